Source: an optimization exercise on an open RTL-to-GDS flow (aim: small area). Production flows keep margins and buffers that such runs may drop.
RTL that was checked went through simulation tests only; none was proved equivalent to the original.
Order is by start time. A run may have started before the one above it ended, and the first run may already hold edits.
Some runs may be left out. An edit can pass the tests and still lose a function that they never use.
The RTL of runs 6 and 7 was laid out without a check of its function.

### config.mk
export PLATFORM = sky130hd
export DESIGN_NAME = tsb_sensor
export DESIGN_NICKNAME = tsb_sensor
export VERILOG_FILES = /design/flow/design.v
export SDC_FILE = /design/flow/constraint.sdc
export NUM_CORES = 4
export LEC_CHECK = 0
export CAP_MARGIN = 20
export CORE_MARGIN = 2
export CORE_UTILIZATION = 40
export SLEW_MARGIN = 20
### constraint.sdc
create_clock -name core_clock -period 10.0 [get_ports {clk}]
set_input_delay 2.0000 -clock core_clock [delete_from_list [all_inputs] [get_ports {clk}]]
set_output_delay 2.0000 -clock core_clock [all_outputs]
set_load 0.01 [all_outputs]
### design.v
module tsb_sensor (
    input  wire        clk,
    input  wire        rst,           
    input  wire        cmd_we,
    input  wire [31:0] cmd,
    input  wire [31:0] arg,
    output wire        busy,
    output reg         done,
    output wire [7:0]  status,
    output reg  [31:0] val,
    input  wire        sns_in,
    output wire        sns_pull_low
);
    localparam [3:0] PH_IDLE       = 4'd0;
    localparam [3:0] PH_TMR_WAIT   = 4'd1;
    localparam [3:0] PH_IDLE_CHECK = 4'd2;
    localparam [3:0] PH_REQ_START  = 4'd3;
    localparam [3:0] PH_REQ_HOLD   = 4'd4;
    localparam [3:0] PH_POST_WAIT  = 4'd5;
    localparam [3:0] PH_ACK_LOW    = 4'd6;
    localparam [3:0] PH_ACK_HIGH   = 4'd7;
    localparam [3:0] PH_BIT_LOW    = 4'd8;
    localparam [3:0] PH_BIT_HIGH   = 4'd9;
    localparam [3:0] PH_DECODE     = 4'd10;
    reg  [3:0]  phase;
    reg  [31:0] cnt;             
    reg  [14:0] win;             
    reg  [7:0]  fb4;             
    reg  [2:0]  st;              
    reg         sns_meta, sns_sync;
    assign busy         = (phase != PH_IDLE);
    assign sns_pull_low = (phase == PH_REQ_HOLD);
    assign status       = {4'd0, st[2], 1'b0, st[1:0]};
    wire s = sns_sync;
    always @(posedge clk) begin
        sns_meta <= sns_in;
        sns_sync <= sns_meta;
    end
    wire cmd_hi0   = (cmd[23:0] == 24'd0);
    wire is_elap   = cmd_hi0 & (cmd[31:24] == 8'h01);
    wire is_rwait  = cmd_hi0 & (cmd[31:24] == 8'h02);
    wire is_sns    = cmd_hi0 & (cmd[31:24] == 8'h10);
    wire start     = (phase == PH_IDLE) & cmd_we;
    wire hold_end  = cnt[16] & cnt[15] & cnt[10] & cnt[9] & cnt[7] & cnt[5];
    wire post_end  = cnt[8] & cnt[7] & cnt[4];
    wire cnt_eq    = (cnt == val);
    wire timeout   = win[13] & win[10] & win[9] & win[8] & win[4];    
    wire long_bit  = (win >= 15'd500);                                
    wire in_bit    = (phase == PH_BIT_HIGH) ? long_bit : hold_end;
    wire shift     = (phase == PH_REQ_HOLD) | ((phase == PH_BIT_HIGH) & ~s);
    wire [7:0] csum = val[31:24] + val[23:16] + val[15:8] + val[7:0];
    wire       mism = (csum != fb4);
    always @(posedge clk) begin
        if ((start & is_rwait) | ((phase == PH_IDLE_CHECK) & s) |
            ((phase == PH_REQ_HOLD) & hold_end))
            cnt <= 32'd0;
        else
            cnt <= cnt + 32'd1;
    end
    always @(posedge clk) begin
        if ((phase == PH_IDLE_CHECK) | (phase == PH_ACK_HIGH) | (phase == PH_BIT_HIGH) |
            ((phase == PH_ACK_LOW) & ~s))
            win <= win + {14'd0, ~win[14]};
        else
            win <= 15'd0;
    end
    always @(posedge clk) begin
        if (start) begin
            val <= is_elap ? cnt : arg;
        end else if (shift) begin
            {val, fb4} <= {val[30:0], fb4, in_bit};
        end else if ((phase == PH_DECODE) & mism) begin
            val <= {16'd0, csum, fb4};
        end
    end
    always @(posedge clk) begin
        if (rst) begin
            phase <= PH_IDLE;
            done  <= 1'b0;
            st    <= 3'd0;
        end else begin
            done <= 1'b0;
            case (phase)
            PH_IDLE: begin
                if (cmd_we) begin
                    if (is_elap) begin
                        st   <= 3'd0;
                        done <= 1'b1;
                    end else if (is_rwait) begin
                        phase <= PH_TMR_WAIT;
                    end else if (is_sns) begin
                        phase <= PH_IDLE_CHECK;
                    end else begin
                        st   <= 3'b100;
                        done <= 1'b1;
                    end
                end
            end
            PH_TMR_WAIT: begin
                if (cnt_eq) begin
                    st    <= 3'd0;
                    done  <= 1'b1;
                    phase <= PH_IDLE;
                end
            end
            PH_IDLE_CHECK: begin
                if (s) begin
                    phase <= PH_REQ_START;
                end else if (timeout) begin
                    st    <= 3'd1;
                    done  <= 1'b1;
                    phase <= PH_IDLE;
                end
            end
            PH_REQ_START: phase <= PH_REQ_HOLD;
            PH_REQ_HOLD:  if (hold_end) phase <= PH_POST_WAIT;
            PH_POST_WAIT: if (post_end) phase <= PH_ACK_LOW;
            PH_ACK_LOW, PH_ACK_HIGH: begin
                if (timeout) begin
                    st    <= 3'd2;
                    done  <= 1'b1;
                    phase <= PH_IDLE;
                end else if (s == (phase == PH_ACK_LOW)) begin
                    phase <= (phase == PH_ACK_LOW) ? PH_ACK_HIGH : PH_BIT_LOW;
                end
            end
            PH_BIT_LOW: if (s) phase <= PH_BIT_HIGH;
            PH_BIT_HIGH: begin
                if (!s) phase <= val[31] ? PH_DECODE : PH_BIT_LOW;
            end
            PH_DECODE: begin
                st    <= mism ? 3'd3 : 3'd0;
                done  <= 1'b1;
                phase <= PH_IDLE;
            end
            default: phase <= PH_IDLE;
            endcase
        end
    end
endmodule
### run.sh
#!/bin/bash
# synth_recipe.tcl (not shown) runs the flow's synth.tcl, then flattens the netlist and writes it again
# the make line also repeats each setting of config.mk as NAME=value (left out here)
make -C /OpenROAD-flow-scripts/flow DESIGN_CONFIG=/design/flow/config.mk WORK_HOME=/design/flow/orfs CLKGATE_MAP_FILE= SYNTH_SCRIPT=/design/flow/synth_recipe.tcl finish
==> impl_metrics.json, run 1 <==
{
  "wire_per_inst_um": 19.1,
  "grt_pass1_vias": 4958,
  "worst_slack_ps": 4900,
  "synth_cell_type_count": 64,
  "syn_inst": 619,
  "gp_routability_congestion": 0.844,
  "boundaryPins": 111,
  "setup_tns_ps": 0,
  "yosys.area_share.simple_pct": 19.3,
  "drive_gt1_share_pct": 4.34,
  "dp_slack_ps": 4970,
  "period_share_pct": 51.0,
  "cts_sinks": 97,
  "criticalPathCategory": "flop to flop",
  "hold_violations": 0,
  "setup_violations": 0,
  "rsz0062_at_grt": "no",
  "critical_path.top_delay_family": "adder cells",
  "grt_usage_pct": 21.9,
  "routed_wirelength_mm": 17.2,
  "synth_enable_flop_cells": 40,
  "end_kind": "flop",
  "fin_skew_ps": 5.22,
  "postCtsSetupRepairBufs": 0,
  "dp_hpwl_mm": 12.9,
  "hp-class": "flop to flop",
  "synthAdderAreaFrac_pct": 6.97,
  "final_cell_mix": "clkdlybuf4s50_1 (105), nor2_1 (71), xor2_1 (63), dfxtp_1 (57), edfxtp_1 (40)",
  "viasPerCell": 5.54,
  "synthArstFlopShare_pct": 0,
  "cts_resized": 0,
  "slew_violations": 0,
  "slew_headroom_pct": 29.7,
  "maxCapViolations": 0,
  "rows": 44,
  "tightestPinTransition_ps": 1050,
  "final_nets": 803,
  "synthXorXnorAreaFrac_pct": 14.1,
  "final.min_clock_period_ps": 5100,
  "crit_chain": "fa_1 -> fa_1 -> ha_1 -> fa_1 -> a211oi_1 -> o21bai_1 -> a21oi_1 -> xor3_1 -> and4bb_2 -> o31ai_4 -> buf_4",
  "area_delta_synth_final_pct": 24.3,
  "synth_comb_area_leader": "simple AND/OR/NAND/NOR gates",
  "synth_compound_area_share_pct": 9.91,
  "status": "finished clean",
  "clock_latency_ps": 350,
  "drt_iter0_markers": 314,
  "cts.clk_slew.worst_paths_ps": 70,
  "die_x_um": 126,
  "cts_root_buf": "clkbuf_16",
  "synth_area_mm2": 0.00599,
  "die_h_um": 126,
  "htree_levels": 3,
  "drc": 0,
  "cts_tree": "built",
  "die_area_mm2": 0.0160,
  "final_common_cell": "clkdlybuf4s50_1",
  "postSynthAreaPerCell_um2": 9.68,
  "antennaDiodeCount": 0,
  "vias": 4979,
  "crit_arrival_ps": 5130,
  "ys_warn_count": 1,
  "io_buffers": 105,
  "ys.flop_type": "dfxtp_1",
  "postRouteAntennaNets": 0,
  "grt_max_degree": 43,
  "cp_max_fo": 22,
  "synth_seq_cells": 97,
  "core_region_area_mm2": 0.0146,
  "overflow": 0,
  "drt-pass1-iter-count": 5,
  "yosysSeqAreaShare_pct": 39.1,
  "slowest_delay_ps": 620,
  "synthMuxAreaShare_pct": 6.24,
  "start_kind": "flop",
  "crit_required_ps": 10020,
  "design_area_mm2": 0.00745,
  "start_util_pct": 41.1,
  "path_buf_inv": 1,
  "cts_buffer_depth": 2,
  "slowest_stage": "o31ai_4",
  "cpMostUsedCell": "fa_1",
  "numCtsBuffers": 9,
  "cts_hold_buffers": 0,
  "placed_cell_area_mm2": 0.00715,
  "antenna_found_initial": 0,
  "grt_pass1_wl_mm": 27.3,
  "max_freq_ghz": 0.196
}
-- per-layer routing --
layer	wire [um]	GRT usage (%)	up-vias
li1	-	-	2381
met1	7830	29.3	2392
met2	7920	35.8	189
met3	1130	5.10	17
met4	291	5.95	0
met5	0	0	-
-- through the flow --
step           std cells  util, %  hold slack (ps)
2_1_floorplan        623        -              310
3_3_place_gp         883     49.0              312
3_5_place_dp         883     49.0              324
4_1_cts              899     51.1              341
5_1_grt              899     51.1              360
6_report             899     51.1              340
-- cell families after synthesis --
group	Yosys count
xor gates and xnor gates	93
muxes	37
buffers and inverters	51
AOI/OAI and AO/OA	93
DFF	97
other	1
and+or+nand+nor	222
adders and majority gates	25
-- worst paths after layout --
kind	start	end	slack [ps]	cells after the start
worst max-delay path	val[1]$_DFFE_PP_	val[5]$_DFFE_PP_	4900	11
worst min-delay path	sns_meta$_DFF_P_	sns_sync$_DFF_P_	340	0
worst max register to register	val[1]$_DFFE_PP_	val[5]$_DFFE_PP_	4900	11
worst min register to register	sns_meta$_DFF_P_	sns_sync$_DFF_P_	340	0
-- flip-flops by register name, indices dropped and copies added (netlist names), 3 cells and up --
register  cells
fb4           8
cnt          32
val          32
st            3
win          15
phase         4
-- cells in the mapped netlist, drive strengths merged (10+ instances only) --
cell | count | share of area [%]
nand2b | 10 | 1.0
mux2i | 34 | 5.7
a22oi | 14 | 1.8
ha | 11 | 2.3
nor4 | 20 | 2.3
xor2 | 63 | 9.2
xnor2 | 28 | 4.1
nand2 | 37 | 2.3
nand4 | 15 | 1.6
dfxtp | 57 | 19
clkbuf | 15 | 1.0
edfxtp | 40 | 20
buf | 20 | 2.3
inv | 16 | 1.0
fa | 14 | 4.7
nor3 | 11 | 1.1
o21ai | 41 | 3.4
nor2 | 72 | 4.6
nand3 | 20 | 1.7
-- cell type report --
type,instances,area (um^2)
fill,1348,7140
multi-input combinational,475,3420
sequential,97,2340
timing repair buffer,111,1100
clock buffer,10,250
tap,184,230
inverter,16,60.1
clock inverter,6,47.5
Power of run 1 is not shown: the default activity estimate is doubtful for this run.
==> run 2, diff against run 1 <==
==> flow/run.sh (new file) <==
#!/bin/bash
# Standard layout, with the port buffers made from the smallest buffer cell.
set -euo pipefail
bash standard.sh "BUFFER_PORTS_ARGS=-buffer_cell sky130_fd_sc_hd__buf_1" finish > standard.log 2>&1
==> standard.sh (new file) <==
#!/bin/bash
# synth_recipe.tcl (not shown) runs the flow's synth.tcl, then flattens the netlist and writes it again
# the make line also repeats each setting of config.mk as NAME=value (left out here)
make -C /OpenROAD-flow-scripts/flow DESIGN_CONFIG=/design/flow/config.mk WORK_HOME=/design/flow/orfs CLKGATE_MAP_FILE= SYNTH_SCRIPT=/design/flow/synth_recipe.tcl "${@:-finish}"
--- a/config.mk
+++ b/config.mk
@@ -10,2 +10,3 @@
 export CORE_UTILIZATION = 40
+export CTS_BUF_LIST = sky130_fd_sc_hd__clkbuf_8
 export SLEW_MARGIN = 20
removed: run.sh
==> impl_metrics.json, run 2 <==
{
  "fin_skew_ps": 10.2,
  "cts_tree": "built",
  "slew_violations": 0,
  "final_nets": 802,
  "crit_arrival_ps": 4570,
  "drt-pass1-iter-count": 5,
  "wire_per_inst_um": 18.4,
  "cts_hold_buffers": 0,
  "synth_most_common_cell": "nor2_1",
  "grt_usage_pct": 21.0,
  "yosys.area.top_type_share_pct": 20.0,
  "yosysSeqAreaShare_pct": 39.1,
  "worst_r2r_startpoint": "val[1]$_DFFE_PP_",
  "drc": 0,
  "syn_inst": 619,
  "gp_routability_congestion": 0.845,
  "r2r-end": "val[21]$_DFFE_PP_",
  "viasPerCell": 5.49,
  "design_area_mm2": 0.00667,
  "synth_cell_type_count": 64,
  "hold_slack_ps": 338,
  "largestRegisters": "cnt: 32 flops, val: 32 flops, win: 15 flops",
  "final_cell_mix": "buf_1 (105), nor2_1 (71), xor2_1 (63), dfxtp_1 (57), edfxtp_1 (40)",
  "fillCellCount": 1431,
  "ys_warn_count": 1,
  "period_share_pct": 45.4,
  "synth_top_area_cell": "edfxtp_1",
  "setup_violations": 0,
  "grt_pass1_wl_mm": 26.2,
  "final.min_clock_period_ps": 4540,
  "io_buffers": 105,
  "antenna_found_initial": 0,
  "r2r_slack_ps": 5460,
  "area_delta_synth_final_pct": 11.3,
  "cp_max_fo": 32,
  "rr_worst_depth": 11,
  "numCtsBuffers": 9,
  "rsz0062_at_grt": "no",
  "rows": 44,
  "drt_iter0_markers": 440,
  "synth_seq_cells": 97,
  "cts_buffer_depth": 2,
  "cts_resized": 0,
  "ys_top_cells_by_count": "nor2_1 (71), xor2_1 (63), dfxtp_1 (57)",
  "start_util_pct": 41.1,
  "drive_gt1_share_pct": 4.34,
  "final_common_cell": "buf_1",
  "htree_levels": 3,
  "max_freq_ghz": 0.220,
  "die_x_um": 126,
  "synth_enable_flop_cells": 40,
  "postRouteAntennaNets": 0,
  "hp-class": "flop to flop",
  "die_h_um": 126,
  "cts_sinks": 97,
  "grt_max_degree": 43,
  "dp_slack_ps": 5460,
  "postCtsSetupRepairBufs": 0,
  "whs_endpoint": "sns_sync$_DFF_P_",
  "netlist_top_cells_area": "edfxtp_1 (20%), dfxtp_1 (19%), xor2_1 (9.2%)",
  "status": "finished clean",
  "top_layer_used": "met4",
  "wl_met2_mm": 7.23,
  "clock_latency_ps": 390,
  "hold_violations": 0,
  "maxCapViolations": 0,
  "placed_cell_area_mm2": 0.00649,
  "synthArstFlopShare_pct": 0,
  "crit_required_ps": 10040,
  "antennaDiodeCount": 0,
  "grt_pass1_vias": 4834,
  "criticalPathCategory": "flop to flop",
  "postSynthAreaPerCell_um2": 9.68,
  "cts_root_buf": "clkbuf_8",
  "whs_path_depth": 0,
  "core_region_area_mm2": 0.0146,
  "overflow": 0,
  "end_kind": "flop",
  "cts.clk_slew.worst_paths_ps": 100,
  "slew_headroom_pct": 29.7,
  "boundaryPins": 111,
  "tightestPinTransition_ps": 1050,
  "worst_slack_ps": 5460,
  "dp_hpwl_mm": 12.5,
  "setup_tns_ps": 0,
  "met3WireLength_mm": 1.11,
  "wl_met1_mm": 7.79,
  "synth_area_mm2": 0.00599,
  "start_kind": "flop",
  "routed_wirelength_mm": 16.5,
  "hp-start": "sns_meta$_DFF_P_",
  "vias": 4926,
  "ys.flop_type": "dfxtp_1",
  "die_area_mm2": 0.0160
}
## run 2: changes by cell type in the layout (fill, tap and decap cells not counted), sizes merged
cell and change:
buf +104, clkbuf -1, clkinvlp +2, clkinv -1, clkdlybuf4s50 -105
## run 2: stage by stage
stage	utilization, %	instances
after floorplan	-	623
after global placement	44.5	882
after detailed placement	44.5	882
after CTS	45.7	898
after global routing	45.7	898
final	45.7	898
## run 2: worst max-delay path by stage
stage                     start  slack, ps           endpoint  cells past startpoint
6_report       val[1]$_DFFE_PP_       5460  val[21]$_DFFE_PP_                     11
5_1_grt        val[1]$_DFFE_PP_       5250  val[31]$_DFFE_PP_                     11
4_1_cts        val[1]$_DFFE_PP_       5460  val[21]$_DFFE_PP_                     11
3_5_place_dp   val[1]$_DFFE_PP_       5460  val[25]$_DFFE_PP_                     11
3_3_place_gp   val[1]$_DFFE_PP_       5610  val[25]$_DFFE_PP_                     11
2_1_floorplan  val[1]$_DFFE_PP_       3750   val[0]$_DFFE_PP_                     10
## run 2: per-layer routing
layer	track usage, %	vias up
li1	-	2375
met1	29.8	2338
met2	31.6	191
met3	4.26	22
met4	8.08	0
met5	0	-
## run 2: logic make-up (layout without fill, tap and decap cells)
| logic type | Yosys count | after routing | synth area share [%] |
|---|---|---|---|
| AND/OR/NAND/NOR | 222 | 222 | 19.3 |
| multiplexers | 37 | 37 | 6.24 |
| other | 1 | 5 | 0.0626 |
| adder cells (fa/ha/maj) | 25 | 25 | 6.97 |
| AO/OA/AOI/OAI | 93 | 93 | 9.91 |
| buffers and inverters | 51 | 142 | 4.30 |
| XOR/XNOR | 93 | 93 | 14.1 |
| flip-flops | 97 | 97 | 39.1 |
## run 2: area by class of cell
cell class	count	area [um^2]	share of cell area (%)
clock buffers	9	124	1.86
clock inverters	7	52.6	0.788
inverters	16	60.1	0.901
multi-input cells	475	3430	51.4
flip-flops and latches	97	2340	35.1
well taps	184	230	3.45
repair buffers	110	432	6.47
## run 2: worst max-delay path: stages (launching register included)
cell      delay [ps]
edfxtp_1         480
fa_1             590
fa_1             420
ha_1             230
fa_1             420
a211oi_1         470
o21bai_1         140
a21oi_1          270
xor3_1           280
and4bb_2         270
o31ai_4          160
buf_4            440
Power of run 2 is not shown: the default activity estimate is doubtful for this run.
==> run 3, diff against run 2 <==
--- a/design.v
+++ b/design.v
@@ -26,3 +26,3 @@
     reg  [31:0] cnt;             
-    reg  [14:0] win;             
+    reg  [13:0] win;             
     reg  [7:0]  fb4;             
@@ -45,5 +45,5 @@
     wire post_end  = cnt[8] & cnt[7] & cnt[4];
-    wire cnt_eq    = (cnt == val);
+    wire cnt_eq = &(cnt | ~val);
     wire timeout   = win[13] & win[10] & win[9] & win[8] & win[4];    
-    wire long_bit  = (win >= 15'd500);                                
+    wire long_bit  = (win >= 14'd500);                                
     wire in_bit    = (phase == PH_BIT_HIGH) ? long_bit : hold_end;
@@ -62,5 +62,5 @@
             ((phase == PH_ACK_LOW) & ~s))
-            win <= win + {14'd0, ~win[14]};
+            win <= win + {13'd0, ~((phase == PH_BIT_HIGH) & win[9])};
         else
-            win <= 15'd0;
+            win <= 14'd0;
     end
@@ -68,3 +68,3 @@
         if (start) begin
-            val <= is_elap ? cnt : arg;
+            val <= cmd[24] ? cnt : arg;    
         end else if (shift) begin
==> flow/run.sh (replaced) <==
#!/bin/bash
# Layout: the standard flow (standard.sh) with these changes:
#  - synthesis: the standard synthesis script, but the combinational logic is
#    mapped by flow/abc.script (area-oriented) and the separate adder-cell step
#    is skipped; the registers are made exactly as in the standard synthesis;
#  - the port buffers use the smallest buffer cell (buf_1);
#  - clock tree: clkbuf_8 buffers, without dummy loads.
# Each tool's full output stays in orfs/logs/; make's output is in standard.log.
set -euo pipefail
here=$(pwd)
export FLOW_NO_ADDER_STEP=1
bash standard.sh "SYNTH_SCRIPT=$here/flow/my_synth.tcl" \
  "BUFFER_PORTS_ARGS=-buffer_cell sky130_fd_sc_hd__buf_1" \
  "CTS_ARGS=-sink_clustering_enable -repair_clock_nets -buf_list sky130_fd_sc_hd__clkbuf_8 -dont_use_dummy_load" \
  finish > standard.log 2>&1
==> flow/abc.script (new file) <==
strash
&get -n
&fraig -x
&put
scorr
dc2
strash
&get -n
&deepsyn -T 20
&put
dch -f
amap
==> flow/my_synth.tcl (new file) <==
proc synth {args} { yosys synth -nofsm -noshare {*}$args }
# The standard synthesis, with the combinational mapping done by abc.script beside this file.
set my_abc_script [file join [file dirname [file normalize [info script]]] abc.script]
proc abc {args} {
  set i [lsearch -exact $args -script]
  if { $i >= 0 } { set args [lreplace $args [expr {$i + 1}] [expr {$i + 1}] $::my_abc_script] }
  yosys abc {*}$args
}
if {[info exists ::env(FLOW_NO_ADDER_STEP)]} { unset ::env(ADDER_MAP_FILE) }
source $::env(SCRIPTS_DIR)/synth.tcl
# left out here: clear keep_hierarchy, flatten, clean up, hide names made inside functions, write 1_2_yosys.v
--- a/config.mk
+++ b/config.mk
@@ -10,3 +10,2 @@
 export CORE_UTILIZATION = 40
-export CTS_BUF_LIST = sky130_fd_sc_hd__clkbuf_8
 export SLEW_MARGIN = 20
==> impl_metrics.json, run 3 <==
{
  "tightestPinTransition_ps": 1120,
  "cts_hold_buffers": 0,
  "die_h_um": 115,
  "cts_resized": 0,
  "drc": 0,
  "synthArstFlopShare_pct": 0,
  "period_share_pct": 51.4,
  "syn_inst": 607,
  "boundaryPins": 111,
  "core_region_area_mm2": 0.0120,
  "worst_r2r_startpoint": "val[17]$_DFFE_PP_",
  "r2r-end": "val[15]$_DFFE_PP_",
  "max_freq_ghz": 0.195,
  "cts.clk_slew.worst_paths_ps": 90,
  "cts_root_buf": "clkbuf_8",
  "synth_cell_type_count": 37,
  "viasPerCell": 5.72,
  "start_util_pct": 41.0,
  "slew_headroom_pct": 25.1,
  "synth_enable_flop_cells": 40,
  "grt_max_degree": 33,
  "end_kind": "flop",
  "fin_skew_ps": 20.6,
  "hp-start": "sns_meta$_DFF_P_",
  "cts_tree": "built",
  "yosys.area.top_type_share_pct": 24.4,
  "criticalPathCategory": "flop to flop",
  "cts_buffer_depth": 2,
  "numCtsBuffers": 9,
  "utilization_pct": 47.0,
  "setup_violations": 0,
  "vias": 4984,
  "ys_warn_count": 1,
  "cts_sinks": 96,
  "start_kind": "flop",
  "synth_most_common_cell": "nor2_1",
  "whs_path_depth": 0,
  "synth_area_mm2": 0.00493,
  "synth_top_area_cell": "edfxtp_1",
  "slew_violations": 0,
  "maxCapViolations": 0,
  "gp_routability_congestion": 0.888,
  "htree_levels": 3,
  "synth_seq_cells": 96,
  "slowest_stage": "edfxtp_1",
  "final_cell_mix": "nor2_1 (108), buf_1 (105), clkinv_1 (78), nand2_1 (59), dfxtp_1 (56)",
  "placed_cell_area_mm2": 0.00552,
  "die_area_mm2": 0.0132,
  "cpMostUsedCell": "nor2_1",
  "setup_tns_ps": 0,
  "largestRegisters": "cnt: 32 flops, val: 32 flops, win: 14 flops",
  "dp_hpwl_mm": 11.7,
  "postSynthAreaPerCell_um2": 8.12,
  "drive_gt1_share_pct": 2.21,
  "grt_pass1_vias": 4834,
  "ys.flop_type": "dfxtp_1",
  "rsz0062_at_grt": "no",
  "crit_required_ps": 10020,
  "wire_per_inst_um": 17.5,
  "die_x_um": 115,
  "drt-pass1-iter-count": 5,
  "r2r_slack_ps": 4860,
  "whs_endpoint": "sns_sync$_DFF_P_",
  "grt_pass1_wl_mm": 24.3,
  "final_nets": 794,
  "overflow": 0,
  "hp-class": "flop to flop",
  "grt_usage_pct": 23.7,
  "io_buffers": 105,
  "postCtsSetupRepairBufs": 0,
  "rows": 40,
  "final.min_clock_period_ps": 5140,
  "postRouteAntennaNets": 0,
  "yosysSeqAreaShare_pct": 47.1,
  "cp_max_fo": 32,
  "ys_top_cells_by_count": "nor2_1 (109), clkinv_1 (78), nand2_1 (59)",
  "slowest_delay_ps": 440,
  "crit_arrival_ps": 5160,
  "hold_violations": 0,
  "area_delta_synth_final_pct": 14.7,
  "design_area_mm2": 0.00565,
  "final_common_cell": "nor2_1",
  "netlist_top_cells_area": "edfxtp_1 (24%), dfxtp_1 (23%), nor2_1 (8.3%)",
  "antennaDiodeCount": 0,
  "routed_wirelength_mm": 15.3,
  "clock_latency_ps": 390,
  "rr_worst_depth": 29,
  "drt_iter0_markers": 491,
  "antenna_found_initial": 0,
  "status": "finished clean"
}
==> run 3: changes by cell type in the layout (fill, tap and decap cells not counted), moves of 22 or more <==
cell | before | now
a21oi_1 | 9 | 41
nand2_1 | 37 | 59
o21ai_1 | 30 | 0
mux2i_1 | 34 | 0
o21ai_0 | 11 | 42
clkinv_1 | 0 | 78
xnor2_1 | 28 | 0
xor2_1 | 63 | 0
o22ai_1 | 1 | 26
nor2_1 | 71 | 108
==> run 3: metal layers <==
| metal | track usage (%) | routed length, um | vias to the layer above |
|---|---|---|---|
| met4 | 8.92 | 338 | 0 |
| met5 | 0 | 0 | - |
| li1 | - | - | 2446 |
| met3 | 4.80 | 1070 | 28 |
| met2 | 40.9 | 7350 | 204 |
| met1 | 29.4 | 6510 | 2306 |
==> run 3: kinds of logic after synthesis <==
group | synth area share, %
other | 0.0761
AO/OA/AOI/OAI | 24.4
flip-flops | 47.1
AND/OR/NAND/NOR | 21.7
buffers and inverters | 6.70
==> run 3: worst max-delay path, delay by kind of cell (launching register included) <==
family                 cells  cell delay (ps)
AOI/OAI and AO/OA         13             2100
buffers and inverters      3              720
DFF                        1              440
and+or+nand+nor           13             1490
==> run 3: stage by stage <==
stage	setup WS, ps	cells	hold slack (ps)
detailed placement	4910	862	323
global placement	5040	862	325
global route	4300	871	362
floorplan	4570	611	310
finish	4860	871	344
CTS	4890	871	345
==> run 3: area by class of cell <==
class                      count  area, um^2
tap                          147         184
inverter                      78         293
timing repair buffer         109         424
multi-input combinational    432        2300
clock buffer                   9         124
fill                        1228        6360
sequential                    96        2320
==> run 3: worst max path at each step <==
stage / slack (ps) / endpoint / startpoint / cells after the start
2_1_floorplan: 4570 / val[0]$_DFFE_PP_ / phase[0]$_SDFFE_PP0P_ / 7
3_3_place_gp: 5040 / val[26]$_DFFE_PP_ / val[17]$_DFFE_PP_ / 29
3_5_place_dp: 4910 / val[23]$_DFFE_PP_ / val[17]$_DFFE_PP_ / 29
4_1_cts: 4890 / val[0]$_DFFE_PP_ / val[17]$_DFFE_PP_ / 29
5_1_grt: 4300 / val[15]$_DFFE_PP_ / val[17]$_DFFE_PP_ / 29
6_report: 4860 / val[15]$_DFFE_PP_ / val[17]$_DFFE_PP_ / 29
Power of run 3 is not shown: the default activity estimate is doubtful for this run.
==> run 4, diff against run 3 <==
--- a/flow/run.sh
+++ b/flow/run.sh
@@ -6,3 +6,3 @@
 #  - the port buffers use the smallest buffer cell (buf_1);
-#  - clock tree: clkbuf_8 buffers, without dummy loads.
+#  - clock tree: clkbuf_4 buffers under a clkbuf_8 root, without dummy loads.
 # Each tool's full output stays in orfs/logs/; make's output is in standard.log.
@@ -13,3 +13,3 @@
   "BUFFER_PORTS_ARGS=-buffer_cell sky130_fd_sc_hd__buf_1" \
-  "CTS_ARGS=-sink_clustering_enable -repair_clock_nets -buf_list sky130_fd_sc_hd__clkbuf_8 -dont_use_dummy_load" \
+  "CTS_ARGS=-sink_clustering_enable -repair_clock_nets -buf_list sky130_fd_sc_hd__clkbuf_4 -root_buf sky130_fd_sc_hd__clkbuf_8 -dont_use_dummy_load" \
   finish > standard.log 2>&1
==> impl_metrics.json, run 4 <==
{
  "start_util_pct": 41.0,
  "grt_usage_pct": 23.7,
  "slowest_delay_ps": 440,
  "final.min_clock_period_ps": 5140,
  "max_freq_ghz": 0.195,
  "rsz0062_at_grt": "no",
  "drt-pass1-iter-count": 5,
  "slew_violations": 0,
  "cts_tree": "built",
  "synth_area_mm2": 0.00493,
  "gp_routability_congestion": 0.888,
  "drive_gt1_share_pct": 2.21,
  "grt_pass1_wl_mm": 24.3,
  "area_delta_synth_final_pct": 14.7,
  "antennaDiodeCount": 0,
  "start_kind": "flop",
  "setup_tns_ps": 0,
  "clock_latency_ps": 390,
  "cts_hold_buffers": 0,
  "synth_seq_cells": 96,
  "rows": 40,
  "core_region_area_mm2": 0.0120,
  "synth_enable_flop_cells": 40,
  "antenna_found_initial": 0,
  "postSynthAreaPerCell_um2": 8.12,
  "numCtsBuffers": 9,
  "drc": 0,
  "wire_per_inst_um": 17.5,
  "die_area_mm2": 0.0132,
  "utilization_pct": 47.0,
  "slowest_stage": "edfxtp_1",
  "yosysSeqAreaShare_pct": 47.1,
  "routed_wirelength_mm": 15.3,
  "cts_sinks": 96,
  "period_share_pct": 51.4,
  "ys_top_cells_by_count": "nor2_1 (109), clkinv_1 (78), nand2_1 (59)",
  "synth_most_common_cell": "nor2_1",
  "grt_pass1_vias": 4834,
  "crit_arrival_ps": 5160,
  "crit_required_ps": 10020,
  "die_h_um": 115,
  "netlist_top_cells_area": "edfxtp_1 (24%), dfxtp_1 (23%), nor2_1 (8.3%)",
  "cp_max_fo": 32,
  "end_kind": "flop",
  "cts_resized": 0,
  "cts_root_buf": "clkbuf_8",
  "postCtsSetupRepairBufs": 0,
  "die_x_um": 115,
  "boundaryPins": 111,
  "status": "finished clean",
  "cts.clk_slew.worst_paths_ps": 90,
  "final_nets": 794,
  "tightestPinTransition_ps": 1120,
  "syn_inst": 607,
  "maxCapViolations": 0,
  "hp-start": "sns_meta$_DFF_P_",
  "hold_violations": 0,
  "cpMostUsedCell": "nor2_1",
  "final_cell_mix": "nor2_1 (108), buf_1 (105), clkinv_1 (78), nand2_1 (59), dfxtp_1 (56)",
  "synthArstFlopShare_pct": 0,
  "synth_cell_type_count": 37,
  "dp_hpwl_mm": 11.7,
  "yosys.area.top_type_share_pct": 24.4,
  "io_buffers": 105,
  "vias": 4984,
  "final_common_cell": "nor2_1",
  "overflow": 0,
  "synth_top_area_cell": "edfxtp_1",
  "hp-class": "flop to flop",
  "htree_levels": 3,
  "slew_headroom_pct": 25.1,
  "drt_iter0_markers": 491,
  "ys.flop_type": "dfxtp_1",
  "worst_r2r_startpoint": "val[17]$_DFFE_PP_",
  "fin_skew_ps": 20.6,
  "criticalPathCategory": "flop to flop",
  "setup_violations": 0,
  "viasPerCell": 5.72,
  "largestRegisters": "cnt: 32 flops, val: 32 flops, win: 14 flops",
  "cts_buffer_depth": 2,
  "postRouteAntennaNets": 0,
  "crit_start": "val[17]$_DFFE_PP_",
  "ys_warn_count": 1,
  "grt_max_degree": 33
}
-- run 4: cell counts after synthesis --
No cell type changed its count.
-- run 4: per-stage QoR --
| step | area (um^2) | setup WS (ps) | cells | hold slack (ps) |
|---|---|---|---|---|
| after floorplan | 4940 | 4570 | 611 | 310 |
| after global placement | 5520 | 5040 | 862 | 325 |
| after detailed placement | 5520 | 4910 | 862 | 323 |
| after CTS | 5640 | 4890 | 871 | 345 |
| after global routing | 5650 | 4300 | 871 | 362 |
| final | 5650 | 4860 | 871 | 344 |
-- run 4: logic make-up (layout without fill, tap and decap cells) --
family	count (synthesis)	after routing	synth area share [%]
AND/OR/NAND/NOR	242	242	21.7
other	1	5	0.0761
AO/OA/AOI/OAI	185	185	24.4
flip-flops	96	96	47.1
buffers and inverters	83	196	6.70
-- run 4: path summary, 6_finish.rpt --
check | slack, ps | cells after the start | endpoint
worst max-delay path | 4860 | 29 | val[15]$_DFFE_PP_
worst min-delay path | 340 | 0 | sns_sync$_DFF_P_
worst max register to register | 4860 | 29 | val[15]$_DFFE_PP_
worst min register to register | 340 | 0 | sns_sync$_DFF_P_
-- run 4: cell type report --
| cell class | count | area, um^2 |
|---|---|---|
| clock buffer | 9 | 124 |
| fill | 1228 | 6360 |
| inverter | 78 | 293 |
| multi-input combinational | 432 | 2300 |
| sequential | 96 | 2320 |
| tap | 147 | 184 |
| timing repair buffer | 109 | 424 |
-- run 4: worst max-delay path: cells and delay by family, from the launching register on --
family                 cells  cell delay (ps)
and+or+nand+nor           13             1490
DFF                        1              440
AOI/OAI and AO/OA         13             2100
buffers and inverters      3              720
-- run 4: layer usage --
metal | track usage, % | wire length, um
met3 | 4.80 | 1070
met5 | 0 | 0
met2 | 40.9 | 7350
met1 | 29.4 | 6510
met4 | 8.92 | 338
Power of run 4 is not shown: the default activity estimate is doubtful for this run.
==> run 5, diff against run 4 <==
--- a/flow/run.sh
+++ b/flow/run.sh
@@ -13,3 +13,3 @@
   "BUFFER_PORTS_ARGS=-buffer_cell sky130_fd_sc_hd__buf_1" \
-  "CTS_ARGS=-sink_clustering_enable -repair_clock_nets -buf_list sky130_fd_sc_hd__clkbuf_4 -root_buf sky130_fd_sc_hd__clkbuf_8 -dont_use_dummy_load" \
+  "CTS_ARGS=-sink_clustering_enable -repair_clock_nets -buf_list sky130_fd_sc_hd__clkbuf_8 -sink_clustering_size 25 -sink_clustering_max_diameter 80 -dont_use_dummy_load" \
   finish > standard.log 2>&1
==> impl_metrics.json, run 5 <==
{
  "routed_wirelength_mm": 15.3,
  "critical_path.top_delay_family": "compound AO/OA/AOI/OAI gates",
  "period_share_pct": 51.4,
  "path_buf_inv": 3,
  "clock_latency_ps": 390,
  "vias": 4984,
  "setup_violations": 0,
  "rr_worst_depth": 29,
  "final_nets": 794,
  "io_buffers": 105,
  "ys_top_cells_by_count": "nor2_1 (109), clkinv_1 (78), nand2_1 (59)",
  "syn_inst": 607,
  "die_h_um": 115,
  "cp_max_fo": 32,
  "synth_cell_type_count": 37,
  "synth_most_common_cell": "nor2_1",
  "worst-path-stages": 29,
  "end_kind": "flop",
  "fillCellCount": 1228,
  "yosys.area.top_type_share_pct": 24.4,
  "rsz0062_at_grt": "no",
  "yosysSeqAreaShare_pct": 47.1,
  "criticalPathCategory": "flop to flop",
  "drive_gt1_share_pct": 2.21,
  "overflow": 0,
  "grt_pass1_vias": 4834,
  "max_freq_ghz": 0.195,
  "hp-start": "sns_meta$_DFF_P_",
  "antenna_found_initial": 0,
  "slew_violations": 0,
  "maxCapViolations": 0,
  "largestRegisters": "cnt: 32 flops, val: 32 flops, win: 14 flops",
  "die_x_um": 115,
  "utilization_pct": 47.0,
  "status": "finished clean",
  "postCtsSetupRepairBufs": 0,
  "crit_start": "val[17]$_DFFE_PP_",
  "worst_r2r_startpoint": "val[17]$_DFFE_PP_",
  "cts_resized": 0,
  "whs_path_depth": 0,
  "rows": 40,
  "grt_max_degree": 33,
  "cts_tree": "built",
  "grt_usage_pct": 23.7,
  "slowest_delay_ps": 440,
  "htree_levels": 3,
  "crit_required_ps": 10020,
  "drt_iter0_markers": 491,
  "cts_sinks": 96,
  "cts.clk_slew.worst_paths_ps": 90,
  "slew_headroom_pct": 25.1,
  "ys.flop_type": "dfxtp_1",
  "final_cell_mix": "nor2_1 (108), buf_1 (105), clkinv_1 (78), nand2_1 (59), dfxtp_1 (56)",
  "core_region_area_mm2": 0.0120,
  "tightestPinTransition_ps": 1120,
  "numCtsBuffers": 9,
  "synth_area_mm2": 0.00493,
  "die_area_mm2": 0.0132,
  "postSynthAreaPerCell_um2": 8.12,
  "synth_top_area_cell": "edfxtp_1",
  "ys_warn_count": 1,
  "final_common_cell": "nor2_1",
  "postRouteAntennaNets": 0,
  "synthArstFlopShare_pct": 0,
  "hp-class": "flop to flop",
  "wire_per_inst_um": 17.5,
  "synth_enable_flop_cells": 40,
  "netlist_top_cells_area": "edfxtp_1 (24%), dfxtp_1 (23%), nor2_1 (8.3%)",
  "synth_seq_cells": 96,
  "start_kind": "flop",
  "dp_hpwl_mm": 11.7,
  "viasPerCell": 5.72,
  "final.min_clock_period_ps": 5140,
  "boundaryPins": 111,
  "start_util_pct": 41.0,
  "setup_tns_ps": 0,
  "fin_skew_ps": 20.6,
  "drt-pass1-iter-count": 5,
  "cts_root_buf": "clkbuf_8",
  "area_delta_synth_final_pct": 14.7,
  "drc": 0,
  "gp_routability_congestion": 0.888,
  "crit_arrival_ps": 5160,
  "cts_hold_buffers": 0,
  "cpMostUsedCell": "nor2_1",
  "hold_violations": 0,
  "antennaDiodeCount": 0,
  "cts_buffer_depth": 2,
  "grt_pass1_wl_mm": 24.3,
  "slowest_stage": "edfxtp_1"
}
==> run 5: cell counts in the layout (fill, tap and decap cells not counted) <==
No cell type changed its count.
==> run 5: layout make-up <==
class | instances | area [um^2] | area share [%]
clock buffers | 9 | 124 | 2.19
inverters | 78 | 293 | 5.18
multi-input cells | 432 | 2300 | 40.8
flip-flops and latches | 96 | 2320 | 41.1
well taps | 147 | 184 | 3.26
repair buffers | 109 | 424 | 7.51
==> run 5: metrics by stage <==
step / cell area [um^2] / std cells / setup WS [ps] / hold WS [ps]
after floorplan: 4940 / 611 / 4570 / 310
after CTS: 5640 / 871 / 4890 / 345
final: 5650 / 871 / 4860 / 344
after global routing: 5650 / 871 / 4300 / 362
after global placement: 5520 / 862 / 5040 / 325
after detailed placement: 5520 / 862 / 4910 / 323
==> run 5: kinds of logic (layout without fill, tap and decap cells) <==
family	Yosys count	after routing	share of synthesized area, %
buf+inv	83	196	6.70
compound gates	185	185	24.4
simple gates	242	242	21.7
other cells	1	5	0.0761
flops	96	96	47.1
==> run 5: path summary, 6_finish.rpt <==
kind / slack [ps] / endpoint
max: 4860 / val[15]$_DFFE_PP_
min reg2reg: 340 / sns_sync$_DFF_P_
max reg2reg: 4860 / val[15]$_DFFE_PP_
min: 340 / sns_sync$_DFF_P_
==> run 5: layer usage <==
| metal | up-vias | wire, um | track usage (%) |
|---|---|---|---|
| li1 | 2446 | - | - |
| met5 | - | 0 | 0 |
| met1 | 2306 | 6510 | 29.4 |
| met3 | 28 | 1070 | 4.80 |
| met4 | 0 | 338 | 8.92 |
| met2 | 204 | 7350 | 40.9 |
Power of run 5 is not shown: the default activity estimate is doubtful for this run.
==> run 6, diff against run 5 <==
--- a/design.v
+++ b/design.v
@@ -47,7 +47,11 @@
     wire timeout   = win[13] & win[10] & win[9] & win[8] & win[4];    
-    wire long_bit  = (win >= 14'd500);                                
+    wire long_bit  = win[9] | (win[8] & win[7] & win[6] & win[5] & win[4] & (win[3] | win[2]));
     wire in_bit    = (phase == PH_BIT_HIGH) ? long_bit : hold_end;
     wire shift     = (phase == PH_REQ_HOLD) | ((phase == PH_BIT_HIGH) & ~s);
-    wire [7:0] csum = val[31:24] + val[23:16] + val[15:8] + val[7:0];
+    reg  [7:0] csum;
     wire       mism = (csum != fb4);
+    always @(posedge clk) begin
+        if (shift)
+            csum <= {csum[6:0], 1'b0} + fb4[7] + val[7] + val[15] + val[23];
+    end
     always @(posedge clk) begin
--- a/flow/run.sh
+++ b/flow/run.sh
@@ -13,3 +13,3 @@
   "BUFFER_PORTS_ARGS=-buffer_cell sky130_fd_sc_hd__buf_1" \
-  "CTS_ARGS=-sink_clustering_enable -repair_clock_nets -buf_list sky130_fd_sc_hd__clkbuf_8 -sink_clustering_size 25 -sink_clustering_max_diameter 80 -dont_use_dummy_load" \
+  "CTS_ARGS=-sink_clustering_enable -repair_clock_nets -buf_list sky130_fd_sc_hd__clkbuf_8 -sink_buffer_max_cap_derate 1.0 -dont_use_dummy_load" \
   finish > standard.log 2>&1
==> impl_metrics.json, run 6 <==
{
  "largestRegisters": "cnt: 32 flops, val: 32 flops, win: 14 flops",
  "cts.clk_slew.worst_paths_ps": 100,
  "tightestPinTransition_ps": 955,
  "cts_tree": "built",
  "drt_iter0_markers": 413,
  "crit_arrival_ps": 5340,
  "dp_hpwl_mm": 10.5,
  "utilization_pct": 47.7,
  "antenna_found_initial": 0,
  "synth_most_common_cell": "nor2_1",
  "drt-pass1-iter-count": 5,
  "htree_levels": 3,
  "setup_tns_ps": 0,
  "grt_pass1_wl_mm": 21.7,
  "netlist_top_cells_area": "edfxtp_1 (30%), dfxtp_1 (24%), nor2_1 (6.7%)",
  "r2r-end": "cnt[31]$_SDFF_PP0_",
  "boundaryPins": 111,
  "rows": 39,
  "cts_hold_buffers": 0,
  "synthArstFlopShare_pct": 0,
  "start_util_pct": 41.3,
  "postSynthAreaPerCell_um2": 9.04,
  "overflow": 0,
  "fin_skew_ps": 26.8,
  "final_common_cell": "buf_1",
  "whs_endpoint": "sns_sync$_DFF_P_",
  "drive_gt1_share_pct": 2.50,
  "ys_warn_count": 1,
  "worst_r2r_startpoint": "cnt[0]$_SDFF_PP0_",
  "syn_inst": 524,
  "start_kind": "flop",
  "fillCellCount": 1133,
  "cts_buffer_depth": 2,
  "postRouteAntennaNets": 0,
  "postCtsSetupRepairBufs": 0,
  "ys.flop_type": "dfxtp_1",
  "hp-class": "flop to flop",
  "setup_violations": 0,
  "final_cell_mix": "buf_1 (105), nor2_1 (85), clkinv_1 (79), dfxtp_1 (56), edfxtp_1 (48)",
  "core_region_area_mm2": 0.0115,
  "status": "finished clean",
  "yosysSeqAreaShare_pct": 54.1,
  "hold_violations": 0,
  "gp_routability_congestion": 0.862,
  "wire_per_inst_um": 17.7,
  "period_share_pct": 50.6,
  "yosys.area.top_type_share_pct": 30.4,
  "r2r_slack_ps": 4940,
  "synth_seq_cells": 104,
  "viasPerCell": 5.60,
  "synth_cell_type_count": 41,
  "final.min_clock_period_ps": 5060,
  "grt_pass1_vias": 4132,
  "ys_top_cells_by_count": "nor2_1 (85), clkinv_1 (79), dfxtp_1 (56)",
  "final_nets": 711,
  "io_buffers": 105,
  "cts_sinks": 104,
  "placed_cell_area_mm2": 0.00533,
  "cts_root_buf": "clkbuf_8",
  "synth_area_mm2": 0.00474,
  "drc": 0,
  "synth_top_area_cell": "edfxtp_1",
  "design_area_mm2": 0.00548,
  "cts_resized": 0,
  "synth_enable_flop_cells": 48,
  "hp-start": "sns_meta$_DFF_P_",
  "routed_wirelength_mm": 13.9,
  "rr_worst_depth": 27,
  "die_area_mm2": 0.0127,
  "rsz0062_at_grt": "no",
  "crit_required_ps": 10280,
  "area_delta_synth_final_pct": 15.6,
  "criticalPathCategory": "flop to flop",
  "end_kind": "flop",
  "die_x_um": 113,
  "cp_max_fo": 6,
  "die_h_um": 113,
  "maxCapViolations": 0,
  "clock_latency_ps": 370,
  "max_freq_ghz": 0.198,
  "whs_path_depth": 0,
  "antennaDiodeCount": 0,
  "grt_usage_pct": 22.0,
  "slew_headroom_pct": 36.1,
  "numCtsBuffers": 9,
  "slew_violations": 0,
  "grt_max_degree": 33,
  "vias": 4390
}
run 6: logic make-up (layout without fill, tap and decap cells):
logic type	after synthesis	count (layout)	share of synthesized area (%)
compound gates	150	150	21.4
buf+inv	85	198	7.13
flops	104	104	54.1
other cells	1	5	0.0792
simple gates	184	184	17.2
run 6: final cells by class:
type	instances	area [um^2]	share of cell area, %
Tap cell	143	179	3.27
Inverter	79	297	5.42
Sequential cell	104	2560	46.8
Timing Repair Buffer	110	437	7.98
Clock buffer	9	124	2.26
Multi-Input combinational cell	339	1880	34.3
run 6: how the worst max path moves through the flow:
| stage | startpoint | endpoint | slack [ps] | cells past startpoint |
|---|---|---|---|---|
| final | cnt[0]$_SDFF_PP0_ | cnt[31]$_SDFF_PP0_ | 4940 | 27 |
| after global routing | cnt[0]$_SDFF_PP0_ | cnt[31]$_SDFF_PP0_ | 4060 | 27 |
| after CTS | cnt[2]$_SDFF_PP0_ | cnt[31]$_SDFF_PP0_ | 5090 | 27 |
| after detailed placement | cnt[0]$_SDFF_PP0_ | cnt[31]$_SDFF_PP0_ | 5140 | 27 |
| after global placement | cnt[0]$_SDFF_PP0_ | cnt[31]$_SDFF_PP0_ | 5270 | 27 |
| after floorplan | cmd[11] | cnt[12]$_SDFF_PP0_ | 5190 | 8 |
run 6: critical path: stages (launching register included):
cell and delay (ps):
dfxtp_1 410, and3_1 250, and3_1 220, nand2_1 110, nor2_1 170, and3_1 220, nand2_1 100, nor3_1 370
nand2_1 130, nor2_1 200, nand2_1 130, nor3_1 330, nand2_1 140, nor2_1 240, nand2_1 110, nor2_1 210
nand2_1 110, nor2_1 200, nand2_1 100, nor2_1 190, nand2_1 100, nor2_1 190, nand2_1 100, nor2_1 190
nand2_1 100, nor2_1 160, nor2_1 60, a211oi_1 160
run 6: through the flow:
step,setup WS (ps),cells,hold WS (ps)
finish,4940,784,339
global route,4060,784,353
CTS,5090,782,338
detailed placement,5140,773,314
global placement,5270,773,312
floorplan,5190,528,310
run 6: routing by layer:
layer  share of wire, %  track usage (%)  vias to the layer above  wire length (um)
met1                 44             29.9                     2027              6130
met5                  0                0                        -                 0
met2                 46             34.5                      193              6370
li1                   -                -                     2154                 -
met3                8.2             6.75                       16              1140
met4                1.7             5.69                        0               231
Power of run 6 is not shown: the default activity estimate is doubtful for this run.
==> run 7, diff against run 6 <==
--- a/flow/run.sh
+++ b/flow/run.sh
@@ -13,3 +13,3 @@
   "BUFFER_PORTS_ARGS=-buffer_cell sky130_fd_sc_hd__buf_1" \
-  "CTS_ARGS=-sink_clustering_enable -repair_clock_nets -buf_list sky130_fd_sc_hd__clkbuf_8 -sink_buffer_max_cap_derate 1.0 -dont_use_dummy_load" \
+  "CTS_ARGS=-sink_clustering_enable -repair_clock_nets -buf_list sky130_fd_sc_hd__clkbuf_16 -sink_buffer_max_cap_derate 1.0 -dont_use_dummy_load" \
   finish > standard.log 2>&1
==> impl_metrics.json, run 7 <==
{
  "yosysSeqAreaShare_pct": 54.1,
  "start_kind": "flop",
  "yosys.area.top_type_share_pct": 30.4,
  "gp_routability_congestion": 0.862,
  "ys_top_cells_by_count": "nor2_1 (85), clkinv_1 (79), dfxtp_1 (56)",
  "grt_pass1_vias": 4143,
  "postSynthAreaPerCell_um2": 9.04,
  "final_common_cell": "buf_1",
  "cts_sinks": 104,
  "grt_usage_pct": 22.1,
  "final_cell_mix": "buf_1 (105), nor2_1 (85), clkinv_1 (79), dfxtp_1 (56), edfxtp_1 (48)",
  "postCtsSetupRepairBufs": 0,
  "numCtsBuffers": 9,
  "final_nets": 711,
  "hp-class": "flop to flop",
  "area_delta_synth_final_pct": 17.7,
  "antenna_found_initial": 0,
  "viasPerCell": 5.59,
  "cp_max_fo": 6,
  "hold_violations": 0,
  "slew_headroom_pct": 34.1,
  "cts_buffer_depth": 2,
  "grt_max_degree": 33,
  "drt-pass1-iter-count": 6,
  "drc": 0,
  "rsz0062_at_grt": "no",
  "start_util_pct": 41.3,
  "postRouteAntennaNets": 0,
  "routed_wirelength_mm": 13.9,
  "crit_required_ps": 10250,
  "final.min_clock_period_ps": 5070,
  "antennaDiodeCount": 0,
  "rows": 39,
  "netlist_top_cells_area": "edfxtp_1 (30%), dfxtp_1 (24%), nor2_1 (6.7%)",
  "status": "finished clean",
  "tightestPinTransition_ps": 985,
  "period_share_pct": 50.7,
  "core_region_area_mm2": 0.0115,
  "vias": 4379,
  "setup_tns_ps": 0,
  "criticalPathCategory": "flop to flop",
  "wire_per_inst_um": 17.7,
  "cts.clk_slew.worst_paths_ps": 70,
  "largestRegisters": "cnt: 32 flops, val: 32 flops, win: 14 flops",
  "synth_cell_type_count": 41,
  "synth_most_common_cell": "nor2_1",
  "io_buffers": 105,
  "dp_hpwl_mm": 10.5,
  "fin_skew_ps": 15.8,
  "ys_warn_count": 1,
  "crit_arrival_ps": 5330,
  "synth_seq_cells": 104,
  "maxCapViolations": 0,
  "clock_latency_ps": 340,
  "die_x_um": 113,
  "cts_root_buf": "clkbuf_16",
  "synthArstFlopShare_pct": 0,
  "slew_violations": 0,
  "die_h_um": 113,
  "cts_tree": "built",
  "htree_levels": 3,
  "grt_pass1_wl_mm": 21.8,
  "setup_violations": 0,
  "overflow": 0,
  "drive_gt1_share_pct": 2.50,
  "synth_top_area_cell": "edfxtp_1",
  "cts_hold_buffers": 0,
  "synth_area_mm2": 0.00474,
  "drt_iter0_markers": 360,
  "ys.flop_type": "dfxtp_1",
  "synth_enable_flop_cells": 48,
  "end_kind": "flop",
  "syn_inst": 524,
  "cts_resized": 0,
  "max_freq_ghz": 0.197,
  "die_area_mm2": 0.0127,
  "boundaryPins": 111
}
==> run 7: worst paths after layout <==
kind	depth (start not counted)	slack [ps]	start	endpoint
worst max-delay path	27	4930	cnt[0]$_SDFF_PP0_	cnt[31]$_SDFF_PP0_
worst min-delay path	0	330	sns_meta$_DFF_P_	sns_sync$_DFF_P_
worst max register to register	27	4930	cnt[0]$_SDFF_PP0_	cnt[31]$_SDFF_PP0_
worst min register to register	0	330	sns_meta$_DFF_P_	sns_sync$_DFF_P_
==> run 7: critical path, stage by stage (launching register included) <==
cell,delay [ps]
dfxtp_1,400
and3_1,240
and3_1,210
nand2_1,110
nor2_1,190
and3_1,220
nand2_1,110
nor3_1,370
nand2_1,130
nor2_1,200
nand2_1,120
nor3_1,330
nand2_1,130
nor2_1,240
nand2_1,120
nor2_1,210
nand2_1,110
nor2_1,190
nand2_1,100
nor2_1,190
nand2_1,100
nor2_1,190
nand2_1,100
nor2_1,200
nand2_1,100
nor2_1,160
nor2_1,60
a211oi_1,160
==> run 7: cell type report <==
type	instances	area, um^2
fill	1122	5890
sequential	104	2560
clock buffer	9	225
multi-input combinational	339	1880
timing repair buffer	110	437
tap	143	179
inverter	79	297
==> run 7: through the flow <==
stage,cell area [um^2],util [%],cells,setup WS (ps),hold WS [ps]
floorplan,4750,-,528,5190,310
global placement,5330,46.5,773,5270,312
detailed placement,5330,46.5,773,5140,314
CTS,5560,48.5,782,5070,331
global route,5580,48.6,784,4040,346
finish,5580,48.6,784,4930,332
==> run 7: cells by family after synthesis <==
kind of cell / Yosys count / share of synthesized area, %
compound gates: 150 / 21.4
flops: 104 / 54.1
buf+inv: 85 / 7.13
simple gates: 184 / 17.2
other cells: 1 / 0.0792
==> run 7: per-layer routing <==
layer | GRT usage (%) | wire, um | part of all wire (%)
met2 | 34.7 | 6440 | 46
met4 | 7.32 | 238 | 1.7
met3 | 5.95 | 1150 | 8.3
met5 | 0 | 0 | 0
met1 | 29.8 | 6040 | 44
Power of run 7 is not shown: the default activity estimate is doubtful for this run.
==> run 8, diff against run 7 <==
--- a/design.v
+++ b/design.v
@@ -53,3 +53,5 @@
     always @(posedge clk) begin
-        if (shift)
+        if (phase == PH_REQ_HOLD)
+            csum <= 8'd0;
+        else if (shift)
             csum <= {csum[6:0], 1'b0} + fb4[7] + val[7] + val[15] + val[23];
==> flow/run.sh (replaced) <==
#!/bin/bash
# Layout: the standard flow (standard.sh) with these changes:
#  - synthesis: flow/my_synth.tcl, the standard synthesis script with an
#    area-oriented abc script (flow/abc.script) and only full adders
#    extracted; the registers are made exactly as in the standard synthesis;
#  - the port buffers use the smallest buffer cell (buf_1);
#  - clock tree: clkbuf_8 buffers, without dummy loads.
# Each tool's full output stays in orfs/logs/; make's output is in standard.log.
set -euo pipefail
here=$(pwd)
bash standard.sh "SYNTH_SCRIPT=$here/flow/my_synth.tcl" \
  "BUFFER_PORTS_ARGS=-buffer_cell sky130_fd_sc_hd__buf_1" \
  "CTS_ARGS=-sink_clustering_enable -repair_clock_nets -buf_list sky130_fd_sc_hd__clkbuf_8 -dont_use_dummy_load" \
  finish > standard.log 2>&1
--- a/flow/my_synth.tcl
+++ b/flow/my_synth.tcl
@@ -1,3 +1,9 @@
+# The standard synthesis script (synth_recipe.tcl) with two changes that
+# touch only the combinational logic; the registers come out exactly as in the
+# standard synthesis:
+#  - abc maps the logic with abc.script (beside this file), an area-oriented
+#    script, instead of ORFS's delay-oriented one;
+#  - the adder step extracts only full adders (fa cells), no half adders, so
+#    abc maps the counters' increment logic.
 proc synth {args} { yosys synth -nofsm -noshare {*}$args }
-# The standard synthesis, with the combinational mapping done by abc.script beside this file.
 set my_abc_script [file join [file dirname [file normalize [info script]]] abc.script]
@@ -8,3 +14,3 @@
 }
-if {[info exists ::env(FLOW_NO_ADDER_STEP)]} { unset ::env(ADDER_MAP_FILE) }
+proc extract_fa {args} { yosys extract_fa -fa }
 source $::env(SCRIPTS_DIR)/synth.tcl
==> impl_metrics.json, run 8 <==
{
  "status": "finished clean",
  "critical_path.top_delay_family": "simple AND/OR/NAND/NOR gates",
  "grt_pass1_wl_mm": 21.9,
  "hp-class": "flop to flop",
  "wire_per_inst_um": 17.1,
  "synthAdderAreaFrac_pct": 0.849,
  "slew_violations": 0,
  "synthXorXnorAreaFrac_pct": 0,
  "start_util_pct": 41.1,
  "crit_arrival_ps": 5440,
  "final_common_cell": "buf_1",
  "area_delta_synth_final_pct": 15.8,
  "cts_sinks": 104,
  "final-seq-area_mm2": 0.00248,
  "cpMostUsedCell": "nand2_1",
  "slew_headroom_pct": 48.1,
  "antenna_found_initial": 0,
  "slowest_delay_ps": 400,
  "io_buffers": 105,
  "cts_tree": "built",
  "synth_cell_type_count": 40,
  "drt_iter0_markers": 318,
  "whs_endpoint": "sns_sync$_DFF_P_",
  "synth_top_area_cell": "dfxtp_1",
  "max_freq_ghz": 0.193,
  "postRouteAntennaNets": 0,
  "final_cell_mix": "buf_1 (105), nor2_1 (102), clkinv_1 (77), dfxtp_1 (64)",
  "boundaryPins": 111,
  "rows": 39,
  "drive_gt1_share_pct": 2.43,
  "worst_r2r_startpoint": "cnt[0]$_SDFF_PP0_",
  "cp_max_fo": 5,
  "yosys.area.top_type_share_pct": 27.2,
  "synth_comb_area_leader": "compound AO/OA/AOI/OAI gates",
  "r2r_slack_ps": 4820,
  "drt-pass1-iter-count": 7,
  "period_share_pct": 51.8,
  "synthArstFlopShare_pct": 0,
  "postSynthAreaPerCell_um2": 8.75,
  "setup_tns_ps": 0,
  "rsz0062_at_grt": "no",
  "multiInputGateArea_mm2": 0.00193,
  "largestRegisters": "cnt: 32 flops, val: 32 flops, win: 14 flops",
  "grt_max_degree": 33,
  "cts_root_buf": "clkbuf_8",
  "ys.flop_type": "dfxtp_1",
  "cts_hold_buffers": 0,
  "start_kind": "flop",
  "rr_worst_depth": 28,
  "fin_skew_ps": 24.6,
  "htree_levels": 3,
  "crit_required_ps": 10260,
  "design_area_mm2": 0.00546,
  "r2r-end": "cnt[31]$_SDFF_PP0_",
  "whs_path_depth": 0,
  "postCtsSetupRepairBufs": 0,
  "grt_pass1_vias": 4343,
  "viasPerCell": 5.60,
  "numCtsBuffers": 9,
  "die_h_um": 113,
  "core_region_area_mm2": 0.0115,
  "synth_most_common_cell": "nor2_1",
  "final_nets": 730,
  "yosys.area_share.simple_pct": 19.0,
  "ys_warn_count": 1,
  "vias": 4482,
  "setup_violations": 0,
  "hp-start": "sns_meta$_DFF_P_",
  "yosysSeqAreaShare_pct": 52.6,
  "end_kind": "flop",
  "synth_enable_flop_cells": 40,
  "placed_cell_area_mm2": 0.00533,
  "tightestPinTransition_ps": 773,
  "final.min_clock_period_ps": 5180,
  "gp_routability_congestion": 0.916,
  "hold_slack_ps": 334,
  "netlist_top_cells_area": "dfxtp_1 (27%), edfxtp_1 (25%), nor2_1 (8.1%)",
  "clock_latency_ps": 380,
  "routed_wirelength_mm": 13.7,
  "cts.clk_slew.worst_paths_ps": 90,
  "die_x_um": 113,
  "slowest_stage": "dfxtp_1",
  "synthMuxAreaShare_pct": 0,
  "synth_compound_area_share_pct": 20.5,
  "antennaDiodeCount": 0,
  "synth_seq_cells": 104,
  "ys_top_cells_by_count": "nor2_1 (102), clkinv_1 (77), dfxtp_1 (64)",
  "maxCapViolations": 0,
  "synth_area_mm2": 0.00472,
  "fillCellCount": 1157,
  "overflow": 0,
  "drc": 0,
  "dp_hpwl_mm": 10.5,
  "grt_usage_pct": 22.1,
  "die_area_mm2": 0.0127,
  "criticalPathCategory": "flop to flop",
  "path_buf_inv": 0,
  "syn_inst": 539,
  "cts_buffer_depth": 2,
  "hold_violations": 0,
  "cts_resized": 0
}
## run 8: cell count changes after synthesis, sizes merged, moves of 3 or more
cell / change
nand2: +8
nor4: +3
edfxtp: -8
nor2: +17
o32ai: +5
nor3: -4
o22ai: -6
dfxtp: +8
## run 8: layer usage
layer  global-route usage, %  up-vias  share of wire, %  routed length, um
li1                        -     2178                 -                  -
met3                    4.21       31               7.4               1020
met1                    30.3     2063                45               6180
met5                       0        -                 0                  0
met4                    9.51        0               3.1                418
met2                    34.3      210                44               6080
## run 8: area by class of cell
cell class,instances,share of cell area (%)
Inverter,77,5.29
Multi-Input combinational cell,357,35.3
Clock buffer,9,2.27
Timing Repair Buffer,111,8.36
Sequential cell,104,45.5
Tap cell,143,3.28
## run 8: logic make-up after synthesis
| logic type | Yosys count |
|---|---|
| AO/OA/AOI/OAI | 144 |
| buffers and inverters | 82 |
| flip-flops | 104 |
| adder cells (fa/ha/maj) | 2 |
| AND/OR/NAND/NOR | 206 |
| other | 1 |
## run 8: worst register-to-register path, delay by kind of cell, from the launching register on
family          cells  cell delay [ps]
compound gates      1              210
simple gates       27             4460
flops               1              400
## run 8: through the flow
step	util (%)	instances	setup WS (ps)
2_1_floorplan	-	543	5700
3_3_place_gp	46.3	790	4790
3_5_place_dp	46.5	791	4710
4_1_cts	47.6	800	4940
5_1_grt	47.6	801	4200
6_report	47.6	801	4820
## run 8: worst max path at each step
stage	start	endpoint	slack, ps	cells after the start
finish	cnt[0]$_SDFF_PP0_	cnt[31]$_SDFF_PP0_	4820	28
global route	cnt[0]$_SDFF_PP0_	cnt[31]$_SDFF_PP0_	4200	28
CTS	cnt[0]$_SDFF_PP0_	cnt[31]$_SDFF_PP0_	4940	28
detailed placement	cmd[1]	cnt[26]$_SDFF_PP0_	4710	10
global placement	cmd[10]	cnt[26]$_SDFF_PP0_	4790	10
floorplan	cnt[0]$_SDFF_PP0_	cnt[31]$_SDFF_PP0_	5700	28
Power of run 8 is not shown: the default activity estimate is doubtful for this run.
==> run 9, diff against run 8 <==
--- a/design.v
+++ b/design.v
@@ -7,3 +7,3 @@
     output wire        busy,
-    output reg         done,
+    output wire        done,
     output wire [7:0]  status,
@@ -21,5 +21,6 @@
     localparam [3:0] PH_ACK_HIGH   = 4'd7;
-    localparam [3:0] PH_BIT_LOW    = 4'd8;
+    localparam [3:0] PH_BIT_LOW    = 4'd11;
     localparam [3:0] PH_BIT_HIGH   = 4'd9;
     localparam [3:0] PH_DECODE     = 4'd10;
+    localparam [3:0] PH_DONE       = 4'd8;     
     reg  [3:0]  phase;
@@ -30,3 +31,5 @@
     reg         sns_meta, sns_sync;
-    assign busy         = (phase != PH_IDLE);
+    wire   idle         = (phase == PH_IDLE) | (phase == PH_DONE);
+    assign busy         = ~idle;
+    assign done         = (phase == PH_DONE);
     assign sns_pull_low = (phase == PH_REQ_HOLD);
@@ -42,3 +45,3 @@
     wire is_sns    = cmd_hi0 & (cmd[31:24] == 8'h10);
-    wire start     = (phase == PH_IDLE) & cmd_we;
+    wire start     = idle & cmd_we;
     wire hold_end  = cnt[16] & cnt[15] & cnt[10] & cnt[9] & cnt[7] & cnt[5];
@@ -72,10 +75,15 @@
     end
+    wire        ld_cnt  = start & cmd[24];
+    wire        ld_arg  = start & ~cmd[24];
+    wire        ld_mism = ~start & ~shift & (phase == PH_DECODE) & mism;
+    wire        hold    = ~start & ~shift & ~((phase == PH_DECODE) & mism);
+    wire [39:0] frame_sh = {val[30:0], fb4, in_bit};
     always @(posedge clk) begin
-        if (start) begin
-            val <= cmd[24] ? cnt : arg;    
-        end else if (shift) begin
-            {val, fb4} <= {val[30:0], fb4, in_bit};
-        end else if ((phase == PH_DECODE) & mism) begin
-            val <= {16'd0, csum, fb4};
-        end
+        val <= ({32{ld_cnt}} & cnt) | ({32{ld_arg}} & arg) |
+               ({32{shift & ~start}} & frame_sh[39:8]) |
+               ({32{ld_mism}} & {16'd0, csum, fb4}) | ({32{hold}} & val);
+    end
+    always @(posedge clk) begin
+        if (shift)
+            fb4 <= frame_sh[7:0];
     end
@@ -84,8 +92,7 @@
             phase <= PH_IDLE;
-            done  <= 1'b0;
             st    <= 3'd0;
         end else begin
-            done <= 1'b0;
             case (phase)
-            PH_IDLE: begin
+            PH_IDLE, PH_DONE: begin
+                phase <= PH_IDLE;
                 if (cmd_we) begin
@@ -93,3 +100,3 @@
                         st   <= 3'd0;
-                        done <= 1'b1;
+                        phase <= PH_DONE;
                     end else if (is_rwait) begin
@@ -100,3 +107,3 @@
                         st   <= 3'b100;
-                        done <= 1'b1;
+                        phase <= PH_DONE;
                     end
@@ -107,4 +114,3 @@
                     st    <= 3'd0;
-                    done  <= 1'b1;
-                    phase <= PH_IDLE;
+                    phase <= PH_DONE;
                 end
@@ -116,4 +122,3 @@
                     st    <= 3'd1;
-                    done  <= 1'b1;
-                    phase <= PH_IDLE;
+                    phase <= PH_DONE;
                 end
@@ -126,4 +131,3 @@
                     st    <= 3'd2;
-                    done  <= 1'b1;
-                    phase <= PH_IDLE;
+                    phase <= PH_DONE;
                 end else if (s == (phase == PH_ACK_LOW)) begin
@@ -138,4 +142,3 @@
                 st    <= mism ? 3'd3 : 3'd0;
-                done  <= 1'b1;
-                phase <= PH_IDLE;
+                phase <= PH_DONE;
             end
--- a/flow/my_synth.tcl
+++ b/flow/my_synth.tcl
@@ -6,3 +6,4 @@
 #  - the adder step extracts only full adders (fa cells), no half adders, so
-#    abc maps the counters' increment logic.
+#    abc maps the counters' increment logic;
+#  - the buffers on pass-through and constant outputs are buf_1, not buf_4.
 proc synth {args} { yosys synth -nofsm -noshare {*}$args }
@@ -15,2 +16,3 @@
 proc extract_fa {args} { yosys extract_fa -fa }
+set ::env(MIN_BUF_CELL_AND_PORTS) "sky130_fd_sc_hd__buf_1 A X"
 source $::env(SCRIPTS_DIR)/synth.tcl
==> impl_metrics.json, run 9 <==
{
  "yosysSeqAreaShare_pct": 48.0,
  "dp_slack_ps": 4760,
  "drc": 0,
  "crit_required_ps": 10260,
  "grt_pass1_vias": 4026,
  "wire_per_inst_um": 17.4,
  "final_nets": 715,
  "design_area_mm2": 0.00519,
  "rsz0062_at_grt": "no",
  "status": "finished clean",
  "die_area_mm2": 0.0120,
  "slowest_delay_ps": 390,
  "area_delta_synth_final_pct": 16.5,
  "cts_hold_buffers": 0,
  "worst_slack_ps": 4660,
  "final.min_clock_period_ps": 5340,
  "antennaDiodeCount": 0,
  "synth_area_mm2": 0.00446,
  "cts_root_buf": "clkbuf_8",
  "end_kind": "flop",
  "netlist_top_cells_area": "dfxtp_1 (43%), clkinv_1 (6.7%), nor2_1 (6.3%)",
  "antenna_found_initial": 0,
  "postRouteAntennaNets": 0,
  "rows": 38,
  "largestRegisters": "cnt: 32 flops, val: 32 flops, win: 14 flops",
  "crit_arrival_ps": 5600,
  "ys.flop_type": "dfxtp_1",
  "placed_cell_area_mm2": 0.00506,
  "drive_gt1_share_pct": 2.49,
  "vias": 4432,
  "viasPerCell": 5.66,
  "fin_skew_ps": 18.4,
  "postSynthAreaPerCell_um2": 8.49,
  "cts_buffer_depth": 2,
  "synth_seq_cells": 103,
  "gp_routability_congestion": 0.918,
  "hold_violations": 0,
  "cts.clk_slew.worst_paths_ps": 90,
  "grt_max_degree": 33,
  "multiInputGateArea_mm2": 0.00202,
  "htree_levels": 3,
  "setup_violations": 0,
  "period_share_pct": 53.4,
  "syn_inst": 525,
  "overflow": 0,
  "grt_pass1_wl_mm": 21.0,
  "slew_violations": 0,
  "routed_wirelength_mm": 13.6,
  "final-seq-area_mm2": 0.00214,
  "postCtsSetupRepairBufs": 0,
  "numCtsBuffers": 9,
  "slew_headroom_pct": 36.3,
  "cpMostUsedCell": "nor2_1",
  "yosys.area.top_type_share_pct": 42.6,
  "ys_top_cells_by_count": "dfxtp_1 (95), clkinv_1 (80), nor2_1 (75)",
  "dp_hpwl_mm": 10.1,
  "synth_enable_flop_cells": 8,
  "maxCapViolations": 0,
  "final_cell_mix": "buf_1 (105), dfxtp_1 (95), clkinv_1 (80), nor2_1 (74), nand2_1 (36)",
  "boundaryPins": 111,
  "max_freq_ghz": 0.187,
  "setup_tns_ps": 0,
  "hp-class": "flop to flop",
  "synth_top_area_cell": "dfxtp_1",
  "ys_warn_count": 1,
  "cts_tree": "built",
  "cts_resized": 0,
  "synth_most_common_cell": "dfxtp_1",
  "core_region_area_mm2": 0.0108,
  "io_buffers": 105,
  "synthArstFlopShare_pct": 0,
  "final_common_cell": "buf_1",
  "synth_cell_type_count": 36,
  "slowest_stage": "dfxtp_1",
  "tightestPinTransition_ps": 950,
  "cts_sinks": 103,
  "start_util_pct": 41.1,
  "drt_iter0_markers": 325,
  "start_kind": "flop",
  "drt-pass1-iter-count": 5,
  "clock_latency_ps": 380,
  "fillCellCount": 1092,
  "die_h_um": 110,
  "grt_usage_pct": 23.0,
  "cp_max_fo": 4,
  "criticalPathCategory": "flop to flop",
  "die_x_um": 110
}
run 9: changes by cell type after synthesis, sizes merged, moves of 3 or more:
cell    before  now
a222oi       9   19
a211oi      24   19
clkinv      77   80
o221ai       8   28
a31oi        2    5
nor2       102   75
a22oi        2   13
a21oi       30   13
nand2       40   36
edfxtp      40    8
dfxtp       64   95
run 9: cell type report:
cell class,instances,area share [%]
clock buffer,9,2.38
inverter,80,5.78
multi-input combinational,341,38.9
sequential,103,41.2
tap,140,3.37
timing repair buffer,110,8.31
run 9: stage by stage:
stage	hold slack, ps	cells	util [%]
after CTS	341	783	47.9
after detailed placement	318	774	46.7
final	336	783	47.9
after floorplan	310	529	-
after global placement	313	774	46.7
after global routing	354	783	47.9
run 9: cells by family after synthesis:
logic type | synth area share, %
AND/OR/NAND/NOR | 17.2
flip-flops | 48.0
AO/OA/AOI/OAI | 26.6
other | 0.0841
adder cells (fa/ha/maj) | 0.898
buffers and inverters | 7.15
run 9: final timing paths:
kind | slack (ps) | endpoint | start | depth (start not counted)
hold / removal | 340 | sns_sync$_DFF_P_ | sns_meta$_DFF_P_ | 0
setup reg to reg | 4660 | cnt[31]$_SDFF_PP0_ | cnt[2]$_SDFF_PP0_ | 30
setup / recovery | 4660 | cnt[31]$_SDFF_PP0_ | cnt[2]$_SDFF_PP0_ | 30
hold reg to reg | 340 | sns_sync$_DFF_P_ | sns_meta$_DFF_P_ | 0
run 9: critical path: cells and delay by family, from the launching register on:
kind,cells,cell delay (ps)
and+or+nand+nor,28,4550
DFF,1,390
AOI/OAI and AO/OA,1,190
buffers and inverters,1,110
run 9: layer usage:
layer	part of all wire, %	wire [um]	global-route usage (%)
met5	0	0	0
met4	1.2	159	4.25
met3	7.6	1030	5.81
met2	47	6440	37.3
met1	44	5970	31.4
Power of run 9 is not shown: the default activity estimate is doubtful for this run.
==> run 10, diff against run 9 <==
--- a/design.v
+++ b/design.v
@@ -28,2 +28,3 @@
     reg  [13:0] win;             
+    reg         lng;             
     reg  [7:0]  fb4;             
@@ -49,4 +50,5 @@
     wire cnt_eq = &(cnt | ~val);
-    wire timeout   = win[13] & win[10] & win[9] & win[8] & win[4];    
-    wire long_bit  = win[9] | (win[8] & win[7] & win[6] & win[5] & win[4] & (win[3] | win[2]));
+    wire timeout   = ((win & 14'b01101111111111) == 14'b00001101101010);    
+    wire at500     = ((win & 14'b10010010110100) == 14'b00010010100000);    
+    wire long_bit  = lng | at500;                                      
     wire in_bit    = (phase == PH_BIT_HIGH) ? long_bit : hold_end;
@@ -71,5 +73,11 @@
             ((phase == PH_ACK_LOW) & ~s))
-            win <= win + {13'd0, ~((phase == PH_BIT_HIGH) & win[9])};
+            win <= {win[12:0], ~(win[13] ^ win[12] ^ win[11] ^ win[1])};
         else
             win <= 14'd0;
+    end
+    always @(posedge clk) begin
+        if (phase == PH_BIT_LOW)
+            lng <= 1'b0;
+        else if (at500)
+            lng <= 1'b1;
     end
--- a/flow/my_synth.tcl
+++ b/flow/my_synth.tcl
@@ -1,2 +1,2 @@
-# The standard synthesis script (synth_recipe.tcl) with two changes that
+# The standard synthesis script (synth_recipe.tcl) with three changes that
 # touch only the combinational logic; the registers come out exactly as in the
==> impl_metrics.json, run 10 <==
{
  "status": "finished clean",
  "cts_tree": "built",
  "dp_hpwl_mm": 9.66,
  "wire_per_inst_um": 16.5,
  "cts_root_buf": "clkbuf_8",
  "htree_levels": 3,
  "crit_required_ps": 10270,
  "gp_routability_congestion": 0.876,
  "routed_wirelength_mm": 12.7,
  "cts_buffer_depth": 2,
  "grt_usage_pct": 22.1,
  "synth_most_common_cell": "dfxtp_1",
  "period_share_pct": 49.2,
  "die_h_um": 109,
  "crit_start": "cnt[0]$_SDFF_PP0_",
  "die_area_mm2": 0.0119,
  "netlist_top_cells_area": "dfxtp_1 (44%), clkinv_1 (6.8%), nor2_1 (6.3%)",
  "grt_max_degree": 35,
  "met3WireLength_mm": 1.06,
  "postSynthAreaPerCell_um2": 8.62,
  "vias": 4349,
  "boundaryPins": 111,
  "largestRegisters": "cnt: 32 flops, val: 32 flops, win: 14 flops",
  "synth_seq_cells": 104,
  "syn_inst": 512,
  "hp-class": "flop to flop",
  "grt_pass1_vias": 3968,
  "synth_enable_flop_cells": 8,
  "synthArstFlopShare_pct": 0,
  "antennaDiodeCount": 0,
  "setup_tns_ps": 0,
  "cp-endpoint": "cnt[31]$_SDFF_PP0_",
  "postRouteAntennaNets": 0,
  "drc": 0,
  "synth_area_mm2": 0.00441,
  "cts_resized": 0,
  "start_kind": "flop",
  "r2r_slack_ps": 5080,
  "drt_iter0_markers": 373,
  "wl_met1_mm": 5.77,
  "whs_path_depth": 0,
  "rr_worst_depth": 28,
  "area_delta_synth_final_pct": 16.8,
  "wl_met2_mm": 5.71,
  "top_layer_used": "met4",
  "start_util_pct": 40.9,
  "ys_warn_count": 1,
  "yosys.area.top_type_share_pct": 43.5,
  "cts.clk_slew.worst_paths_ps": 110,
  "cts_hold_buffers": 0,
  "yosysSeqAreaShare_pct": 49.0,
  "final.min_clock_period_ps": 4920,
  "ys_top_cells_by_count": "dfxtp_1 (96), clkinv_1 (80), nor2_1 (74)",
  "synth_top_area_cell": "dfxtp_1",
  "setup_violations": 0,
  "viasPerCell": 5.64,
  "cp_max_fo": 5,
  "core_region_area_mm2": 0.0108,
  "end_kind": "flop",
  "maxCapViolations": 0,
  "io_buffers": 105,
  "slowest_stage": "dfxtp_1",
  "fin_skew_ps": 34.4,
  "r2r-end": "cnt[31]$_SDFF_PP0_",
  "grt_pass1_wl_mm": 20.1,
  "overflow": 0,
  "hold_violations": 0,
  "die_x_um": 109,
  "synth_cell_type_count": 36,
  "slew_violations": 0,
  "drt-pass1-iter-count": 7,
  "antenna_found_initial": 0,
  "cts_sinks": 104,
  "worst_r2r_startpoint": "cnt[0]$_SDFF_PP0_",
  "final_common_cell": "buf_1",
  "ys.flop_type": "dfxtp_1",
  "final_cell_mix": "buf_1 (105), dfxtp_1 (96), clkinv_1 (80), nor2_1 (73), nand2_1 (33)",
  "rows": 38,
  "clock_latency_ps": 370,
  "final_nets": 703,
  "slowest_delay_ps": 400,
  "numCtsBuffers": 9,
  "drive_gt1_share_pct": 2.85,
  "criticalPathCategory": "flop to flop",
  "rsz0062_at_grt": "no",
  "tightestPinTransition_ps": 849,
  "max_freq_ghz": 0.203,
  "postCtsSetupRepairBufs": 0,
  "crit_arrival_ps": 5190,
  "slew_headroom_pct": 42.9
}
## run 10: worst min-delay path by stage
stage          slack [ps]        startpoint                to
2_1_floorplan         310  sns_meta$_DFF_P_  sns_sync$_DFF_P_
3_3_place_gp          310  sns_meta$_DFF_P_  sns_sync$_DFF_P_
3_5_place_dp          320  sns_meta$_DFF_P_  sns_sync$_DFF_P_
4_1_cts               380  sns_meta$_DFF_P_  sns_sync$_DFF_P_
5_1_grt               380  sns_meta$_DFF_P_  sns_sync$_DFF_P_
6_report              370  sns_meta$_DFF_P_  sns_sync$_DFF_P_
## run 10: cell families after synthesis
logic type / after synthesis / share of synthesized area, %
buf+inv: 85 / 7.23
fa+ha+maj: 2 / 0.907
compound gates: 141 / 23.9
other cells: 1 / 0.0850
xor+xnor: 1 / 0.199
simple gates: 178 / 18.7
flops: 104 / 49.0
## run 10: layer usage
| layer | track usage [%] | vias to the layer above |
|---|---|---|
| met5 | 0 | - |
| li1 | - | 2148 |
| met2 | 34.6 | 196 |
| met1 | 31.4 | 1984 |
| met3 | 3.83 | 21 |
| met4 | 6.04 | 0 |
## run 10: through the flow
step                      instances  cell area, um^2  utilization [%]  setup slack, ps  hold WS, ps
after floorplan                 516             4430                -             5710          310
after global placement          762             5030             46.6             5310          311
after detailed placement        762             5030             46.6             5110          322
after CTS                       771             5150             47.7             5060          376
after global routing            771             5150             47.8             4120          384
final                           771             5150             47.8             5080          367
## run 10: final cells by class
class / instances / area (um^2)
clock buffers: 9 / 124
fillers: 1080 / 5640
inverters: 80 / 300
multi-input cells: 327 / 1950
flip-flops and latches: 104 / 2160
well taps: 140 / 175
repair buffers: 111 / 439
## run 10: worst max-delay path, delay by kind of cell, from the launching register on
family | cells | cell delay [ps]
AO/OA/AOI/OAI | 1 | 190
AND/OR/NAND/NOR | 27 | 4250
flip-flops | 1 | 400
Power of run 10 is not shown: the default activity estimate is doubtful for this run.
==> run 11, diff against run 10 <==
--- a/config.mk
+++ b/config.mk
@@ -7,5 +7,5 @@
 export LEC_CHECK = 0
-export CAP_MARGIN = 20
+export CAP_MARGIN = 0
 export CORE_MARGIN = 2
 export CORE_UTILIZATION = 40
-export SLEW_MARGIN = 20
+export SLEW_MARGIN = 0
==> impl_metrics.json, run 11 <==
{
  "slew_headroom_pct": 24.2,
  "netlist_top_cells_area": "dfxtp_1 (44%), clkinv_1 (6.8%), nor2_1 (6.3%)",
  "yosys.area.top_type_share_pct": 43.5,
  "vias": 4339,
  "crit_arrival_ps": 5190,
  "dp_hpwl_mm": 9.66,
  "core_region_area_mm2": 0.0108,
  "period_share_pct": 49.3,
  "synthArstFlopShare_pct": 0,
  "overflow": 0,
  "synthMuxAreaShare_pct": 0,
  "placed_cell_area_mm2": 0.00503,
  "cp_max_fo": 5,
  "die_h_um": 109,
  "numCtsBuffers": 9,
  "synth_compound_area_share_pct": 23.9,
  "yosys.area_share.simple_pct": 18.7,
  "rows": 38,
  "gp_routability_congestion": 0.876,
  "viasPerCell": 5.63,
  "place_inst": 762,
  "cts_buffer_depth": 2,
  "r2r-end": "cnt[31]$_SDFF_PP0_",
  "yosysSeqAreaShare_pct": 49.0,
  "end_kind": "flop",
  "final_cell_mix": "buf_1 (105), dfxtp_1 (96), clkinv_1 (80), nor2_1 (73), nand2_1 (33)",
  "drive_gt1_share_pct": 2.69,
  "whs_path_depth": 0,
  "slowest_delay_ps": 400,
  "final_common_cell": "buf_1",
  "largestRegisters": "cnt: 32 flops, val: 32 flops, win: 14 flops",
  "wire_per_inst_um": 16.5,
  "ys_warn_count": 1,
  "postRouteAntennaNets": 0,
  "grt_pass1_wl_mm": 20.1,
  "routed_wirelength_mm": 12.7,
  "whs_endpoint": "sns_sync$_DFF_P_",
  "synth_area_mm2": 0.00441,
  "synthAdderAreaFrac_pct": 0.907,
  "slew_violations": 0,
  "synth_most_common_cell": "dfxtp_1",
  "criticalPathCategory": "flop to flop",
  "drt_iter0_markers": 373,
  "synthXorXnorAreaFrac_pct": 0.198,
  "clock_latency_ps": 370,
  "cts.clk_slew.worst_paths_ps": 110,
  "die_area_mm2": 0.0119,
  "slowest_stage": "dfxtp_1",
  "postSynthAreaPerCell_um2": 8.62,
  "hp-class": "flop to flop",
  "start_util_pct": 40.9,
  "cts_sinks": 104,
  "boundaryPins": 111,
  "cts_hold_buffers": 0,
  "antennaDiodeCount": 0,
  "tightestPinTransition_ps": 1140,
  "fin_skew_ps": 34.4,
  "setup_violations": 0,
  "synth_top_area_cell": "dfxtp_1",
  "htree_levels": 3,
  "cts_resized": 0,
  "r2r_slack_ps": 5070,
  "grt_usage_pct": 22.1,
  "synth_comb_area_leader": "compound AO/OA/AOI/OAI gates",
  "io_buffers": 105,
  "status": "finished clean",
  "cts_tree": "built",
  "max_freq_ghz": 0.203,
  "start_kind": "flop",
  "antenna_found_initial": 0,
  "maxCapViolations": 0,
  "design_area_mm2": 0.00515,
  "final.min_clock_period_ps": 4930,
  "stdcell_count": 771,
  "drt-pass1-iter-count": 7,
  "ys.flop_type": "dfxtp_1",
  "worst_r2r_startpoint": "cnt[0]$_SDFF_PP0_",
  "synth_cell_type_count": 36,
  "die_x_um": 109,
  "setup_tns_ps": 0,
  "ys_top_cells_by_count": "dfxtp_1 (96), clkinv_1 (80), nor2_1 (74)",
  "crit_required_ps": 10260,
  "hold_violations": 0,
  "syn_inst": 512,
  "hp-start": "sns_meta$_DFF_P_",
  "cts_root_buf": "clkbuf_8",
  "area_delta_synth_final_pct": 16.8,
  "rsz0062_at_grt": "no",
  "rr_worst_depth": 28,
  "synth_seq_cells": 104,
  "final_nets": 703,
  "grt_pass1_vias": 3968,
  "drc": 0,
  "synth_enable_flop_cells": 8,
  "postCtsSetupRepairBufs": 0,
  "grt_max_degree": 35
}
[run 11: how the worst max path moves through the flow]
| stage | start | cells after the start | slack [ps] | end |
|---|---|---|---|---|
| global placement | cnt[0]$_SDFF_PP0_ | 28 | 5310 | cnt[31]$_SDFF_PP0_ |
| detailed placement | cnt[0]$_SDFF_PP0_ | 28 | 5110 | cnt[31]$_SDFF_PP0_ |
| finish | cnt[0]$_SDFF_PP0_ | 28 | 5070 | cnt[31]$_SDFF_PP0_ |
| CTS | cnt[0]$_SDFF_PP0_ | 28 | 5060 | cnt[31]$_SDFF_PP0_ |
| global route | cnt[0]$_SDFF_PP0_ | 28 | 4110 | cnt[31]$_SDFF_PP0_ |
| floorplan | cnt[0]$_SDFF_PP0_ | 28 | 5710 | cnt[31]$_SDFF_PP0_ |
[run 11: kinds of logic (layout without fill, tap and decap cells)]
| logic type | count (synthesis) | after routing |
|---|---|---|
| simple gates | 178 | 178 |
| flops | 104 | 104 |
| xor+xnor | 1 | 1 |
| other cells | 1 | 5 |
| compound gates | 141 | 141 |
| buf+inv | 85 | 200 |
| fa+ha+maj | 2 | 2 |
[run 11: area by class of cell]
class | count | area, um^2
fill | 1081 | 5640
timing repair buffer | 111 | 439
tap | 140 | 175
inverter | 80 | 300
clock buffer | 9 | 124
sequential | 104 | 2160
multi-input combinational | 327 | 1950
[run 11: layer usage]
metal / global-route usage [%] / part of all wire [%]
met3: 3.83 / 8.0
met1: 31.4 / 45
met5: 0 / 0
met4: 6.04 / 1.7
met2: 34.6 / 45
[run 11: worst max-delay path: cells and delay by family, from the launching register on]
| kind | cells | cell delay (ps) |
|---|---|---|
| flip-flops | 1 | 400 |
| AND/OR/NAND/NOR | 27 | 4270 |
| AO/OA/AOI/OAI | 1 | 190 |
[run 11: metrics by stage]
stage	setup WS, ps	util, %	hold WS (ps)
2_1_floorplan	5710	-	310
3_3_place_gp	5310	46.6	311
3_5_place_dp	5110	46.6	322
4_1_cts	5060	47.7	376
5_1_grt	4110	47.7	384
6_report	5070	47.7	367
Power of run 11 is not shown: the default activity estimate is doubtful for this run.
==> run 12, diff against run 11 <==
--- a/config.mk
+++ b/config.mk
@@ -10,2 +10,3 @@
 export CORE_UTILIZATION = 40
+export GPL_TIMING_DRIVEN = 0
 export SLEW_MARGIN = 0
==> impl_metrics.json, run 12 <==
{
  "yosys.area.top_type_share_pct": 43.5,
  "antennaDiodeCount": 0,
  "grt_usage_pct": 22.5,
  "cts_tree": "built",
  "drc": 0,
  "max_freq_ghz": 0.188,
  "cts_buffer_depth": 2,
  "wl_met1_mm": 5.77,
  "boundaryPins": 111,
  "netlist_top_cells_area": "dfxtp_1 (44%), clkinv_1 (6.8%), nor2_1 (6.3%)",
  "fin_skew_ps": 28.0,
  "core_region_area_mm2": 0.0108,
  "top_layer_used": "met4",
  "slowest_stage": "dfxtp_1",
  "die_area_mm2": 0.0119,
  "wire_per_inst_um": 16.8,
  "setup_violations": 0,
  "dp_hpwl_mm": 9.60,
  "synth_cell_type_count": 36,
  "start_util_pct": 40.9,
  "die_x_um": 109,
  "status": "finished clean",
  "period_share_pct": 53.2,
  "cts.clk_slew.worst_paths_ps": 100,
  "synth_most_common_cell": "dfxtp_1",
  "rsz0062_at_grt": "no",
  "postRouteAntennaNets": 0,
  "synth_top_area_cell": "dfxtp_1",
  "grt_max_degree": 42,
  "synth_enable_flop_cells": 8,
  "wl_met2_mm": 5.84,
  "slew_violations": 0,
  "viasPerCell": 5.71,
  "criticalPathCategory": "flop to flop",
  "fillCellCount": 1063,
  "cts_resized": 0,
  "final_cell_mix": "buf_1 (110), dfxtp_1 (96), clkinv_1 (80), nor2_1 (73), nand2_1 (33)",
  "r2r_slack_ps": 4680,
  "final.min_clock_period_ps": 5320,
  "maxCapViolations": 0,
  "cp_max_fo": 5,
  "ys_warn_count": 1,
  "clock_latency_ps": 370,
  "hp-class": "flop to flop",
  "cts_root_buf": "clkbuf_8",
  "hold_violations": 0,
  "synth_area_mm2": 0.00441,
  "final_nets": 704,
  "met3WireLength_mm": 1.15,
  "postCtsSetupRepairBufs": 0,
  "ys_top_cells_by_count": "dfxtp_1 (96), clkinv_1 (80), nor2_1 (74)",
  "crit_arrival_ps": 5580,
  "end_kind": "flop",
  "die_h_um": 109,
  "slew_headroom_pct": 9.76,
  "cts_hold_buffers": 0,
  "rows": 38,
  "drt-pass1-iter-count": 7,
  "drive_gt1_share_pct": 2.22,
  "slowest_delay_ps": 410,
  "start_kind": "flop",
  "whs_path_depth": 0,
  "crit_required_ps": 10260,
  "tightestPinTransition_ps": 1350,
  "overflow": 0,
  "synth_seq_cells": 104,
  "setup_tns_ps": 0,
  "numCtsBuffers": 9,
  "io_buffers": 105,
  "vias": 4411,
  "yosysSeqAreaShare_pct": 49.0,
  "rr_worst_depth": 28,
  "cts_sinks": 104,
  "routed_wirelength_mm": 13.0,
  "largestRegisters": "cnt: 32 flops, val: 32 flops, win: 14 flops",
  "syn_inst": 512,
  "grt_pass1_vias": 4000,
  "ys.flop_type": "dfxtp_1",
  "postSynthAreaPerCell_um2": 8.62,
  "htree_levels": 3,
  "antenna_found_initial": 0,
  "synthArstFlopShare_pct": 0,
  "grt_pass1_wl_mm": 20.6,
  "final_common_cell": "buf_1",
  "gp_routability_congestion": 0.859,
  "drt_iter0_markers": 427,
  "area_delta_synth_final_pct": 17.2
}
-- run 12: cell counts after synthesis --
No cell type changed its count.
-- run 12: area by class of cell --
| type | count | area (um^2) | share of cell area [%] |
|---|---|---|---|
| repair buffers | 107 | 437 | 8.44 |
| clock buffers | 9 | 124 | 2.39 |
| plain buffers | 5 | 18.8 | 0.363 |
| inverters | 80 | 300 | 5.80 |
| multi-input cells | 327 | 1960 | 37.8 |
| well taps | 140 | 175 | 3.39 |
| flip-flops and latches | 104 | 2160 | 41.8 |
-- run 12: path summary, 6_finish.rpt --
check                                  startpoint                 end
worst max-delay path            cnt[0]$_SDFF_PP0_  cnt[31]$_SDFF_PP0_
worst min register to register   sns_meta$_DFF_P_    sns_sync$_DFF_P_
worst max register to register  cnt[0]$_SDFF_PP0_  cnt[31]$_SDFF_PP0_
worst min-delay path             sns_meta$_DFF_P_    sns_sync$_DFF_P_
-- run 12: critical path: cells and delay by family, from the launching register on --
family,cells,cell delay (ps)
simple gates,27,4570
compound gates,1,230
flops,1,410
-- run 12: routing by layer --
metal	global-route usage [%]	vias to the layer above
met5	0	-
met4	6.96	0
met3	4.48	18
met2	35.5	225
met1	31.0	2036
li1	-	2132
-- run 12: cells by family (layout without fill, tap and decap cells) --
logic type	count (synthesis)	count (layout)	synth area share, %
flops	104	104	49.0
simple gates	178	178	18.7
other cells	1	5	0.0850
buf+inv	85	201	7.23
compound gates	141	141	23.9
fa+ha+maj	2	2	0.907
xor+xnor	1	1	0.199
-- run 12: through the flow --
step / instances / hold slack (ps) / util [%] / area, um^2 / setup WS (ps)
CTS: 772 / 337 / 47.9 / 5170 / 4760
global placement: 761 / 313 / 46.3 / 5000 / 4830
finish: 772 / 337 / 47.9 / 5170 / 4680
detailed placement: 763 / 312 / 46.7 / 5040 / 4780
floorplan: 516 / 310 / - / 4430 / 5710
global route: 772 / 345 / 47.9 / 5170 / 3920
Power of run 12 is not shown: the default activity estimate is doubtful for this run.
==> run 13, diff against run 12 <==
--- a/design.v
+++ b/design.v
@@ -49,3 +49,3 @@
     wire post_end  = cnt[8] & cnt[7] & cnt[4];
-    wire cnt_eq = &(cnt | ~val);
+    wire cnt_eq    = &(cnt | ~val);
     wire timeout   = ((win & 14'b01101111111111) == 14'b00001101101010);    
--- a/config.mk
+++ b/config.mk
@@ -7,6 +7,5 @@
 export LEC_CHECK = 0
-export CAP_MARGIN = 0
+export CAP_MARGIN = 20
 export CORE_MARGIN = 2
 export CORE_UTILIZATION = 40
-export GPL_TIMING_DRIVEN = 0
-export SLEW_MARGIN = 0
+export SLEW_MARGIN = 20
==> impl_metrics.json, run 13 <==
{
  "largestRegisters": "cnt: 32 flops, val: 32 flops, win: 14 flops",
  "numCtsBuffers": 9,
  "vias": 4349,
  "slew_violations": 0,
  "ys_warn_count": 1,
  "crit_arrival_ps": 5190,
  "slowest_delay_ps": 400,
  "synth_most_common_cell": "dfxtp_1",
  "synthAdderAreaFrac_pct": 0.907,
  "ys_top_cells_by_count": "dfxtp_1 (96), clkinv_1 (80), nor2_1 (74)",
  "core_region_area_mm2": 0.0108,
  "synth_comb_area_leader": "compound AO/OA/AOI/OAI gates",
  "cts_hold_buffers": 0,
  "rr_worst_depth": 28,
  "postSynthAreaPerCell_um2": 8.62,
  "final_common_cell": "buf_1",
  "status": "finished clean",
  "cts.clk_slew.worst_paths_ps": 110,
  "gp_routability_congestion": 0.876,
  "routed_wirelength_mm": 12.7,
  "crit_required_ps": 10270,
  "setup_tns_ps": 0,
  "htree_levels": 3,
  "grt_usage_pct": 22.1,
  "syn_inst": 512,
  "period_share_pct": 49.2,
  "grt_pass1_vias": 3968,
  "synth_compound_area_share_pct": 23.9,
  "synth_seq_cells": 104,
  "tightestPinTransition_ps": 849,
  "antenna_found_initial": 0,
  "die_area_mm2": 0.0119,
  "yosys.area_share.simple_pct": 18.7,
  "end_kind": "flop",
  "rows": 38,
  "wire_per_inst_um": 16.5,
  "postRouteAntennaNets": 0,
  "hold_violations": 0,
  "synthXorXnorAreaFrac_pct": 0.198,
  "start_util_pct": 40.9,
  "io_buffers": 105,
  "hp-class": "flop to flop",
  "max_freq_ghz": 0.203,
  "die_h_um": 109,
  "synth_cell_type_count": 36,
  "clock_latency_ps": 370,
  "start_kind": "flop",
  "slew_headroom_pct": 42.9,
  "yosysSeqAreaShare_pct": 49.0,
  "synthArstFlopShare_pct": 0,
  "cts_buffer_depth": 2,
  "final.min_clock_period_ps": 4920,
  "viasPerCell": 5.64,
  "netlist_top_cells_area": "dfxtp_1 (44%), clkinv_1 (6.8%), nor2_1 (6.3%)",
  "cp_max_fo": 5,
  "synthMuxAreaShare_pct": 0,
  "final_cell_mix": "buf_1 (105), dfxtp_1 (96), clkinv_1 (80), nor2_1 (73), nand2_1 (33)",
  "rsz0062_at_grt": "no",
  "cts_sinks": 104,
  "grt_max_degree": 35,
  "drc": 0,
  "yosys.area.top_type_share_pct": 43.5,
  "synth_top_area_cell": "dfxtp_1",
  "synth_area_mm2": 0.00441,
  "cts_root_buf": "clkbuf_8",
  "final_nets": 703,
  "drt_iter0_markers": 373,
  "cts_tree": "built",
  "cts_resized": 0,
  "synth_enable_flop_cells": 8,
  "antennaDiodeCount": 0,
  "slowest_stage": "dfxtp_1",
  "fin_skew_ps": 34.4,
  "postCtsSetupRepairBufs": 0,
  "criticalPathCategory": "flop to flop",
  "dp_hpwl_mm": 9.66,
  "whs_path_depth": 0,
  "overflow": 0,
  "die_x_um": 109,
  "maxCapViolations": 0,
  "boundaryPins": 111,
  "area_delta_synth_final_pct": 16.8,
  "setup_violations": 0,
  "drt-pass1-iter-count": 7,
  "drive_gt1_share_pct": 2.85,
  "ys.flop_type": "dfxtp_1",
  "grt_pass1_wl_mm": 20.1
}
-- run 13: final cells by class --
cell class                 count  area (um^2)
sequential                   104         2160
inverter                      80          300
clock buffer                   9          124
multi-input combinational    327         1950
tap                          140          175
timing repair buffer         111          439
fill                        1080         5640
-- run 13: critical path, delay by kind of cell, from the launching register on --
kind	cells	cell delay (ps)
AO/OA/AOI/OAI	1	190
AND/OR/NAND/NOR	27	4250
flip-flops	1	400
-- run 13: metal layers --
metal  part of all wire (%)  track usage, %  vias to the layer above
met4                    1.7            6.04                        0
met5                      0               0                        -
li1                       -               -                     2148
met1                     45            31.4                     1984
met2                     45            34.6                      196
met3                    8.3            3.83                       21
-- run 13: cells by family (layout without fill, tap and decap cells) --
kind of cell    Yosys count  in the layout
compound gates          141            141
xor+xnor                  1              1
fa+ha+maj                 2              2
buf+inv                  85            200
flops                   104            104
other cells               1              5
simple gates            178            178
-- run 13: stage by stage --
step	setup slack [ps]	area (um^2)	hold WS, ps	std cells	util (%)
floorplan	5710	4430	310	516	-
global route	4120	5150	384	771	47.8
finish	5080	5150	367	771	47.8
global placement	5310	5030	311	762	46.6
detailed placement	5110	5030	322	762	46.6
CTS	5060	5150	376	771	47.7
-- run 13: worst paths after layout --
check,startpoint,slack [ps],endpoint
max,cnt[0]$_SDFF_PP0_,5080,cnt[31]$_SDFF_PP0_
min,sns_meta$_DFF_P_,370,sns_sync$_DFF_P_
max reg2reg,cnt[0]$_SDFF_PP0_,5080,cnt[31]$_SDFF_PP0_
min reg2reg,sns_meta$_DFF_P_,370,sns_sync$_DFF_P_
Power of run 13 is not shown: the default activity estimate is doubtful for this run.
==> run 14, diff against run 13 <==
--- a/flow/run.sh
+++ b/flow/run.sh
@@ -6,3 +6,3 @@
 #  - the port buffers use the smallest buffer cell (buf_1);
-#  - clock tree: clkbuf_8 buffers, without dummy loads.
+#  - clock tree: clkbuf_4 buffers under a clkbuf_8 root, without dummy loads.
 # Each tool's full output stays in orfs/logs/; make's output is in standard.log.
@@ -12,3 +12,3 @@
   "BUFFER_PORTS_ARGS=-buffer_cell sky130_fd_sc_hd__buf_1" \
-  "CTS_ARGS=-sink_clustering_enable -repair_clock_nets -buf_list sky130_fd_sc_hd__clkbuf_8 -dont_use_dummy_load" \
+  "CTS_ARGS=-sink_clustering_enable -buf_list sky130_fd_sc_hd__clkbuf_4 -root_buf sky130_fd_sc_hd__clkbuf_8 -dont_use_dummy_load" \
   finish > standard.log 2>&1
--- a/config.mk
+++ b/config.mk
@@ -9,3 +9,3 @@
 export CORE_MARGIN = 2
-export CORE_UTILIZATION = 40
+export CORE_UTILIZATION = 60
 export SLEW_MARGIN = 20
==> impl_metrics.json, run 14 <==
{
  "postCtsSetupRepairBufs": 0,
  "grt_usage_pct": 30.4,
  "cts_resized": 0,
  "cts.clk_slew.worst_paths_ps": 80,
  "postSynthAreaPerCell_um2": 8.62,
  "period_share_pct": 51.2,
  "core_region_area_mm2": 0.00718,
  "r2r-end": "cnt[31]$_SDFF_PP0_",
  "slowest_delay_ps": 390,
  "r2r_slack_ps": 4880,
  "worst_r2r_startpoint": "cnt[0]$_SDFF_PP0_",
  "ys_top_cells_by_count": "dfxtp_1 (96), clkinv_1 (80), nor2_1 (74)",
  "postRouteAntennaNets": 0,
  "synth_area_mm2": 0.00441,
  "routed_wirelength_mm": 12.2,
  "maxCapViolations": 0,
  "tightestPinTransition_ps": 808,
  "slowest_stage": "dfxtp_1",
  "viasPerCell": 6.04,
  "synth_most_common_cell": "dfxtp_1",
  "gp_routability_congestion": 0.928,
  "slew_headroom_pct": 45.9,
  "rows": 31,
  "whs_path_depth": 0,
  "rsz0062_at_grt": "no",
  "antenna_found_initial": 0,
  "hold_violations": 0,
  "drt-pass1-iter-count": 9,
  "stdcell_count": 730,
  "final_nets": 703,
  "start_kind": "flop",
  "antennaDiodeCount": 0,
  "final.min_clock_period_ps": 5120,
  "crit_arrival_ps": 5400,
  "cts_hold_buffers": 0,
  "numCtsBuffers": 9,
  "drc": 0,
  "cts_root_buf": "clkbuf_8",
  "end_kind": "flop",
  "setup_violations": 0,
  "syn_inst": 512,
  "dp_hpwl_mm": 9.14,
  "hp-start": "sns_meta$_DFF_P_",
  "wire_per_inst_um": 16.8,
  "synth_seq_cells": 104,
  "ys_warn_count": 1,
  "clock_latency_ps": 360,
  "grt_max_degree": 33,
  "cts_buffer_depth": 2,
  "cts_tree": "built",
  "crit_required_ps": 10270,
  "start_util_pct": 61.5,
  "setup_tns_ps": 0,
  "yosysSeqAreaShare_pct": 49.0,
  "die_h_um": 89.8,
  "synth_top_area_cell": "dfxtp_1",
  "slew_violations": 0,
  "io_buffers": 105,
  "vias": 4408,
  "grt_pass1_wl_mm": 19.9,
  "die_x_um": 89.8,
  "whs_endpoint": "sns_sync$_DFF_P_",
  "cp_max_fo": 5,
  "drt_iter0_markers": 373,
  "die_area_mm2": 0.00806,
  "grt_pass1_vias": 4190,
  "synthArstFlopShare_pct": 0,
  "overflow": 0,
  "boundaryPins": 111,
  "rr_worst_depth": 28,
  "area_delta_synth_final_pct": 15.6,
  "cts_sinks": 104,
  "synth_cell_type_count": 36,
  "place_inst": 721,
  "final_cell_mix": "buf_1 (105), dfxtp_1 (96), clkinv_1 (80), nor2_1 (73), nand2_1 (33)",
  "netlist_top_cells_area": "dfxtp_1 (44%), clkinv_1 (6.8%), nor2_1 (6.3%)",
  "htree_levels": 3,
  "drive_gt1_share_pct": 2.85,
  "largestRegisters": "cnt: 32 flops, val: 32 flops, win: 14 flops",
  "ys.flop_type": "dfxtp_1",
  "utilization_pct": 71.1,
  "synth_enable_flop_cells": 8,
  "criticalPathCategory": "flop to flop",
  "status": "finished clean",
  "max_freq_ghz": 0.195,
  "final_common_cell": "buf_1",
  "yosys.area.top_type_share_pct": 43.5,
  "hp-class": "flop to flop",
  "fin_skew_ps": 19.3
}
run 14: cell counts after synthesis:
No cell type changed its count.
run 14: critical path: cells and delay by family (launching register included):
kind             cells  cell delay, ps
AND/OR/NAND/NOR     27            4470
flip-flops           1             390
AO/OA/AOI/OAI        1             200
run 14: worst max-delay path by stage:
stage                    endpoint         startpoint  slack (ps)  depth (start not counted)
2_1_floorplan  cnt[31]$_SDFF_PP0_  cnt[0]$_SDFF_PP0_        5710                         28
3_3_place_gp   cnt[31]$_SDFF_PP0_  cnt[0]$_SDFF_PP0_        5340                         28
3_5_place_dp   cnt[31]$_SDFF_PP0_  cnt[0]$_SDFF_PP0_        5020                         28
4_1_cts        cnt[31]$_SDFF_PP0_  cnt[0]$_SDFF_PP0_        4970                         28
5_1_grt        cnt[31]$_SDFF_PP0_  cnt[0]$_SDFF_PP0_        4200                         28
6_report       cnt[31]$_SDFF_PP0_  cnt[0]$_SDFF_PP0_        4880                         28
run 14: cell type report:
class / count / area (um^2)
Clock buffer: 9 / 124
Fill cell: 607 / 2070
Inverter: 80 / 300
Multi-Input combinational cell: 327 / 1950
Sequential cell: 104 / 2160
Tap cell: 99 / 124
Timing Repair Buffer: 111 / 439
run 14: per-layer routing:
layer	vias to the layer above	part of all wire, %	GRT usage, %
li1	2134	-	-
met5	-	0	0
met4	0	2.2	11.0
met1	1999	42	39.5
met2	240	47	51.1
met3	35	8.5	5.53
run 14: per-stage QoR:
stage	hold slack, ps	setup WS (ps)	instance area [um^2]
2_1_floorplan	310	5710	4430
3_3_place_gp	314	5340	4980
3_5_place_dp	313	5020	4980
4_1_cts	333	4970	5100
5_1_grt	342	4200	5100
6_report	333	4880	5100
run 14: logic make-up after synthesis:
group                      synth area share, %
AOI/OAI and AO/OA                         23.9
xor gates and xnor gates                 0.199
adders and majority gates                0.907
buffers and inverters                     7.23
DFF                                       49.0
other                                   0.0850
and+or+nand+nor                           18.7
Power of run 14 is not shown: the default activity estimate is doubtful for this run.
==> run 15, diff against run 14 <==
--- a/config.mk
+++ b/config.mk
@@ -9,3 +9,3 @@
 export CORE_MARGIN = 2
-export CORE_UTILIZATION = 60
+export CORE_UTILIZATION = 40
 export SLEW_MARGIN = 20
==> impl_metrics.json, run 15 <==
{
  "postRouteAntennaNets": 0,
  "final_common_cell": "buf_1",
  "rows": 38,
  "cp_max_fo": 5,
  "tightestPinTransition_ps": 849,
  "synth_cell_type_count": 36,
  "core_region_area_mm2": 0.0108,
  "slew_violations": 0,
  "grt_pass1_wl_mm": 20.1,
  "clock_latency_ps": 370,
  "viasPerCell": 5.64,
  "start_kind": "flop",
  "maxCapViolations": 0,
  "synth_most_common_cell": "dfxtp_1",
  "final_cell_mix": "buf_1 (105), dfxtp_1 (96), clkinv_1 (80), nor2_1 (73), nand2_1 (33)",
  "grt_max_degree": 35,
  "final.min_clock_period_ps": 4920,
  "postSynthAreaPerCell_um2": 8.62,
  "io_buffers": 105,
  "status": "finished clean",
  "drc": 0,
  "synthAdderAreaFrac_pct": 0.907,
  "fillCellCount": 1080,
  "syn_inst": 512,
  "crit_required_ps": 10270,
  "setup_tns_ps": 0,
  "die_x_um": 109,
  "multiInputGateArea_mm2": 0.00195,
  "synth_area_mm2": 0.00441,
  "ys_top_cells_by_count": "dfxtp_1 (96), clkinv_1 (80), nor2_1 (74)",
  "hp-class": "flop to flop",
  "final-seq-area_mm2": 0.00216,
  "yosys.area.top_type_share_pct": 43.5,
  "netlist_top_cells_area": "dfxtp_1 (44%), clkinv_1 (6.8%), nor2_1 (6.3%)",
  "synthXorXnorAreaFrac_pct": 0.198,
  "synth_top_area_cell": "dfxtp_1",
  "grt_pass1_vias": 3968,
  "fin_skew_ps": 34.4,
  "cts_tree": "built",
  "hold_slack_ps": 367,
  "drive_gt1_share_pct": 2.85,
  "final_nets": 703,
  "setup_violations": 0,
  "postCtsSetupRepairBufs": 0,
  "synth_comb_area_leader": "compound AO/OA/AOI/OAI gates",
  "hold_violations": 0,
  "ys.flop_type": "dfxtp_1",
  "drt_iter0_markers": 373,
  "criticalPathCategory": "flop to flop",
  "die_area_mm2": 0.0119,
  "boundaryPins": 111,
  "synth_enable_flop_cells": 8,
  "cts_sinks": 104,
  "largestRegisters": "cnt: 32 flops, val: 32 flops, win: 14 flops",
  "path_buf_inv": 0,
  "antenna_found_initial": 0,
  "period_share_pct": 49.2,
  "area_delta_synth_final_pct": 16.8,
  "synth_compound_area_share_pct": 23.9,
  "dp_hpwl_mm": 9.66,
  "wire_per_inst_um": 16.5,
  "antennaDiodeCount": 0,
  "yosysSeqAreaShare_pct": 49.0,
  "start_util_pct": 40.9,
  "ys_warn_count": 1,
  "gp_routability_congestion": 0.876,
  "end_kind": "flop",
  "yosys.area_share.simple_pct": 18.7,
  "vias": 4349,
  "cts_root_buf": "clkbuf_8",
  "rsz0062_at_grt": "no",
  "overflow": 0,
  "drt-pass1-iter-count": 7,
  "htree_levels": 3,
  "critical_path.top_delay_family": "simple AND/OR/NAND/NOR gates",
  "slowest_delay_ps": 400,
  "cts_resized": 0,
  "max_freq_ghz": 0.203,
  "cts_buffer_depth": 2,
  "synthArstFlopShare_pct": 0,
  "synth_seq_cells": 104,
  "die_h_um": 109,
  "grt_usage_pct": 22.1,
  "slowest_stage": "dfxtp_1",
  "numCtsBuffers": 9,
  "slew_headroom_pct": 42.9,
  "cts.clk_slew.worst_paths_ps": 110,
  "synthMuxAreaShare_pct": 0,
  "routed_wirelength_mm": 12.7,
  "crit_arrival_ps": 5190,
  "cts_hold_buffers": 0
}
## run 15: cell counts after synthesis
No cell type changed its count.
## run 15: per-stage QoR
step                      utilization, %  instance area [um^2]  instances  setup WS, ps
after CTS                           47.7                  5150        771          5060
final                               47.8                  5150        771          5080
after detailed placement            46.6                  5030        762          5110
after global routing                47.8                  5150        771          4120
after global placement              46.6                  5030        762          5310
after floorplan                        -                  4430        516          5710
## run 15: path summary, 6_finish.rpt
kind                            slack (ps)              start  cells after the start                  to
worst max-delay path                  5080  cnt[0]$_SDFF_PP0_                     28  cnt[31]$_SDFF_PP0_
worst min-delay path                   370   sns_meta$_DFF_P_                      0    sns_sync$_DFF_P_
worst max register to register        5080  cnt[0]$_SDFF_PP0_                     28  cnt[31]$_SDFF_PP0_
worst min register to register         370   sns_meta$_DFF_P_                      0    sns_sync$_DFF_P_
## run 15: cells by family (layout without fill, tap and decap cells)
| logic type | after synthesis | in the layout |
|---|---|---|
| other | 1 | 5 |
| AND/OR/NAND/NOR | 178 | 178 |
| buffers and inverters | 85 | 200 |
| XOR/XNOR | 1 | 1 |
| AO/OA/AOI/OAI | 141 | 141 |
| flip-flops | 104 | 104 |
| adder cells (fa/ha/maj) | 2 | 2 |
## run 15: per-layer routing
layer	GRT usage (%)	up-vias	share of wire, %
met5	0	-	0
met4	6.04	0	1.7
met3	3.83	21	8.3
met2	34.6	196	45
met1	31.4	1984	45
li1	-	2148	-
## run 15: final cells by class
cell class	instances	share of cell area [%]
timing repair buffer	111	8.52
clock buffer	9	2.40
sequential	104	42.0
tap	140	3.40
multi-input combinational	327	37.9
inverter	80	5.83
Power of run 15 is not shown: the default activity estimate is doubtful for this run.

separate check: timing with driven ports:
Ports are ideal in the flow. The routed layouts listed here were re-timed in OpenROAD. Step 1: set_driving_cell puts a clkbuf_16 on clk and a buf_2 on each other input, an assumption about the parent block. Step 2, shift: input delay + t, output delay - t, t = (earliest + latest rising clock arrival at the registers) / 2. This alone moves slack from input paths to output paths. Three values: ideal, step 1, step 2; two values: the first two.
| run | t (ns) | setup WS [ns] | slew at the worst register clock pin (ns) | cell pins on the clock port's net |
|---|---|---|---|---|
| run 1 | 0.394 | 4.897 / 4.897 / 4.897 | 0.07 / 0.07 | 1 |
| run 2 | 0.420 | 5.462 / 5.462 / 5.462 | 0.10 / 0.10 | 1 |
| run 3 | 0.408 | 4.864 / 4.864 / 4.864 | 0.10 / 0.10 | 1 |
| run 4 | 0.408 | 4.864 / 4.864 / 4.864 | 0.10 / 0.10 | 1 |
| run 5 | 0.408 | 4.864 / 4.864 / 4.864 | 0.10 / 0.10 | 1 |
| run 6 | 0.393 | 4.941 / 4.941 / 4.941 | 0.10 / 0.10 | 1 |
| run 7 | 0.379 | 4.926 / 4.926 / 4.926 | 0.07 / 0.07 | 1 |
| run 8 | 0.400 | 4.825 / 4.825 / 4.825 | 0.10 / 0.10 | 1 |
| run 9 | 0.400 | 4.663 / 4.663 / 4.663 | 0.09 / 0.09 | 1 |
| run 10 | 0.385 | 5.083 / 5.083 / 5.083 | 0.11 / 0.11 | 1 |
| run 11 | 0.385 | 5.074 / 5.074 / 5.074 | 0.11 / 0.11 | 1 |
| run 12 | 0.389 | 4.685 / 4.685 / 4.685 | 0.10 / 0.10 | 1 |
| run 13 | 0.385 | 5.083 / 5.083 / 5.083 | 0.11 / 0.11 | 1 |
| run 14 | 0.377 | 4.876 / 4.876 / 4.876 | 0.09 / 0.09 | 1 |
| run 15 | 0.385 | 5.083 / 5.083 / 5.083 | 0.11 / 0.11 | 1 |
After both steps setup and hold are still met in every run listed.
